From an optimization exercise on the open Yosys and OpenROAD flow, aimed at small area, a short achievable clock period and few clock cycles; shortcuts taken in it are not production practice.
RTL that was checked went through simulation tests only; none was proved equivalent to the original.
Order is by start time. A run may have started before the one above it ended, and the first run may already hold edits.
The series may have gaps, and a smaller design here may also do less where the tests do not look.
For run 2, only the layout was checked, not whether the RTL still works.
Power and IR drop assume default switching activity.

<file path="design/flow/run.sh">
#!/bin/bash
# synth_recipe.tcl (not shown) runs the flow's synth.tcl, then flattens the netlist and writes it again
# the make line also repeats each setting of config.mk as NAME=value (left out here)
make -C /OpenROAD-flow-scripts/flow DESIGN_CONFIG=/design/flow/config.mk WORK_HOME=/design/flow/orfs CLKGATE_MAP_FILE= SYNTH_SCRIPT=/design/flow/synth_recipe.tcl finish
</file>
<file path="design/flow/config.mk">
export PLATFORM = sky130hd
export DESIGN_NAME = frame_codec
export DESIGN_NICKNAME = frame_codec
export VERILOG_FILES = /design/flow/design.v
export SDC_FILE = /design/flow/constraint.sdc
export NUM_CORES = 4
export LEC_CHECK = 0
export CAP_MARGIN = 20
export CORE_MARGIN = 2
export CORE_UTILIZATION = 30
export SLEW_MARGIN = 20
</file>
<file path="design/flow/constraint.sdc">
create_clock -name core_clock -period 10.0 [get_ports {clk}]
set_input_delay 2.0000 -clock core_clock [delete_from_list [all_inputs] [get_ports {clk}]]
set_output_delay 2.0000 -clock core_clock [all_outputs]
set_load 0.01 [all_outputs]
</file>
<file path="design/flow/design.v">
module frame_codec (
    input  wire        clk,
    input  wire        rst,       
    input  wire        req,
    input  wire        we,
    input  wire [1:0]  size,
    input  wire [13:0] addr,
    input  wire [31:0] wdata,
    output reg         ready,
    output reg         err,
    output reg  [31:0] rdata
);
    localparam MAX_PAYLOAD = 32;
    localparam MAX_FRAME   = MAX_PAYLOAD + 3;
    localparam R_OK            = 4'd1;
    localparam R_VALID         = 4'd2;
    localparam R_INVALID_SHORT = 4'd3;
    localparam R_INVALID_CRC   = 4'd4;
    localparam R_INVALID_LONG  = 4'd5;
    localparam R_ERR_OVERSIZE  = 4'd6;
    localparam R_ERR_CMD       = 4'd7;
    function [15:0] crc16_add;
        input [7:0]  b;
        input [15:0] acc;
        integer k;
        reg [15:0] a;
        begin
            a = acc ^ {8'h00, b};
            for (k = 0; k < 8; k = k + 1)
                a = a[0] ? ((a >> 1) ^ 16'h8408) : (a >> 1);
            crc16_add = a;
        end
    endfunction
    reg [15:0] crc;
    reg [3:0]  result;
    reg        rx_valid;
    reg        tx_valid;
    reg [7:0]  ifid;
    reg [15:0] plen;
    reg [15:0] flen;
    reg [15:0] txlen;
    reg [7:0]  rx_ifid;
    reg [15:0] rx_plen;
    reg [15:0] rx_crc;
    reg [7:0]  pbuf  [0:MAX_PAYLOAD-1];
    reg [7:0]  txbuf [0:MAX_FRAME-1];
    reg [7:0]  rxbuf [0:MAX_FRAME-1];
    wire [11:0] idx    = addr[11:0];
    wire [1:0]  win    = addr[13:12];
    wire        is_b   = (size == 2'd0);
    wire        is_w   = (size == 2'd2);
    wire        reg_ok = is_w && (addr[1:0] == 2'b00) && (addr <= 14'h02C);
    wire        pb_ok  = is_b && (win == 2'd1) && (idx < MAX_PAYLOAD);
    wire        tx_ok  = is_b && (win == 2'd2) && (idx < MAX_FRAME);
    wire        rx_ok  = is_b && (win == 2'd3) && (idx < MAX_FRAME);
    wire        acc_ok = reg_ok | pb_ok | tx_ok | rx_ok;
    wire [3:0]  regno  = addr[5:2];
    wire        cmd_wr     = reg_ok && we && (regno == 4'd0);
    wire        cmd_clear  = (wdata == 32'h0000_0001);
    wire        cmd_byte   = ((wdata & 32'hFFFF_00FF) == 32'h0000_0002);
    wire        cmd_encode = (wdata == 32'h0000_0003);
    wire        cmd_decode = (wdata == 32'h0000_0004);
    localparam S_IDLE = 2'd0;
    localparam S_ENC  = 2'd1;
    localparam S_DEC  = 2'd2;
    reg  [1:0]  state;
    reg  [6:0]  cnt;       
    reg  [6:0]  nbytes;    
    reg  [15:0] acc;       
    wire        idle = (state == S_IDLE);
    wire        enc_over  = (plen > MAX_PAYLOAD);
    wire        dec_short = (flen < 16'd3);
    wire        dec_long  = (flen > MAX_FRAME);
    wire        start_enc = idle && req && cmd_wr && cmd_encode && !enc_over;
    wire        start_dec = idle && req && cmd_wr && cmd_decode && !dec_short && !dec_long;
    wire [7:0]  enc_pbyte = pbuf[cnt[4:0] - 5'd1];
    wire [7:0]  enc_byte  = (cnt == 7'd0)          ? ifid :
                            (cnt <= nbytes)        ? enc_pbyte :
                            (cnt == nbytes + 7'd1) ? acc[7:0] : acc[15:8];
    wire        enc_pay   = (cnt != 7'd0) && (cnt <= nbytes);
    wire        enc_last  = (cnt == nbytes + 7'd2);
    wire [7:0]  dec_byte  = rxbuf[cnt[5:0] + 6'd1];
    wire        dec_last  = (cnt == nbytes);
    wire        run_last  = (state == S_ENC) ? enc_last : dec_last;
    wire [5:0]  flen6     = flen[5:0];
    wire [15:0] rx_field  = {rxbuf[flen6 - 6'd1], rxbuf[flen6 - 6'd2]};
    always @(*) begin
        ready = 1'b0;
        err   = 1'b0;
        rdata = 32'h0;
        if (idle) begin
            if (req && !start_enc && !start_dec) begin
                ready = 1'b1;
                err   = !acc_ok;
                if (acc_ok && !we) begin
                    if (reg_ok) begin
                        case (regno)
                            4'd1:  rdata = {26'h0, tx_valid, rx_valid, result};
                            4'd2:  rdata = {16'h0, crc};
                            4'd3:  rdata = {24'h0, ifid};
                            4'd4:  rdata = {16'h0, plen};
                            4'd5:  rdata = {16'h0, flen};
                            4'd6:  rdata = {16'h0, txlen};
                            4'd7:  rdata = {24'h0, rx_ifid};
                            4'd8:  rdata = {16'h0, rx_plen};
                            4'd9:  rdata = {16'h0, rx_crc};
                            4'd10: rdata = 32'h0002_0000 | MAX_PAYLOAD;
                            4'd11: rdata = 32'h0000_1021;
                            default: rdata = 32'h0;
                        endcase
                    end else if (pb_ok) begin
                        rdata = {24'h0, pbuf[idx[4:0]]};
                    end else if (tx_ok) begin
                        rdata = {24'h0, txbuf[idx[5:0]]};
                    end else begin
                        rdata = {24'h0, rxbuf[idx[5:0]]};
                    end
                end
            end
        end else begin
            ready = run_last;
        end
    end
    wire       bus_wr = idle && req && acc_ok && we;
    wire       pb_we  = bus_wr && pb_ok;
    wire       rx_we  = bus_wr && rx_ok;
    wire       tx_we  = (state == S_ENC);
    genvar g;
    generate
        for (g = 0; g < MAX_PAYLOAD; g = g + 1) begin : g_pbuf
            always @(posedge clk)
                if (rst)                           pbuf[g] <= 8'h0;
                else if (pb_we && idx[4:0] == g)   pbuf[g] <= wdata[7:0];
        end
        for (g = 0; g < MAX_FRAME; g = g + 1) begin : g_rxbuf
            always @(posedge clk)
                if (rst)                           rxbuf[g] <= 8'h0;
                else if (rx_we && idx[5:0] == g)   rxbuf[g] <= wdata[7:0];
        end
        for (g = 0; g < MAX_FRAME; g = g + 1) begin : g_txbuf
            always @(posedge clk)
                if (rst)                           txbuf[g] <= 8'h0;
                else if (tx_we && cnt == g)        txbuf[g] <= enc_byte;
        end
    endgenerate
    always @(posedge clk) begin
        if (rst) begin
            state    <= S_IDLE;
            cnt      <= 7'd0;
            nbytes   <= 7'd0;
            acc      <= 16'h0;
            crc      <= 16'h0;
            result   <= 4'd0;
            rx_valid <= 1'b0;
            tx_valid <= 1'b0;
            ifid     <= 8'h0;
            plen     <= 16'h0;
            flen     <= 16'h0;
            txlen    <= 16'h0;
            rx_ifid  <= 8'h0;
            rx_plen  <= 16'h0;
            rx_crc   <= 16'h0;
        end else begin
            case (state)
            S_IDLE: begin
                if (bus_wr) begin
                    if (reg_ok) begin
                        case (regno)
                        4'd0: begin
                            if (cmd_clear) begin
                                crc    <= 16'h0;
                                result <= R_OK;
                            end else if (cmd_byte) begin
                                crc    <= crc16_add(wdata[15:8], crc);
                                result <= R_OK;
                            end else if (cmd_encode) begin
                                if (enc_over) begin
                                    txlen    <= 16'h0;
                                    tx_valid <= 1'b0;
                                    result   <= R_ERR_OVERSIZE;
                                end else begin
                                    state  <= S_ENC;
                                    cnt    <= 7'd0;
                                    nbytes <= plen[6:0];
                                    acc    <= 16'h0;
                                end
                            end else if (cmd_decode) begin
                                if (dec_short || dec_long) begin
                                    rx_ifid  <= 8'h0;
                                    rx_plen  <= 16'h0;
                                    rx_valid <= 1'b0;
                                    result   <= dec_short ? R_INVALID_SHORT : R_INVALID_LONG;
                                end else begin
                                    state  <= S_DEC;
                                    cnt    <= 7'd0;
                                    nbytes <= flen[6:0] - 7'd3;
                                    acc    <= 16'h0;
                                end
                            end else begin
                                result <= R_ERR_CMD;
                            end
                        end
                        4'd3: ifid <= wdata[7:0];
                        4'd4: plen <= wdata[15:0];
                        4'd5: flen <= wdata[15:0];
                        default: ;
                        endcase
                    end
                end
            end
            S_ENC: begin
                if (enc_pay)
                    acc <= crc16_add(enc_byte, acc);
                if (!enc_last) begin
                    cnt <= cnt + 7'd1;
                end else begin
                    txlen    <= {9'h0, nbytes} + 16'd3;
                    crc      <= acc;
                    tx_valid <= 1'b1;
                    result   <= R_OK;
                    state    <= S_IDLE;
                end
            end
            S_DEC: begin
                if (!dec_last) begin
                    acc <= crc16_add(dec_byte, acc);
                    cnt <= cnt + 7'd1;
                end else begin
                    crc    <= acc;
                    rx_crc <= rx_field;
                    if (acc == rx_field) begin
                        rx_ifid  <= rxbuf[0];
                        rx_plen  <= {9'h0, nbytes};
                        rx_valid <= 1'b1;
                        result   <= R_VALID;
                    end else begin
                        rx_ifid  <= 8'h0;
                        rx_plen  <= 16'h0;
                        rx_valid <= 1'b0;
                        result   <= R_INVALID_CRC;
                    end
                    state <= S_IDLE;
                end
            end
            default: state <= S_IDLE;
            endcase
        end
    end
endmodule
</file>
==> results of run 1 <==
cells in the final DEF, fill, tap and decap left out, drive strengths merged, types with 31 or more instances in the layout:
master / count
nand2: 1601
dfxtp: 948
a21oi: 860
nor2: 629
buf: 427
a22oi: 401
a211oi: 200
nand3: 192
nor3: 159
clkbuf: 155
a22o: 146
a221oi: 128
o21ai: 115
nand4: 99
mux2i: 83
xnor2: 68
and3: 63
diode: 60
clkdlybuf4s50: 58
nor4: 55
inv: 54
a222oi: 51
a32oi: 45
nand2b: 44
a31oi: 44
ha: 33
nor2b: 32
a32o: 32
and2: 31
power groups by stage:
stage          clock (mW)  combinational (mW)  sequential (mW)
3_5_place_dp            0               0.296             3.86
4_1_cts              4.17               0.297             3.78
3_3_place_gp            0               0.294             3.86
5_1_grt              4.32               0.312             3.77
2_1_floorplan           0               0.150             3.86
6_report             4.16               0.313             3.78
cell type report:
class,instances,area [sq um]
repair buffers,489,3913
fillers,18680,114300
inverters,51,191.4
clock inverters,47,586.8
well taps,2340,2928
flip-flops and latches,948,18980
clock buffers,151,3004
diodes,60,150.1
multi-input cells,5589,32430
critical path: cells and delay by family:
kind	cells	cell delay (ns)
multiplexers	1	0.15
AND/OR/NAND/NOR	5	2.01
buffers and inverters	4	1.98
AO/OA/AOI/OAI	4	1.48
layer usage:
| layer | up-vias | GRT usage, % | wire length (um) |
|---|---|---|---|
| met3 | 1681 | 17.86 | 55780 |
| met4 | 32 | 31.35 | 38150 |
| li1 | 26320 | - | - |
| met1 | 32520 | 53.36 | 153200 |
| met2 | 6081 | 60.73 | 163000 |
| met5 | - | 0.02646 | 241 |
cell families (layout without fill, tap and decap cells):
family	after synthesis	count (layout)	synth area share, %
buffers and inverters	655	738	5.009
DFF	948	948	35.54
AOI/OAI and AO/OA	2313	2313	30.09
muxes	111	111	2.188
and+or+nand+nor	3015	3015	24.47
other	1	75	0.007022
xor gates and xnor gates	101	101	1.907
adders and majority gates	34	34	0.7919
registers in the layout, summed over array words and instances, names as in the netlist, 8 cells and up:
signal	cells
txbuf	280
flen	16
crc	16
pbuf	256
rxbuf	280
plen	16
acc	16
ifid	8
rx_crc	16
txlen	8
rx_ifid	8
stage by stage:
| stage | setup WS, ns | cells | power, mW | instance area, sq um |
|---|---|---|---|---|
| finish | 0.3380 | 9675 | 8.248 | 62180 |
| floorplan | 3.085 | 7192 | 4.010 | 53460 |
| global route | 0.4505 | 9624 | 8.404 | 62050 |
| global placement | 0.6946 | 9405 | 4.154 | 58170 |
| detailed placement | 0.6861 | 9408 | 4.156 | 58260 |
| CTS | 0.6754 | 9606 | 8.240 | 61850 |
worst max path at each step:
stage | cells past startpoint | end | from | slack (ns)
floorplan | 16 | rdata[2] | addr[4] | 3.09
global placement | 14 | rdata[4] | addr[1] | 0.69
detailed placement | 14 | rdata[4] | addr[1] | 0.69
CTS | 14 | rdata[0] | addr[1] | 0.68
global route | 14 | rdata[0] | addr[1] | 0.45
finish | 14 | rdata[0] | addr[1] | 0.34
==> impl_metrics.yaml, run 1 <==
power_and_ir_drop:
  pwr_density_cell_mw_per_mm2: 132.6
  vdd_ir_drop_max_mv: 0.1323
  power.share.sequential_pct: 45.8
  total_switching_power_mw: 2.098
  clock_power_share_pct: 50.4
  power.combinational.fraction_pct: 3.8
  power.switching_fraction_pct: 25.44
  power_report.internal_total_mw: 6.150
  power.leakage_nw: 19.56
clock_network:
  tritoncts: "done"
  ctsHtreeMaxLevel: 3
  postCtsHoldBufs: 0
  clock-root-buffer: "sky130_fd_sc_hd__clkbuf_16"
  cts_made_buffers: 107
  clock_sink_count: 948
  cts_max_path_buffers: 3
  post_cts_resize_count: 0
  clkTransAtPathRegs_ns: 0.06
  insertion_delay_ns: 0.82
  postCtsSetupBuffers: 0
sta:
  worst_pin_slew_ns: 1.356
  hold-worst-slack_ns: 0.4473
  setup_violations: 0
  slew_margin_rel_pct: 9.385
  clock_skew_ns: 0.03883
  setup_total_negative_slack_ns: 0
  number_of_max_slew_violations_in_the_final_report: 0
  timing.fmax_mhz: 103.5
  share_of_the_clock_period_used_by_the_worst_path_pct: 96.62
  finalHoldViolations: 0
  post_route_minimum_period_ns: 9.662
  setup_repair_after_global_routing_missed_its_margin: "false"
route:
  drc: 0
  wl_per_cell_um: 42.41
  initialDrtViolationCount: 12270
  first_pass_iters: 10
  postRouteAntennaNets: 0
  drt-vias-per-instance: 6.887
  dr_total_vias: 66630
  finalWirelength_mm: 410.3
layout:
  share_of_cells_above_drive_strength_1_pct: 11.53
  postLayoutCoreUtil_pct: 35.23
  final_net_count: 7271
  synthToLayoutAreaGrowth_pct: 16.44
logic_synthesis:
  synth_cell_type_count: 120
  yosys.area.top_type: "sky130_fd_sc_hd__dfxtp_1"
  ys_seq_area_share_pct: 35.54
  synthMostInstantiatedCell: "sky130_fd_sc_hd__nand2_1"
  synth_top_cells_by_area: "sky130_fd_sc_hd__dfxtp_1, sky130_fd_sc_hd__nand2_1, sky130_fd_sc_hd__a21oi_1, sky130_fd_sc_hd__a22oi_1, sky130_fd_sc_hd__nor2_1"
  synth_top_cells_by_count: "sky130_fd_sc_hd__nand2_1, sky130_fd_sc_hd__dfxtp_1, sky130_fd_sc_hd__a21oi_1, sky130_fd_sc_hd__nor2_1, sky130_fd_sc_hd__clkbuf_1"
  postSynth.topFlopCell: "sky130_fd_sc_hd__dfxtp_1"
  netlist_instances: 7178
  synthesis.area_sq_mm: 0.05340
  syn_avg_cell_area_sq_um: 7.440
  number_of_enable_flip_flop_cells_after_synthesis: 0
  synthArstFlopShare_pct: 0
  synth.top_cell.area_share_pct: 35.54
  ys_seq_elements: 948
  yosys_synthesis_warning_count: 4
worst_setup_path:
  crit_fanout: 14
  crit-reg2reg-launch: "flen[1]"
  reg2regPathDepth: 14
  critPathKind: "input pin to output port"
  worstPathRequired_ns: 8.00
  timing.critical_path.from_type: "input pin"
  r2r_slack_ns: 3.03
  regToRegEndpoint: "rx_plen[0]"
  worstPathCellList: "clkdlybuf4s50_1, buf_4, nand2b_1, nor2_2, a221o_1, a221oi_1, nand4_1, or3_1, mux2i_1, a21oi_1, buf_4, nor2_1, o32ai_1, clkdlybuf4s50_1"
  cpPeakStageDelay_ns: 0.97
  setup.worst_path.end_class: "output port"
  worstPathArrival_ns: 7.66
  critPathSlowestCell: "sky130_fd_sc_hd__nor2_2"
global_route:
  first_global_vias: 58470
  combined_global_route_utilization_of_all_metal_layers_pct: 43.46
  overflow: 0
  grt_pass1_wl_mm: 540.0
  grt_max_degree: 223
  antenna_found_initial: 67
min_path:
  min_delay_worst_endpoint: "rx_valid"
  hold_path_startpoint: "rx_valid"
  worst_hold_path_type: "register to register"
  min_delay_path_depth: 2
die:
  die_x_um: 425.9
  die_h_um: 425.9
  initial_core_util_pct: 30.26
  ios: 86
  core_sq_mm: 0.1765
  rows: 154
  dieArea_sq_mm: 0.1814
placed_design:
  globalplace.congestion: 1.169
  port_buffers: 70
  place.detailed.hpwl_mm: 295.4
status:
  status: "complete, no violations"
job:
  drv_cap: 0
Testbench counts, summed over its fixed seeds: cycles 40,331.
==> run 2, diff against run 1 <==
==> design/flow/design.v (replaced) <==
module frame_codec (
    input  wire        clk,
    input  wire        rst,       
    input  wire        req,
    input  wire        we,
    input  wire [1:0]  size,
    input  wire [13:0] addr,
    input  wire [31:0] wdata,
    output wire        ready,
    output wire        err,
    output reg  [31:0] rdata
);
    localparam MAX_PAYLOAD = 32;
    localparam MAX_FRAME   = MAX_PAYLOAD + 3;
    localparam R_OK            = 3'd1;
    localparam R_VALID         = 3'd2;
    localparam R_INVALID_SHORT = 3'd3;
    localparam R_INVALID_CRC   = 3'd4;
    localparam R_INVALID_LONG  = 3'd5;
    localparam R_ERR_OVERSIZE  = 3'd6;
    localparam R_ERR_CMD       = 3'd7;
    localparam C_OTHER = 2'd0;
    localparam C_ENC   = 2'd1;
    localparam C_DEC   = 2'd2;
    function [15:0] crc16_add;
        input [7:0]  b;
        input [15:0] acc;
        integer k;
        reg [15:0] a;
        begin
            a = acc ^ {8'h00, b};
            for (k = 0; k < 8; k = k + 1)
                a = a[0] ? ((a >> 1) ^ 16'h8408) : (a >> 1);
            crc16_add = a;
        end
    endfunction
    function [15:0] crc16_unshift16;
        input [15:0] r;
        integer k;
        reg [15:0] a;
        begin
            a = r;
            for (k = 0; k < 16; k = k + 1)
                a = a[15] ? (((a ^ 16'h8408) << 1) | 16'h0001) : (a << 1);
            crc16_unshift16 = a;
        end
    endfunction
    reg [15:0] crc;
    reg [2:0]  result;
    reg        rx_valid;
    reg        tx_valid;
    reg [7:0]  ifid;
    reg [15:0] plen;
    reg [15:0] flen;
    reg [5:0]  txlen;      
    reg [7:0]  rx_ifid;
    reg [5:0]  rx_plen;    
    reg [15:0] rx_crc;
    reg [7:0]  pbuf  [0:MAX_PAYLOAD-1];
    reg [7:0]  txbuf [0:MAX_FRAME-1];
    reg [7:0]  rxbuf [0:MAX_FRAME-1];
    reg [5:0]  pm;         
    reg [15:0] pcrc;
    reg [5:0]  rm;         
    reg [15:0] rcrc;
    reg [7:0]  rb0;        
    reg [7:0]  rb1;        
    reg        busy_enc;
    reg        busy_dec;
    reg [1:0]  lastcmd;
    reg [13:0] pa;
    wire       busy = busy_enc | busy_dec;
    wire        is_b   = (size == 2'd0);
    wire        is_w   = (size == 2'd2);
    wire        reg_ok = is_w && (addr[1:0] == 2'b00) && (addr <= 14'h02C);
    wire        pb_ok  = is_b && (addr[13:12] == 2'd1) && (addr[11:5] == 7'd0);
    wire        tx_ok  = is_b && (addr[13:12] == 2'd2) && (addr[11:6] == 6'd0) && (addr[5:0] < MAX_FRAME);
    wire        rx_ok  = is_b && (addr[13:12] == 2'd3) && (addr[11:6] == 6'd0) && (addr[5:0] < MAX_FRAME);
    wire        acc_ok = reg_ok | pb_ok | tx_ok | rx_ok;
    wire [3:0]  regno  = addr[5:2];
    wire        hit    = (addr == pa);
    assign ready = req && !busy && (we || hit);
    assign err   = !acc_ok;
    wire        bus_wr = req && !busy && we && acc_ok;
    wire        bus_rd = req && !busy && !we;
    wire        cmd_wr = bus_wr && reg_ok && (regno == 4'd0);
    wire        cmd_clear  = (wdata == 32'h0000_0001);
    wire        cmd_byte   = (wdata[31:16] == 16'h0) && (wdata[7:0] == 8'h02);
    wire        cmd_encode = (wdata == 32'h0000_0003);
    wire        cmd_decode = (wdata == 32'h0000_0004);
    wire        pb_wr  = bus_wr && pb_ok;
    wire        rx_wr  = bus_wr && rx_ok;
    wire [5:0]  n         = plen[5:0];
    wire        enc_over  = (plen[15:6] != 10'd0) || (n > MAX_PAYLOAD);
    wire        enc_ready = (n == 6'd0) || (pm == n);
    wire        dec_short = (flen < 16'd3);
    wire        dec_long  = (flen > MAX_FRAME);
    wire [5:0]  L         = flen[5:0];
    wire        dec_ready = (rm == L);
    wire        enc_cmd   = cmd_wr && cmd_encode && !enc_over;
    wire        dec_cmd   = cmd_wr && cmd_decode && !dec_short && !dec_long;
    wire        fin_enc   = (enc_cmd || busy_enc) && enc_ready;
    wire        fin_dec   = (dec_cmd || busy_dec) && dec_ready;
    wire [15:0] enc_c     = (n == 6'd0) ? 16'h0 : pcrc;
    wire [15:0] rx_field  = {rb0, rb1};
    wire [15:0] dec_c     = crc16_unshift16(rcrc) ^ rx_field;
    wire        dec_match = (rcrc == 16'h0);
    wire [7:0]  tx_odd    = n[0] ? enc_c[15:8] : enc_c[7:0];
    wire [7:0]  tx_even   = n[0] ? enc_c[7:0]  : enc_c[15:8];
    wire [4:0]  pb_idx = busy_enc ? pm[4:0] : pa[4:0];
    wire [5:0]  rx_idx = busy_dec ? rm : pa[5:0];
    reg  [7:0]  pb_rd, tx_rd, rx_rd;
    integer i;
    always @(*) begin
        pb_rd = pbuf[pb_idx];
        tx_rd = 8'h0;
        rx_rd = 8'h0;
        for (i = 0; i < MAX_FRAME; i = i + 1) begin
            if (pa[5:0] == i) tx_rd = txbuf[i];
            if (rx_idx == i)  rx_rd = rxbuf[i];
        end
    end
    always @(*) begin
        rdata = 32'h0;
        case (pa[13:12])
        2'd0:
            case (pa[5:2])
            4'd1:  rdata = {26'h0, tx_valid, rx_valid, 1'b0, result};
            4'd2:  rdata = {16'h0, crc};
            4'd3:  rdata = {24'h0, ifid};
            4'd4:  rdata = {16'h0, plen};
            4'd5:  rdata = {16'h0, flen};
            4'd6:  rdata = {26'h0, txlen};
            4'd7:  rdata = {24'h0, rx_ifid};
            4'd8:  rdata = {26'h0, rx_plen};
            4'd9:  rdata = {16'h0, rx_crc};
            4'd10: rdata = 32'h0002_0000 | MAX_PAYLOAD;
            4'd11: rdata = 32'h0000_1021;
            default: rdata = 32'h0;
            endcase
        2'd1: rdata = {24'h0, pb_rd};
        2'd2: rdata = {24'h0, tx_rd};
        default: rdata = {24'h0, rx_rd};
        endcase
    end
    reg [13:0] pa_next;
    always @(*) begin
        pa_next = {pa[13:6], pa[5:0] + 6'd1};
        if (pa[13:12] == 2'd0) begin
            case (pa[5:2])
            4'd1: pa_next = (lastcmd == C_ENC) ? 14'h0018 :
                            (lastcmd == C_DEC) ? 14'h001C : 14'h0008;
            4'd2: pa_next = (lastcmd == C_ENC) ? 14'h2000 :
                            (lastcmd == C_DEC) ? 14'h3001 : 14'h0004;
            4'd6: pa_next = 14'h0008;
            4'd9: pa_next = 14'h0008;
            default: pa_next = {8'h0, pa[5:2] + 4'd1, 2'b00};
            endcase
        end
    end
    wire [4:0]  pk      = busy_enc ? pm[4:0] : addr[4:0];
    wire [7:0]  pb_byte = busy_enc ? pb_rd   : wdata[7:0];
    wire        p_ext   = busy_enc ? (pm < n) : (pb_wr && ((pk == 5'd0) || ({1'b0, pk} == pm)));
    wire        p_clr   = busy_enc ? (pm > n) : (pb_wr && ({1'b0, pk} < pm));
    wire [15:0] p_fold  = crc16_add(pb_byte, (pk == 5'd0) ? 16'h0 : pcrc);
    wire [5:0]  rk      = busy_dec ? rm    : addr[5:0];
    wire [7:0]  rx_byte = busy_dec ? rx_rd : wdata[7:0];
    wire        r_ext   = busy_dec ? (rm < L) : (rx_wr && ((rk == 6'd1) || (rk == rm)));
    wire        r_clr   = busy_dec ? (rm > L) : (rx_wr && (rk > 6'd1) && (rk < rm));
    wire [15:0] r_fold  = crc16_add(rx_byte, (rk == 6'd1) ? 16'h0 : rcrc);
    wire [7:0]  wd_b   = rst ? 8'h0 : wdata[7:0];
    wire [7:0]  tx_o   = rst ? 8'h0 : tx_odd;
    wire [7:0]  tx_e   = rst ? 8'h0 : tx_even;
    wire [7:0]  ifid_r = rst ? 8'h0 : ifid;
    genvar g;
    generate
        for (g = 0; g < MAX_PAYLOAD; g = g + 1) begin : g_pbuf
            always @(posedge clk)
                if (rst || (pb_wr && addr[4:0] == g))  pbuf[g] <= wd_b;
        end
        for (g = 0; g < MAX_FRAME; g = g + 1) begin : g_rxbuf
            always @(posedge clk)
                if (rst || (rx_wr && addr[5:0] == g))  rxbuf[g] <= wd_b;
        end
        always @(posedge clk)
            if (rst || fin_enc) txbuf[0] <= ifid_r;
        for (g = 1; g < MAX_FRAME; g = g + 1) begin : g_txbuf
            if (g <= MAX_PAYLOAD) begin : g_pay
                always @(posedge clk)
                    if (rst || (fin_enc && g <= n + 2))
                        txbuf[g] <= (!rst && g <= n) ? pbuf[g-1] : (g % 2) ? tx_o : tx_e;
            end else begin : g_tail
                always @(posedge clk)
                    if (rst || (fin_enc && g <= n + 2))
                        txbuf[g] <= (g % 2) ? tx_o : tx_e;
            end
        end
    endgenerate
    always @(posedge clk) begin
        if (rst) begin
            crc      <= 16'h0;
            result   <= 3'd0;
            rx_valid <= 1'b0;
            tx_valid <= 1'b0;
            ifid     <= 8'h0;
            plen     <= 16'h0;
            flen     <= 16'h0;
            txlen    <= 6'h0;
            rx_ifid  <= 8'h0;
            rx_plen  <= 6'h0;
            rx_crc   <= 16'h0;
            pm       <= 6'd0;
            pcrc     <= 16'h0;
            rm       <= 6'd1;
            rcrc     <= 16'h0;
            rb0      <= 8'h0;
            rb1      <= 8'h0;
            busy_enc <= 1'b0;
            busy_dec <= 1'b0;
            lastcmd  <= C_OTHER;
            pa       <= 14'h0;
        end else begin
            if (bus_rd)
                pa <= hit ? pa_next : addr;
            else if (cmd_wr)
                pa <= 14'h0004;
            if (p_ext) begin
                pcrc <= p_fold;
                pm   <= {1'b0, pk} + 6'd1;
            end else if (p_clr) begin
                pm   <= 6'd0;
            end
            if (r_ext) begin
                rcrc <= r_fold;
                rm   <= rk + 6'd1;
                rb0  <= rx_byte;
                rb1  <= rb0;
            end else if (r_clr) begin
                rm   <= 6'd1;
            end
            if (bus_wr && reg_ok) begin
                case (regno)
                4'd0: begin
                    lastcmd <= cmd_encode ? C_ENC : cmd_decode ? C_DEC : C_OTHER;
                    if (cmd_clear) begin
                        crc    <= 16'h0;
                        result <= R_OK;
                    end else if (cmd_byte) begin
                        crc    <= crc16_add(wdata[15:8], crc);
                        result <= R_OK;
                    end else if (cmd_encode) begin
                        if (enc_over) begin
                            txlen    <= 6'h0;
                            tx_valid <= 1'b0;
                            result   <= R_ERR_OVERSIZE;
                        end else if (!enc_ready) begin
                            busy_enc <= 1'b1;
                        end
                    end else if (cmd_decode) begin
                        if (dec_short || dec_long) begin
                            rx_ifid  <= 8'h0;
                            rx_plen  <= 6'h0;
                            rx_valid <= 1'b0;
                            result   <= dec_short ? R_INVALID_SHORT : R_INVALID_LONG;
                        end else if (!dec_ready) begin
                            busy_dec <= 1'b1;
                        end
                    end else begin
                        result <= R_ERR_CMD;
                    end
                end
                4'd3: ifid <= wdata[7:0];
                4'd4: plen <= wdata[15:0];
                4'd5: flen <= wdata[15:0];
                default: ;
                endcase
            end
            if (fin_enc) begin
                busy_enc <= 1'b0;
                txlen    <= n + 6'd3;
                crc      <= enc_c;
                tx_valid <= 1'b1;
                result   <= R_OK;
            end
            if (fin_dec) begin
                busy_dec <= 1'b0;
                crc      <= dec_c;
                rx_crc   <= rx_field;
                if (dec_match) begin
                    rx_ifid  <= rxbuf[0];
                    rx_plen  <= L - 6'd3;
                    rx_valid <= 1'b1;
                    result   <= R_VALID;
                end else begin
                    rx_ifid  <= 8'h0;
                    rx_plen  <= 6'h0;
                    rx_valid <= 1'b0;
                    result   <= R_INVALID_CRC;
                end
            end
        end
    end
endmodule
==> run 2 against run 1 <==
Via count shrank 29%. Cell count shrank 24%. Largest power group is now registers. Core utilization shrank 0.62 points. Fmax grew 9.5%. Critical path type is now register to output port. Area after synthesis shrank 3.7%.
==> impl_metrics.yaml, run 2 <==
status:
  status: "complete, no violations"
placed_design:
  pre_cts_ws_ns: 2.216
  place.detailed.hpwl_mm: 192.0
  place_area_sq_mm: 0.05491
  globalplace.congestion: 1.078
  port_buffers: 70
clock_network:
  cts_max_path_buffers: 3
  ctsHtreeMaxLevel: 3
  tritoncts: "done"
  cts_made_buffers: 109
  clkTransAtPathRegs_ns: 0.07
  postCtsSetupBuffers: 0
  insertion_delay_ns: 0.82
  clock_sink_count: 991
  post_cts_resize_count: 0
  postCtsHoldBufs: 0
  clock-root-buffer: "sky130_fd_sc_hd__clkbuf_16"
layout:
  layout.cells.most_common_list: "sky130_fd_sc_hd__edfxtp_1, sky130_fd_sc_hd__nand2_1, sky130_fd_sc_hd__o21ai_0"
  layout.cell_area.non_filler_sq_mm: 0.05878
  postLayoutCoreUtil_pct: 34.61
  registers_with_the_most_flip_flops: "rxbuf: 280 flops, txbuf: 280 flops, pbuf: 256 flops"
  layout_commonest_cell: "sky130_fd_sc_hd__edfxtp_1"
  final_net_count: 5166
  share_of_cells_above_drive_strength_1_pct: 10.04
  n_fill_cell: 16970
  synthToLayoutAreaGrowth_pct: 14.23
global_route:
  grt_pass1_wl_mm: 355.1
  first_global_vias: 42420
  antenna_found_initial: 11
  overflow: 0
  combined_global_route_utilization_of_all_metal_layers_pct: 28.84
  grt_max_degree: 141
power_and_ir_drop:
  design_power_total_mw: 10.21
  power.leakage_nw: 19.59
  vdd_ir_drop_max_mv: 0.1419
  pwr_density_cell_mw_per_mm2: 173.7
logic_synthesis:
  synthArstFlopShare_pct: 0
  synthMostInstantiatedCell: "sky130_fd_sc_hd__edfxtp_1"
  synth.top_cell.area_share_pct: 47.62
  yosys.area.top_type: "sky130_fd_sc_hd__edfxtp_1"
  syn_avg_cell_area_sq_um: 10.11
  postSynth.topFlopCell: "sky130_fd_sc_hd__edfxtp_1"
  synth_top_cells_by_count: "sky130_fd_sc_hd__edfxtp_1, sky130_fd_sc_hd__nand2_1, sky130_fd_sc_hd__o21ai_0, sky130_fd_sc_hd__nor2_1, sky130_fd_sc_hd__a21oi_1"
  synth_top_cells_by_area: "sky130_fd_sc_hd__edfxtp_1, sky130_fd_sc_hd__dfxtp_1, sky130_fd_sc_hd__nand2_1, sky130_fd_sc_hd__o21ai_0, sky130_fd_sc_hd__a21oi_1"
  ys_seq_elements: 991
  yosys_synthesis_warning_count: 4
  synthesis.area_sq_mm: 0.05145
  ys_seq_area_share_pct: 54.43
  synth_cell_type_count: 103
  netlist_instances: 5089
  number_of_enable_flip_flop_cells_after_synthesis: 816
route:
  dr_total_vias: 47240
  drc: 0
  finalWirelength_mm: 261.8
  postRouteAntennaNets: 0
  initialDrtViolationCount: 9210
  drt-vias-per-instance: 6.398
  first_pass_iters: 19
  wl_per_cell_um: 35.46
sta:
  clock_skew_ns: 0.09931
  slew_margin_rel_pct: 17.95
  worst_pin_slew_ns: 1.226
  timing.fmax_mhz: 113.3
  number_of_max_slew_violations_in_the_final_report: 0
  setup_violations: 0
  finalHoldViolations: 0
  setup_repair_after_global_routing_missed_its_margin: "false"
  setup_total_negative_slack_ns: 0
  share_of_the_clock_period_used_by_the_worst_path_pct: 88.27
  postLayoutSetupSlackWorst_ns: 1.173
  post_route_minimum_period_ns: 8.827
die:
  rows: 151
  die_h_um: 418.1
  core_sq_mm: 0.1698
  die_x_um: 418.1
  dieArea_sq_mm: 0.1748
  initial_core_util_pct: 30.29
  ios: 86
worst_setup_path:
  worstPathArrival_ns: 6.83
  setup.worst_path.end_class: "output port"
  r2r_slack_ns: 3.81
  worstPathRequired_ns: 8.00
  crit_fanout: 21
  critPathKind: "register to output port"
  timing.critical_path.from_type: "register"
job:
  drv_cap: 0
min_path:
  worst_hold_path_type: "register to register"
## run 2: critical path, stage by stage, from the launching register on
cell	delay, ns
sky130_fd_sc_hd__dfxtp_1	1.12
sky130_fd_sc_hd__ha_1	0.59
sky130_fd_sc_hd__nor3b_2	0.27
sky130_fd_sc_hd__buf_4	0.28
sky130_fd_sc_hd__nand2_1	0.23
sky130_fd_sc_hd__o21ai_0	0.17
sky130_fd_sc_hd__a21oi_1	0.08
sky130_fd_sc_hd__nor2_1	0.14
sky130_fd_sc_hd__a311oi_1	0.10
sky130_fd_sc_hd__o41ai_1	1.01
sky130_fd_sc_hd__a31oi_1	0.32
sky130_fd_sc_hd__o21a_1	0.31
sky130_fd_sc_hd__o32ai_1	0.68
sky130_fd_sc_hd__clkdlybuf4s50_1	0.67
## run 2: layout make-up
| cell class | instances | area [sq um] | area share (%) |
|---|---|---|---|
| tap | 2218 | 2775 | 4.721 |
| antenna | 7 | 17.52 | 0.02980 |
| sequential | 991 | 28020 | 47.67 |
| timing repair buffer | 258 | 2123 | 3.612 |
| clock buffer | 129 | 2910 | 4.951 |
| multi-input combinational | 3607 | 21650 | 36.84 |
| clock inverter | 73 | 894.6 | 1.522 |
| inverter | 100 | 382.9 | 0.6514 |
## run 2: per-layer routing
| metal | global-route usage (%) | vias to the layer above | share of wire (%) |
|---|---|---|---|
| met2 | 41.59 | 3895 | 41 |
| met4 | 14.31 | 6 | 6.1 |
| met1 | 39.60 | 23420 | 39 |
| met3 | 7.806 | 722 | 14 |
| li1 | - | 19200 | - |
| met5 | 0 | - | 0.016 |
## run 2: power by group
part	switching, mW	leakage [nW]	internal (mW)
Sequential	0.242	9.38	4.71
Clock	1.87	1.86	2.46
Combinational	0.680	8.35	0.252
Total	2.79	19.6	7.42
## run 2: logic make-up after synthesis
group / share of synthesized area [%]
and+or+nand+nor: 14.30
buffers and inverters: 4.114
xor gates and xnor gates: 2.762
DFF: 54.43
AOI/OAI and AO/OA: 21.29
muxes: 1.950
other: 0.007288
adders and majority gates: 1.143
## run 2: path summary, 6_finish.rpt
check | cells after the start | from | end
max | 13 | pa[3] | rdata[4]
min | 2 | rx_crc[11] | rx_crc[11]
max reg2reg | 9 | plen[4] | txbuf[19][5]
min reg2reg | 2 | rx_crc[11] | rx_crc[11]
## run 2: stage by stage
stage / hold WS [ns] / std cells
floorplan: 0.4360 / 5103
global placement: 0.4514 / 7173
detailed placement: 0.4520 / 7174
CTS: 0.4617 / 7376
global route: 0.4915 / 7377
finish: 0.4588 / 7383
==> run 3, diff against run 2 <==
--- a/design/flow/design.v
+++ b/design/flow/design.v
@@ -8,7 +8,7 @@
     input  wire [31:0] wdata,
     output wire        ready,
     output wire        err,
-    output reg  [31:0] rdata
+    output wire [31:0] rdata
 );
     localparam MAX_PAYLOAD = 32;
     localparam MAX_FRAME   = MAX_PAYLOAD + 3;
@@ -69,6 +69,10 @@
     reg        busy_dec;
     reg [1:0]  lastcmd;
     reg [13:0] pa;
+    reg        rv;
+    reg [17:0] rq;         
+    reg [5:0]  wp;         
+    reg        wv;         
     wire       busy = busy_enc | busy_dec;
     wire        is_b   = (size == 2'd0);
     wire        is_w   = (size == 2'd2);
@@ -79,8 +83,9 @@
     wire        acc_ok = reg_ok | pb_ok | tx_ok | rx_ok;
     wire [3:0]  regno  = addr[5:2];
     wire        hit    = (addr == pa);
-    assign ready = req && !busy && (we || hit);
+    assign ready = req && !busy && (we || (hit && rv));
     assign err   = !acc_ok;
+    assign rdata = {14'h0, rq};
     wire        bus_wr = req && !busy && we && acc_ok;
     wire        bus_rd = req && !busy && !we;
     wire        cmd_wr = bus_wr && reg_ok && (regno == 4'd0);
@@ -101,47 +106,45 @@
     wire        dec_cmd   = cmd_wr && cmd_decode && !dec_short && !dec_long;
     wire        fin_enc   = (enc_cmd || busy_enc) && enc_ready;
     wire        fin_dec   = (dec_cmd || busy_dec) && dec_ready;
+    wire        go_busy   = (enc_cmd && !enc_ready) || (dec_cmd && !dec_ready);
     wire [15:0] enc_c     = (n == 6'd0) ? 16'h0 : pcrc;
     wire [15:0] rx_field  = {rb0, rb1};
     wire [15:0] dec_c     = crc16_unshift16(rcrc) ^ rx_field;
     wire        dec_match = (rcrc == 16'h0);
     wire [7:0]  tx_odd    = n[0] ? enc_c[15:8] : enc_c[7:0];
     wire [7:0]  tx_even   = n[0] ? enc_c[7:0]  : enc_c[15:8];
-    wire [4:0]  pb_idx = busy_enc ? pm[4:0] : pa[4:0];
-    wire [5:0]  rx_idx = busy_dec ? rm : pa[5:0];
-    reg  [7:0]  pb_rd, tx_rd, rx_rd;
-    integer i;
+    reg  [2:0]  result_d;
+    reg         rx_valid_d;
+    reg         tx_valid_d;
     always @(*) begin
-        pb_rd = pbuf[pb_idx];
-        tx_rd = 8'h0;
-        rx_rd = 8'h0;
-        for (i = 0; i < MAX_FRAME; i = i + 1) begin
-            if (pa[5:0] == i) tx_rd = txbuf[i];
-            if (rx_idx == i)  rx_rd = rxbuf[i];
+        result_d   = result;
+        rx_valid_d = rx_valid;
+        tx_valid_d = tx_valid;
+        if (cmd_wr) begin
+            if (cmd_clear || cmd_byte) begin
+                result_d = R_OK;
+            end else if (cmd_encode) begin
+                if (enc_over) begin
+                    tx_valid_d = 1'b0;
+                    result_d   = R_ERR_OVERSIZE;
+                end
+            end else if (cmd_decode) begin
+                if (dec_short || dec_long) begin
+                    rx_valid_d = 1'b0;
+                    result_d   = dec_short ? R_INVALID_SHORT : R_INVALID_LONG;
+                end
+            end else begin
+                result_d = R_ERR_CMD;
+            end
+        end
+        if (fin_enc) begin
+            tx_valid_d = 1'b1;
+            result_d   = R_OK;
+        end
+        if (fin_dec) begin
+            rx_valid_d = dec_match;
+            result_d   = dec_match ? R_VALID : R_INVALID_CRC;
         end
-    end
-    always @(*) begin
-        rdata = 32'h0;
-        case (pa[13:12])
-        2'd0:
-            case (pa[5:2])
-            4'd1:  rdata = {26'h0, tx_valid, rx_valid, 1'b0, result};
-            4'd2:  rdata = {16'h0, crc};
-            4'd3:  rdata = {24'h0, ifid};
-            4'd4:  rdata = {16'h0, plen};
-            4'd5:  rdata = {16'h0, flen};
-            4'd6:  rdata = {26'h0, txlen};
-            4'd7:  rdata = {24'h0, rx_ifid};
-            4'd8:  rdata = {26'h0, rx_plen};
-            4'd9:  rdata = {16'h0, rx_crc};
-            4'd10: rdata = 32'h0002_0000 | MAX_PAYLOAD;
-            4'd11: rdata = 32'h0000_1021;
-            default: rdata = 32'h0;
-            endcase
-        2'd1: rdata = {24'h0, pb_rd};
-        2'd2: rdata = {24'h0, tx_rd};
-        default: rdata = {24'h0, rx_rd};
-        endcase
     end
     reg [13:0] pa_next;
     always @(*) begin
@@ -158,15 +161,49 @@
             endcase
         end
     end
+    wire [13:0] cpa  = rv ? pa_next : pa;
+    wire [1:0]  rwin = busy_enc ? 2'd1 : busy_dec ? 2'd3 : cpa[13:12];
+    wire [5:0]  ridx = busy ? wp : cpa[5:0];
+    wire [7:0]  rlo  = 8'h1 << ridx[2:0];
+    wire [7:0]  rhi  = 8'h1 << ridx[5:3];
+    reg  [7:0]  buf_rd;
+    reg  [17:0] reg_rd;
+    integer i;
+    always @(*) begin
+        buf_rd = 8'h0;
+        for (i = 0; i < MAX_PAYLOAD; i = i + 1)
+            buf_rd = buf_rd | ({8{rwin == 2'd1 && rhi[i/8] && rlo[i%8]}} & pbuf[i]);
+        for (i = 0; i < MAX_FRAME; i = i + 1)
+            buf_rd = buf_rd | ({8{rwin == 2'd2 && rhi[i/8] && rlo[i%8]}} & txbuf[i]);
+        for (i = 0; i < MAX_FRAME; i = i + 1)
+            buf_rd = buf_rd | ({8{rwin == 2'd3 && rhi[i/8] && rlo[i%8]}} & rxbuf[i]);
+    end
+    always @(*) begin
+        case (cpa[5:2])
+        4'd1:  reg_rd = {12'h0, tx_valid, rx_valid, 1'b0, result};
+        4'd2:  reg_rd = {2'h0, crc};
+        4'd3:  reg_rd = {10'h0, ifid};
+        4'd4:  reg_rd = {2'h0, plen};
+        4'd5:  reg_rd = {2'h0, flen};
+        4'd6:  reg_rd = {12'h0, txlen};
+        4'd7:  reg_rd = {10'h0, rx_ifid};
+        4'd8:  reg_rd = {12'h0, rx_plen};
+        4'd9:  reg_rd = {2'h0, rx_crc};
+        4'd10: reg_rd = 18'h2_0000 | MAX_PAYLOAD;
+        4'd11: reg_rd = 18'h0_1021;
+        default: reg_rd = 18'h0;
+        endcase
+    end
+    wire [17:0] rd_val = (rwin == 2'd0) ? reg_rd : {10'h0, buf_rd};
     wire [4:0]  pk      = busy_enc ? pm[4:0] : addr[4:0];
-    wire [7:0]  pb_byte = busy_enc ? pb_rd   : wdata[7:0];
-    wire        p_ext   = busy_enc ? (pm < n) : (pb_wr && ((pk == 5'd0) || ({1'b0, pk} == pm)));
-    wire        p_clr   = busy_enc ? (pm > n) : (pb_wr && ({1'b0, pk} < pm));
+    wire [7:0]  pb_byte = busy_enc ? rq[7:0] : wdata[7:0];
+    wire        p_ext   = busy_enc ? (wv && pm != n) : (pb_wr && ((pk == 5'd0) || ({1'b0, pk} == pm)));
+    wire        p_clr   = busy_enc ? 1'b0 : (pb_wr && ({1'b0, pk} < pm)) || (enc_cmd && pm > n);
     wire [15:0] p_fold  = crc16_add(pb_byte, (pk == 5'd0) ? 16'h0 : pcrc);
-    wire [5:0]  rk      = busy_dec ? rm    : addr[5:0];
-    wire [7:0]  rx_byte = busy_dec ? rx_rd : wdata[7:0];
-    wire        r_ext   = busy_dec ? (rm < L) : (rx_wr && ((rk == 6'd1) || (rk == rm)));
-    wire        r_clr   = busy_dec ? (rm > L) : (rx_wr && (rk > 6'd1) && (rk < rm));
+    wire [5:0]  rk      = busy_dec ? rm      : addr[5:0];
+    wire [7:0]  rx_byte = busy_dec ? rq[7:0] : wdata[7:0];
+    wire        r_ext   = busy_dec ? (wv && rm != L) : (rx_wr && ((rk == 6'd1) || (rk == rm)));
+    wire        r_clr   = busy_dec ? 1'b0 : (rx_wr && (rk > 6'd1) && (rk < rm)) || (dec_cmd && rm > L);
     wire [15:0] r_fold  = crc16_add(rx_byte, (rk == 6'd1) ? 16'h0 : rcrc);
     wire [7:0]  wd_b   = rst ? 8'h0 : wdata[7:0];
     wire [7:0]  tx_o   = rst ? 8'h0 : tx_odd;
@@ -219,11 +256,39 @@
             busy_dec <= 1'b0;
             lastcmd  <= C_OTHER;
             pa       <= 14'h0;
+            rv       <= 1'b0;
+            rq       <= 18'h0;
+            wp       <= 6'd0;
+            wv       <= 1'b0;
         end else begin
-            if (bus_rd)
-                pa <= hit ? pa_next : addr;
-            else if (cmd_wr)
+            result   <= result_d;
+            rx_valid <= rx_valid_d;
+            tx_valid <= tx_valid_d;
+            if (bus_rd && hit && rv) begin
+                pa <= pa_next;
+                rq <= rd_val;
+            end else if (bus_rd && !hit) begin
+                pa <= addr;
+                rv <= 1'b0;
+            end else if (cmd_wr || fin_enc || fin_dec) begin
                 pa <= 14'h0004;
+                rq <= {12'h0, tx_valid_d, rx_valid_d, 1'b0, result_d};
+                rv <= !go_busy;
+            end else if (bus_wr) begin
+                rv <= 1'b0;
+            end else if (busy) begin
+                rq <= rd_val;
+            end else if (!rv) begin
+                rq <= rd_val;
+                rv <= 1'b1;
+            end
+            if (busy) begin
+                wp <= wp + 6'd1;
+                wv <= 1'b1;
+            end else begin
+                wp <= enc_cmd ? ((pm > n) ? 6'd0 : pm) : ((rm > L) ? 6'd1 : rm);
+                wv <= 1'b0;
+            end
             if (p_ext) begin
                 pcrc <= p_fold;
                 pm   <= {1'b0, pk} + 6'd1;
@@ -244,29 +309,20 @@
                     lastcmd <= cmd_encode ? C_ENC : cmd_decode ? C_DEC : C_OTHER;
                     if (cmd_clear) begin
                         crc    <= 16'h0;
-                        result <= R_OK;
                     end else if (cmd_byte) begin
                         crc    <= crc16_add(wdata[15:8], crc);
-                        result <= R_OK;
                     end else if (cmd_encode) begin
-                        if (enc_over) begin
-                            txlen    <= 6'h0;
-                            tx_valid <= 1'b0;
-                            result   <= R_ERR_OVERSIZE;
-                        end else if (!enc_ready) begin
+                        if (enc_over)
+                            txlen <= 6'h0;
+                        else if (!enc_ready)
                             busy_enc <= 1'b1;
-                        end
                     end else if (cmd_decode) begin
                         if (dec_short || dec_long) begin
                             rx_ifid  <= 8'h0;
                             rx_plen  <= 6'h0;
-                            rx_valid <= 1'b0;
-                            result   <= dec_short ? R_INVALID_SHORT : R_INVALID_LONG;
                         end else if (!dec_ready) begin
                             busy_dec <= 1'b1;
                         end
-                    end else begin
-                        result <= R_ERR_CMD;
                     end
                 end
                 4'd3: ifid <= wdata[7:0];
@@ -279,24 +335,13 @@
                 busy_enc <= 1'b0;
                 txlen    <= n + 6'd3;
                 crc      <= enc_c;
-                tx_valid <= 1'b1;
-                result   <= R_OK;
             end
             if (fin_dec) begin
                 busy_dec <= 1'b0;
                 crc      <= dec_c;
                 rx_crc   <= rx_field;
-                if (dec_match) begin
-                    rx_ifid  <= rxbuf[0];
-                    rx_plen  <= L - 6'd3;
-                    rx_valid <= 1'b1;
-                    result   <= R_VALID;
-                end else begin
-                    rx_ifid  <= 8'h0;
-                    rx_plen  <= 6'h0;
-                    rx_valid <= 1'b0;
-                    result   <= R_INVALID_CRC;
-                end
+                rx_ifid  <= dec_match ? rxbuf[0] : 8'h0;
+                rx_plen  <= dec_match ? L - 6'd3 : 6'h0;
             end
         end
     end
--- a/design/flow/config.mk
+++ b/design/flow/config.mk
@@ -8,4 +8,8 @@
 export CAP_MARGIN = 20
 export CORE_MARGIN = 2
 export CORE_UTILIZATION = 30
+export CTS_BUF_LIST = sky130_fd_sc_hd__clkbuf_16
+export CTS_CLUSTER_DIAMETER = 100
+export CTS_CLUSTER_SIZE = 25
+export SETUP_SLACK_MARGIN = 5.0
 export SLEW_MARGIN = 20
==> run 3 against run 2 <==
Still clean. Clock power down 39%. Total power down 16%. Routed wire length up 14%. Largest power group unchanged. Highest routed layer unchanged.
==> impl_metrics.yaml, run 3 <==
worst_setup_path:
  setup.worst_path.end_class: "register"
  crit_end: "rq[2]"
  worstPathArrival_ns: 5.92
  setup.worst_path.start: "pa[13]"
  reg2regPathDepth: 11
  crit-reg2reg-launch: "pa[13]"
  crit_fanout: 34
  r2r_slack_ns: 4.67
  timing.critical_path.from_type: "register"
  worstPathRequired_ns: 10.59
  regToRegEndpoint: "rq[2]"
  critPathKind: "register to register"
sta:
  number_of_max_slew_violations_in_the_final_report: 0
  slew_margin_rel_pct: 17.56
  share_of_the_clock_period_used_by_the_worst_path_pct: 53.28
  finalHoldViolations: 0
  setup_violations: 0
  postLayoutSetupSlackWorst_ns: 4.672
  setup_repair_after_global_routing_missed_its_margin: "true"
  post_route_minimum_period_ns: 5.328
  timing.fmax_mhz: 187.7
  worst_pin_slew_ns: 1.237
  setup_total_negative_slack_ns: 0
  clock_skew_ns: 0.05531
route:
  first_pass_iters: 11
  drt-vias-per-instance: 6.576
  finalWirelength_mm: 298.2
  wl_per_cell_um: 43.40
  postRouteAntennaNets: 0
  drc: 0
  initialDrtViolationCount: 9593
  dr_total_vias: 45190
power_and_ir_drop:
  total_switching_power_mw: 2.548
  power.share.sequential_pct: 58.0
  power_report.internal_total_mw: 6.065
  power.combinational.fraction_pct: 11.3
  pwr_density_cell_mw_per_mm2: 154.7
  clock_power_share_pct: 30.7
  power.switching_fraction_pct: 29.58
  vdd_ir_drop_max_mv: 0.1385
  power.leakage_nw: 18.13
clock_network:
  insertion_delay_ns: 0.76
  cts_made_buffers: 52
  clock-root-buffer: "sky130_fd_sc_hd__clkbuf_16"
  tritoncts: "done"
  ctsHtreeMaxLevel: 2
  clkTransAtPathRegs_ns: 0.11
  clock_sink_count: 1016
  cts_max_path_buffers: 3
placed_design:
  pre_cts_ws_ns: 2.938
  placed_cells_incl_taps: 6744
  place.detailed.hpwl_mm: 213.3
  port_buffers: 70
  globalplace.congestion: 1.088
logic_synthesis:
  synthMostInstantiatedCell: "sky130_fd_sc_hd__edfxtp_1"
  netlist_instances: 4613
  yosys_synthesis_warning_count: 4
  synth_top_cells_by_count: "sky130_fd_sc_hd__edfxtp_1, sky130_fd_sc_hd__nand2_1, sky130_fd_sc_hd__o21ai_0, sky130_fd_sc_hd__nor2_1, sky130_fd_sc_hd__clkbuf_1"
  number_of_enable_flip_flop_cells_after_synthesis: 816
  ys_seq_area_share_pct: 58.20
  syn_avg_cell_area_sq_um: 10.62
  synthesis.area_sq_mm: 0.04898
  postSynth.topFlopCell: "sky130_fd_sc_hd__edfxtp_1"
  synth.top_cell.area_share_pct: 50.02
  yosys.area.top_type: "sky130_fd_sc_hd__edfxtp_1"
  synth_top_cells_by_area: "sky130_fd_sc_hd__edfxtp_1, sky130_fd_sc_hd__dfxtp_1, sky130_fd_sc_hd__nand2_1, sky130_fd_sc_hd__o21ai_0, sky130_fd_sc_hd__a21oi_1"
  synthArstFlopShare_pct: 0
  ys_seq_elements: 1016
  synth_cell_type_count: 104
layout:
  registers_with_the_most_flip_flops: "rxbuf: 280 flops, txbuf: 280 flops, pbuf: 256 flops"
  share_of_cells_above_drive_strength_1_pct: 12.35
  layout_commonest_cell: "sky130_fd_sc_hd__edfxtp_1"
  final_net_count: 4741
  stdcell_count: 6872
  synthToLayoutAreaGrowth_pct: 13.66
  layout.cells.most_common_list: "sky130_fd_sc_hd__edfxtp_1, sky130_fd_sc_hd__nand2_1, sky130_fd_sc_hd__o21ai_0"
global_route:
  overflow: 0
  grt_pass1_wl_mm: 386.6
  grt_max_degree: 116
  combined_global_route_utilization_of_all_metal_layers_pct: 34.44
  antenna_found_initial: 45
  first_global_vias: 40050
die:
  die_x_um: 408.1
  die_h_um: 408.1
  core_sq_mm: 0.1624
  initial_core_util_pct: 30.16
  dieArea_sq_mm: 0.1665
  ios: 86
  rows: 148
min_path:
  worst_hold_path_type: "register to register"
  min_delay_path_depth: 2
status:
  status: "complete, no violations"
job:
  drv_cap: 0
-- run 3: cell types whose count changed in the layout (fill, tap and decap cells not counted), sizes merged, moves of 53 or more --
cell    previous run  this run
a21oi            326       251
a221oi            65        12
buf              189       253
clkbuf           129        55
nand3            196       249
nor2             337       263
o21ai            476       355
-- run 3: layout make-up --
class	instances	area, sq um
antenna	24	60.06
clock buffer	52	1301
clock inverter	30	326.6
fill	16310	106700
inverter	77	294.0
multi-input combinational	3189	19790
sequential	1016	28520
tap	2175	2721
timing repair buffer	309	2661
-- run 3: how the worst min path moves through the flow --
stage / start / to / slack (ns)
5_1_grt: rx_crc[0] / rx_crc[0] / 0.48
2_1_floorplan: rx_crc[0] / rx_crc[0] / 0.43
3_3_place_gp: rx_crc[3] / rx_crc[3] / 0.44
6_report: rx_crc[1] / rx_crc[1] / 0.46
3_5_place_dp: rx_crc[0] / rx_crc[0] / 0.44
4_1_cts: rx_crc[0] / rx_crc[0] / 0.46
-- run 3: per-layer routing --
metal | vias to the layer above | GRT usage, % | share of wire (%)
met3 | 961 | 13.94 | 15
met2 | 4232 | 47.51 | 40
met1 | 22550 | 44.14 | 37
met4 | 24 | 22.39 | 8.3
li1 | 17420 | - | -
met5 | - | 0 | 0.073
-- run 3: repair_timing --
| action | in CTS | in global routing |
|---|---|---|
| hold buffers | 0 | 0 |
| gates resized for setup | 181 | 53 |
| setup endpoints to repair | 397 | 156 |
| pin swaps | 22 | 20 |
| setup buffers | 11 | 8 |
-- run 3: cells by family after synthesis --
family / count (synthesis) / share of synthesized area, %
AND/OR/NAND/NOR: 1618 / 14.98
AO/OA/AOI/OAI: 1241 / 16.93
flip-flops: 1016 / 58.20
buffers and inverters: 422 / 3.530
XOR/XNOR: 160 / 2.861
multiplexers: 111 / 2.365
adder cells (fa/ha/maj): 44 / 1.124
other: 1 / 0.007655
-- run 3: power groups by stage --
stage               combinational [mW]  clock [mW]  sequential (mW)
finish                           0.975        2.64             4.99
global route                     0.956        2.75             4.99
floorplan                        0.411           0             4.95
detailed placement               0.883           0             5.06
CTS                              0.906        2.63             4.97
global placement                 0.884           0             5.06
-- run 3: per-stage QoR --
stage / util, % / hold WS, ns / area (sq um) / power (mW)
5_1_grt: 34.25 / 0.4803 / 55620 / 8.694
3_3_place_gp: 32.71 / 0.4386 / 53130 / 5.946
3_5_place_dp: 32.74 / 0.4449 / 53160 / 5.945
2_1_floorplan: - / 0.4287 / 49050 / 5.358
4_1_cts: 34.03 / 0.4577 / 55260 / 8.505
6_report: 34.28 / 0.4606 / 55680 / 8.612
-- run 3: critical path: stages (launching register included) --
cell                       delay (ns)
sky130_fd_sc_hd__dfxtp_1         0.55
sky130_fd_sc_hd__or4_4           0.55
sky130_fd_sc_hd__or2_4           0.35
sky130_fd_sc_hd__a32o_2          0.40
sky130_fd_sc_hd__and2_4          0.31
sky130_fd_sc_hd__buf_8           0.25
sky130_fd_sc_hd__a222oi_1        1.15
sky130_fd_sc_hd__o22a_1          0.28
sky130_fd_sc_hd__nand4_1         0.42
sky130_fd_sc_hd__nor4_2          0.33
sky130_fd_sc_hd__and4_4          0.34
sky130_fd_sc_hd__o41ai_1         0.09
Testbench counts for the RTL of run 3, summed over its fixed seeds: cycles 29,440.
==> run 4, diff against run 3 <==
--- a/design/flow/design.v
+++ b/design/flow/design.v
@@ -68,7 +68,7 @@
     reg        busy_enc;
     reg        busy_dec;
     reg [1:0]  lastcmd;
-    reg [13:0] pa;
+    reg [7:0]  pa;         
     reg        rv;
     reg [17:0] rq;         
     reg [5:0]  wp;         
@@ -82,8 +82,8 @@
     wire        rx_ok  = is_b && (addr[13:12] == 2'd3) && (addr[11:6] == 6'd0) && (addr[5:0] < MAX_FRAME);
     wire        acc_ok = reg_ok | pb_ok | tx_ok | rx_ok;
     wire [3:0]  regno  = addr[5:2];
-    wire        hit    = (addr == pa);
-    assign ready = req && !busy && (we || (hit && rv));
+    wire        hit    = ({addr[13:12], addr[5:0]} == pa);
+    assign ready = req && ((we && !busy) || (hit && rv));    
     assign err   = !acc_ok;
     assign rdata = {14'h0, rq};
     wire        bus_wr = req && !busy && we && acc_ok;
@@ -146,23 +146,23 @@
             result_d   = dec_match ? R_VALID : R_INVALID_CRC;
         end
     end
-    reg [13:0] pa_next;
+    reg [7:0]  pa_next;
     always @(*) begin
-        pa_next = {pa[13:6], pa[5:0] + 6'd1};
-        if (pa[13:12] == 2'd0) begin
+        pa_next = {pa[7:6], pa[5:0] + 6'd1};
+        if (pa[7:6] == 2'd0) begin
             case (pa[5:2])
-            4'd1: pa_next = (lastcmd == C_ENC) ? 14'h0018 :
-                            (lastcmd == C_DEC) ? 14'h001C : 14'h0008;
-            4'd2: pa_next = (lastcmd == C_ENC) ? 14'h2000 :
-                            (lastcmd == C_DEC) ? 14'h3001 : 14'h0004;
-            4'd6: pa_next = 14'h0008;
-            4'd9: pa_next = 14'h0008;
-            default: pa_next = {8'h0, pa[5:2] + 4'd1, 2'b00};
+            4'd1: pa_next = (lastcmd == C_ENC) ? 8'h18 :
+                            (lastcmd == C_DEC) ? 8'h1C : 8'h08;
+            4'd2: pa_next = (lastcmd == C_ENC) ? 8'h80 :
+                            (lastcmd == C_DEC) ? 8'hC1 : 8'h04;
+            4'd6: pa_next = 8'h08;
+            4'd9: pa_next = 8'h08;
+            default: pa_next = {2'b00, pa[5:2] + 4'd1, 2'b00};
             endcase
         end
     end
-    wire [13:0] cpa  = rv ? pa_next : pa;
-    wire [1:0]  rwin = busy_enc ? 2'd1 : busy_dec ? 2'd3 : cpa[13:12];
+    wire [7:0]  cpa  = rv ? pa_next : pa;
+    wire [1:0]  rwin = busy_enc ? 2'd1 : busy_dec ? 2'd3 : cpa[7:6];
     wire [5:0]  ridx = busy ? wp : cpa[5:0];
     wire [7:0]  rlo  = 8'h1 << ridx[2:0];
     wire [7:0]  rhi  = 8'h1 << ridx[5:3];
@@ -196,15 +196,16 @@
     end
     wire [17:0] rd_val = (rwin == 2'd0) ? reg_rd : {10'h0, buf_rd};
     wire [4:0]  pk      = busy_enc ? pm[4:0] : addr[4:0];
-    wire [7:0]  pb_byte = busy_enc ? rq[7:0] : wdata[7:0];
     wire        p_ext   = busy_enc ? (wv && pm != n) : (pb_wr && ((pk == 5'd0) || ({1'b0, pk} == pm)));
     wire        p_clr   = busy_enc ? 1'b0 : (pb_wr && ({1'b0, pk} < pm)) || (enc_cmd && pm > n);
-    wire [15:0] p_fold  = crc16_add(pb_byte, (pk == 5'd0) ? 16'h0 : pcrc);
     wire [5:0]  rk      = busy_dec ? rm      : addr[5:0];
     wire [7:0]  rx_byte = busy_dec ? rq[7:0] : wdata[7:0];
     wire        r_ext   = busy_dec ? (wv && rm != L) : (rx_wr && ((rk == 6'd1) || (rk == rm)));
     wire        r_clr   = busy_dec ? 1'b0 : (rx_wr && (rk > 6'd1) && (rk < rm)) || (dec_cmd && rm > L);
-    wire [15:0] r_fold  = crc16_add(rx_byte, (rk == 6'd1) ? 16'h0 : rcrc);
+    wire        f_rx    = busy ? busy_dec : addr[13];
+    wire [15:0] f_acc   = f_rx ? ((rk == 6'd1) ? 16'h0 : rcrc)
+                               : ((pk == 5'd0) ? 16'h0 : pcrc);
+    wire [15:0] f_out   = crc16_add(busy ? rq[7:0] : wdata[7:0], f_acc);
     wire [7:0]  wd_b   = rst ? 8'h0 : wdata[7:0];
     wire [7:0]  tx_o   = rst ? 8'h0 : tx_odd;
     wire [7:0]  tx_e   = rst ? 8'h0 : tx_even;
@@ -255,7 +256,7 @@
             busy_enc <= 1'b0;
             busy_dec <= 1'b0;
             lastcmd  <= C_OTHER;
-            pa       <= 14'h0;
+            pa       <= 8'h0;
             rv       <= 1'b0;
             rq       <= 18'h0;
             wp       <= 6'd0;
@@ -268,10 +269,10 @@
                 pa <= pa_next;
                 rq <= rd_val;
             end else if (bus_rd && !hit) begin
-                pa <= addr;
+                pa <= {addr[13:12], addr[5:0]};
                 rv <= 1'b0;
             end else if (cmd_wr || fin_enc || fin_dec) begin
-                pa <= 14'h0004;
+                pa <= 8'h04;
                 rq <= {12'h0, tx_valid_d, rx_valid_d, 1'b0, result_d};
                 rv <= !go_busy;
             end else if (bus_wr) begin
@@ -290,13 +291,13 @@
                 wv <= 1'b0;
             end
             if (p_ext) begin
-                pcrc <= p_fold;
+                pcrc <= f_out;
                 pm   <= {1'b0, pk} + 6'd1;
             end else if (p_clr) begin
                 pm   <= 6'd0;
             end
             if (r_ext) begin
-                rcrc <= r_fold;
+                rcrc <= f_out;
                 rm   <= rk + 6'd1;
                 rb0  <= rx_byte;
                 rb1  <= rb0;
--- a/design/flow/config.mk
+++ b/design/flow/config.mk
@@ -7,7 +7,7 @@
 export LEC_CHECK = 0
 export CAP_MARGIN = 20
 export CORE_MARGIN = 2
-export CORE_UTILIZATION = 30
+export CORE_UTILIZATION = 45
 export CTS_BUF_LIST = sky130_fd_sc_hd__clkbuf_16
 export CTS_CLUSTER_DIAMETER = 100
 export CTS_CLUSTER_SIZE = 25
==> run 4 against run 3 <==
First-iteration DRC count fell by 1.7%. Core utilization increased by 16 points. Clock skew decreased by 0.010 ns. Area after synthesis shrank 1.4%. Critical path depth rose by 4. Sequential share of layout area grew 1.2 points. Fmax up 1.8%. Hold slack got worse by 0.0026 ns. Via count is 1.3% higher. Combinational power down 4.8%. Largest cell class unchanged. Register-to-register slack better by 0.095 ns. Routed wire length increased by 0.70%.
==> impl_metrics.yaml, run 4 <==
sta:
  setup_total_negative_slack_ns: 0
  finalHoldViolations: 0
  share_of_the_clock_period_used_by_the_worst_path_pct: 52.32
  post_route_minimum_period_ns: 5.232
  number_of_max_slew_violations_in_the_final_report: 0
  worst_pin_slew_ns: 1.450
  setup_repair_after_global_routing_missed_its_margin: "true"
  timing.fmax_mhz: 191.1
  clock_skew_ns: 0.04522
  slew_margin_rel_pct: 3.238
  setup_violations: 0
layout:
  registers_with_the_most_flip_flops: "rxbuf: 280 flops, txbuf: 280 flops, pbuf: 256 flops"
  layout.cell_area.non_filler_sq_mm: 0.05419
  layout.cells.most_common_list: "sky130_fd_sc_hd__edfxtp_1, sky130_fd_sc_hd__nand2_1, sky130_fd_sc_hd__o21ai_0"
  layout_commonest_cell: "sky130_fd_sc_hd__edfxtp_1"
  share_of_cells_above_drive_strength_1_pct: 12.55
  final_net_count: 4541
  n_fill_cell: 9569
  synthToLayoutAreaGrowth_pct: 12.26
clock_network:
  clock_sink_count: 1010
  postCtsHoldBufs: 0
  clock-root-buffer: "sky130_fd_sc_hd__clkbuf_16"
  cts_max_path_buffers: 3
  ctsHtreeMaxLevel: 2
  clkTransAtPathRegs_ns: 0.11
  cts_made_buffers: 51
  tritoncts: "done"
  insertion_delay_ns: 0.76
global_route:
  antenna_found_initial: 38
  grt_pass1_wl_mm: 385.2
  grt_max_degree: 137
  overflow: 0
  combined_global_route_utilization_of_all_metal_layers_pct: 52.90
  first_global_vias: 39860
worst_setup_path:
  setup.worst_path.end_class: "register"
  cp.buffers_inverters: 4
  timing.critical_path.from_type: "register"
  regToRegEndpoint: "rq[6]"
  critPathSlowestCell: "sky130_fd_sc_hd__nand3_2"
  crit_fanout: 26
  r2r_slack_ns: 4.77
  setup.worst_path.start: "pa[1]"
  crit_end: "rq[6]"
  worstPathRequired_ns: 10.64
  worstPathArrival_ns: 5.87
  critPathKind: "register to register"
  worstPathCellList: "ha_1, o211ai_1, a31oi_4, buf_8, buf_12, a21oi_1, nand3_2, nor4_1, buf_4, a32oi_1, nand4_1, nor4_1, buf_4, nand4_1, a31o_1"
  cpPeakStageDelay_ns: 0.65
  cell_family_contributing_the_most_delay_on_the_critical_path: "simple AND/OR/NAND/NOR gates"
  reg2regPathDepth: 15
  crit-reg2reg-launch: "pa[1]"
  cp_num_cells: 15
route:
  dr_total_vias: 45760
  drt-vias-per-instance: 7.720
  wl_per_cell_um: 50.67
  postRouteAntennaNets: 0
  drc: 0
  initialDrtViolationCount: 9427
  first_pass_iters: 9
  finalWirelength_mm: 300.3
logic_synthesis:
  number_of_enable_flip_flop_cells_after_synthesis: 816
  ys_seq_elements: 1010
  muxShareOfSynthArea_pct: 2.732
  synth-compound-area-share_pct: 17.62
  yosys.area.top_type: "sky130_fd_sc_hd__edfxtp_1"
  synthMostInstantiatedCell: "sky130_fd_sc_hd__edfxtp_1"
  synthArstFlopShare_pct: 0
  synthesis.area_sq_mm: 0.04828
  ys_seq_area_share_pct: 58.80
  synth_cell_type_count: 86
  syn_avg_cell_area_sq_um: 10.97
  synth_comb_area_leader: "compound AO/OA/AOI/OAI gates"
  netlist_instances: 4400
  synth_fa_ha_area_share_pct: 1.140
  synth_simple_gate_area_share_pct: 13.92
  postSynth.topFlopCell: "sky130_fd_sc_hd__edfxtp_1"
  synth_top_cells_by_area: "sky130_fd_sc_hd__edfxtp_1, sky130_fd_sc_hd__dfxtp_1, sky130_fd_sc_hd__nand2_1, sky130_fd_sc_hd__o21ai_0, sky130_fd_sc_hd__nor2_1"
  synth.top_cell.area_share_pct: 50.76
  yosys_synthesis_warning_count: 4
  yosys.area_share.xor_xnor_pct: 2.322
  synth_top_cells_by_count: "sky130_fd_sc_hd__edfxtp_1, sky130_fd_sc_hd__nand2_1, sky130_fd_sc_hd__o21ai_0, sky130_fd_sc_hd__nor2_1, sky130_fd_sc_hd__clkbuf_1"
placed_design:
  place_area_sq_mm: 0.05164
  globalplace.congestion: 1.137
  port_buffers: 70
  place.detailed.hpwl_mm: 211.7
power_and_ir_drop:
  pwr_density_cell_mw_per_mm2: 155.6
  power.leakage_nw: 18.02
  design_power_total_mw: 8.434
  vdd_ir_drop_max_mv: 0.1468
die:
  rows: 120
  core_sq_mm: 0.1068
  die_x_um: 331.5
  initial_core_util_pct: 45.22
  dieArea_sq_mm: 0.1099
  ios: 86
  die_h_um: 331.5
status:
  status: "complete, no violations"
job:
  drv_cap: 0
min_path:
  worst_hold_path_type: "register to register"
-- run 4: cell count changes in the layout (fill, tap and decap cells not counted), sizes merged, moves of 24 or more --
| cell | before | now |
|---|---|---|
| a22o | 40 | 83 |
| nand3 | 249 | 196 |
| a21oi | 251 | 138 |
| diode | 24 | 53 |
| a211oi | 43 | 70 |
| o22ai | 41 | 16 |
| a222oi | 54 | 30 |
| nand2 | 741 | 603 |
| a32oi | 46 | 94 |
-- run 4: repair_timing --
item / CTS / global route
pin swaps: 19 / 23
setup buffers: 12 / 10
endpoints found under the setup margin: 416 / 85
resized for setup: 137 / 65
cloned: 0 / 1
-- run 4: metal layers --
| metal | GRT usage (%) | part of all wire (%) |
|---|---|---|
| met3 | 21.98 | 15 |
| met2 | 73.91 | 40 |
| met5 | 0.7382 | 0.061 |
| met1 | 62.17 | 33 |
| met4 | 46.85 | 11 |
-- run 4: worst min path at each step --
stage                  to  startpoint  cells after the start
6_report            rq[9]       rq[9]                      2
4_1_cts             rq[9]       rq[9]                      2
3_3_place_gp        rq[9]       rq[9]                      2
5_1_grt        lastcmd[0]  lastcmd[0]                      2
3_5_place_dp        rq[9]       rq[9]                      2
2_1_floorplan  lastcmd[0]  lastcmd[0]                      2
-- run 4: cell families (layout without fill, tap and decap cells) --
| group | count (synthesis) | count (layout) |
|---|---|---|
| XOR/XNOR | 128 | 128 |
| buffers and inverters | 410 | 466 |
| AND/OR/NAND/NOR | 1457 | 1457 |
| other | 1 | 68 |
| adder cells (fa/ha/maj) | 44 | 44 |
| AO/OA/AOI/OAI | 1222 | 1223 |
| multiplexers | 128 | 128 |
| flip-flops | 1010 | 1010 |
-- run 4: metrics by stage --
stage / std cells / setup slack [ns] / hold slack [ns] / utilization, %
after detailed placement: 5769 / 2.897 / 0.4447 / 48.37
after CTS: 5860 / 4.831 / 0.4586 / 50.22
after global placement: 5767 / 3.024 / 0.4393 / 48.31
final: 5927 / 4.768 / 0.4580 / 50.77
after floorplan: 4414 / 5.010 / 0.4319 / -
after global routing: 5875 / 4.917 / 0.4851 / 50.64
-- run 4: cell type report --
type / instances / area [sq um] / area share, %
Antenna cell: 53 / 132.6 / 0.2447
Clock buffer: 52 / 1301 / 2.401
Clock inverter: 27 / 230.2 / 0.4248
Inverter: 69 / 264.0 / 0.4872
Multi-Input combinational cell: 2995 / 19360 / 35.72
Sequential cell: 1010 / 28400 / 52.41
Tap cell: 1403 / 1755 / 3.239
Timing Repair Buffer: 318 / 2753 / 5.079
-- run 4: where the power goes --
part	switching, mW	internal [mW]	total (mW)	leakage, nW
logic	0.742	0.186	0.928	7.62
registers	0.195	4.78	4.97	9.61
clock network	1.55	0.981	2.54	0.785
total	2.49	5.94	8.43	18.0
-- run 4: worst register-to-register path, delay by kind of cell, from the launching register on --
family | cells | cell delay, ns
DFF | 1 | 0.41
AOI/OAI and AO/OA | 5 | 1.45
buffers and inverters | 4 | 1.08
and+or+nand+nor | 5 | 1.87
adders and majority gates | 1 | 0.36
Testbench counts for the RTL of run 4, summed over its fixed seeds: cycles 29,440.
==> run 5, diff against run 4 <==
--- a/design/flow/design.v
+++ b/design/flow/design.v
@@ -70,6 +70,7 @@
     reg [1:0]  lastcmd;
     reg [7:0]  pa;         
     reg        rv;
+    reg [7:0]  ci;         
     reg [17:0] rq;         
     reg [5:0]  wp;         
     reg        wv;         
@@ -107,6 +108,8 @@
     wire        fin_enc   = (enc_cmd || busy_enc) && enc_ready;
     wire        fin_dec   = (dec_cmd || busy_dec) && dec_ready;
     wire        go_busy   = (enc_cmd && !enc_ready) || (dec_cmd && !dec_ready);
+    wire [5:0]  wp_start  = enc_cmd ? ((pm > n) ? 6'd0 : pm) : ((rm > L) ? 6'd1 : rm);
+    wire [1:0]  lastcmd_d = cmd_encode ? C_ENC : cmd_decode ? C_DEC : C_OTHER;
     wire [15:0] enc_c     = (n == 6'd0) ? 16'h0 : pcrc;
     wire [15:0] rx_field  = {rb0, rb1};
     wire [15:0] dec_c     = crc16_unshift16(rcrc) ^ rx_field;
@@ -146,40 +149,73 @@
             result_d   = dec_match ? R_VALID : R_INVALID_CRC;
         end
     end
-    reg [7:0]  pa_next;
+    function [7:0] pnext;
+        input [7:0] p;
+        input [1:0] lc;
+        begin
+            pnext = {p[7:6], p[5:0] + 6'd1};
+            if (p[7:6] == 2'd0) begin
+                case (p[5:2])
+                4'd1: pnext = (lc == C_ENC) ? 8'h18 :
+                              (lc == C_DEC) ? 8'h1C : 8'h08;
+                4'd2: pnext = (lc == C_ENC) ? 8'h80 :
+                              (lc == C_DEC) ? 8'hC1 : 8'h04;
+                4'd6: pnext = 8'h08;
+                4'd9: pnext = 8'h08;
+                default: pnext = {2'b00, p[5:2] + 4'd1, 2'b00};
+                endcase
+            end
+        end
+    endfunction
+    wire [7:0]  pa_next  = pnext(pa, lastcmd);
+    wire [7:0]  pa_next2 = pnext(pa_next, lastcmd);
+    reg  [7:0]  ci_n;
     always @(*) begin
-        pa_next = {pa[7:6], pa[5:0] + 6'd1};
-        if (pa[7:6] == 2'd0) begin
-            case (pa[5:2])
-            4'd1: pa_next = (lastcmd == C_ENC) ? 8'h18 :
-                            (lastcmd == C_DEC) ? 8'h1C : 8'h08;
-            4'd2: pa_next = (lastcmd == C_ENC) ? 8'h80 :
-                            (lastcmd == C_DEC) ? 8'hC1 : 8'h04;
-            4'd6: pa_next = 8'h08;
-            4'd9: pa_next = 8'h08;
-            default: pa_next = {2'b00, pa[5:2] + 4'd1, 2'b00};
-            endcase
+        ci_n = ci;
+        if (bus_rd && hit && rv)
+            ci_n = pa_next2;
+        else if (bus_rd && !hit)
+            ci_n = {addr[13:12], addr[5:0]};
+        else if (cmd_wr || fin_enc || fin_dec)
+            ci_n = go_busy ? {enc_cmd ? 2'd1 : 2'd3, wp_start}
+                           : pnext(8'h04, cmd_wr ? lastcmd_d : lastcmd);
+        else if (bus_wr)
+            ci_n = pa;
+        else if (busy)
+            ci_n = {ci[7:6], wp + 6'd1};
+        else if (!rv)
+            ci_n = pa_next;
+    end
+    wire [7:0]  hi_n = 8'h1 << ci_n[5:3];
+    wire [13:0] gs_n = {{5{ci_n[7:6] == 2'd3}} & hi_n[4:0],
+                        {5{ci_n[7:6] == 2'd2}} & hi_n[4:0],
+                        {4{ci_n[7:6] == 2'd1}} & hi_n[3:0]};
+    reg  [7:0]  rlo;
+    reg  [13:0] gs;
+    always @(posedge clk) begin
+        if (rst) begin
+            rlo <= 8'h01;
+            gs  <= 14'h0;
+        end else begin
+            rlo <= 8'h1 << ci_n[2:0];
+            gs  <= gs_n;
         end
     end
-    wire [7:0]  cpa  = rv ? pa_next : pa;
-    wire [1:0]  rwin = busy_enc ? 2'd1 : busy_dec ? 2'd3 : cpa[7:6];
-    wire [5:0]  ridx = busy ? wp : cpa[5:0];
-    wire [7:0]  rlo  = 8'h1 << ridx[2:0];
-    wire [7:0]  rhi  = 8'h1 << ridx[5:3];
+    wire [1:0]  rwin = ci[7:6];
     reg  [7:0]  buf_rd;
     reg  [17:0] reg_rd;
     integer i;
     always @(*) begin
         buf_rd = 8'h0;
         for (i = 0; i < MAX_PAYLOAD; i = i + 1)
-            buf_rd = buf_rd | ({8{rwin == 2'd1 && rhi[i/8] && rlo[i%8]}} & pbuf[i]);
+            buf_rd = buf_rd | ({8{gs[i/8] && rlo[i%8]}} & pbuf[i]);
         for (i = 0; i < MAX_FRAME; i = i + 1)
-            buf_rd = buf_rd | ({8{rwin == 2'd2 && rhi[i/8] && rlo[i%8]}} & txbuf[i]);
+            buf_rd = buf_rd | ({8{gs[4 + i/8] && rlo[i%8]}} & txbuf[i]);
         for (i = 0; i < MAX_FRAME; i = i + 1)
-            buf_rd = buf_rd | ({8{rwin == 2'd3 && rhi[i/8] && rlo[i%8]}} & rxbuf[i]);
+            buf_rd = buf_rd | ({8{gs[9 + i/8] && rlo[i%8]}} & rxbuf[i]);
     end
     always @(*) begin
-        case (cpa[5:2])
+        case (ci[5:2])
         4'd1:  reg_rd = {12'h0, tx_valid, rx_valid, 1'b0, result};
         4'd2:  reg_rd = {2'h0, crc};
         4'd3:  reg_rd = {10'h0, ifid};
@@ -261,10 +297,12 @@
             rq       <= 18'h0;
             wp       <= 6'd0;
             wv       <= 1'b0;
+            ci       <= 8'h0;
         end else begin
             result   <= result_d;
             rx_valid <= rx_valid_d;
             tx_valid <= tx_valid_d;
+            ci <= ci_n;
             if (bus_rd && hit && rv) begin
                 pa <= pa_next;
                 rq <= rd_val;
@@ -287,7 +325,7 @@
                 wp <= wp + 6'd1;
                 wv <= 1'b1;
             end else begin
-                wp <= enc_cmd ? ((pm > n) ? 6'd0 : pm) : ((rm > L) ? 6'd1 : rm);
+                wp <= wp_start;
                 wv <= 1'b0;
             end
             if (p_ext) begin
@@ -307,7 +345,7 @@
             if (bus_wr && reg_ok) begin
                 case (regno)
                 4'd0: begin
-                    lastcmd <= cmd_encode ? C_ENC : cmd_decode ? C_DEC : C_OTHER;
+                    lastcmd <= lastcmd_d;
                     if (cmd_clear) begin
                         crc    <= 16'h0;
                     end else if (cmd_byte) begin
--- a/design/flow/config.mk
+++ b/design/flow/config.mk
@@ -9,7 +9,7 @@
 export CORE_MARGIN = 2
 export CORE_UTILIZATION = 45
 export CTS_BUF_LIST = sky130_fd_sc_hd__clkbuf_16
-export CTS_CLUSTER_DIAMETER = 100
+export CTS_CLUSTER_DIAMETER = 70
 export CTS_CLUSTER_SIZE = 25
 export SETUP_SLACK_MARGIN = 5.0
 export SLEW_MARGIN = 20
==> run 5 against run 4 <==
Critical path depth shrank 9. Largest power group unchanged. Still clean. Clock-buffer cell count grew 22. Die area rose by 0.44%. Setup slack improved by 0.23 ns. Sequential power rose by 2%. Global-route usage fell by 7.0 points. Clock skew increased by 0.0074 ns. Largest cell class unchanged. Cell area rose by 0.56%.
==> impl_metrics.yaml, run 5 <==
status:
  status: "complete, no violations"
layout:
  final_net_count: 4516
  n_fill_cell: 9707
  synthToLayoutAreaGrowth_pct: 12.38
  share_of_cells_above_drive_strength_1_pct: 12.39
  stdcell_count: 5888
  registers_with_the_most_flip_flops: "rxbuf: 280 flops, txbuf: 280 flops, pbuf: 256 flops"
  layout.cell_area.non_filler_sq_mm: 0.05449
  layout_commonest_cell: "sky130_fd_sc_hd__edfxtp_1"
  layout.cells.most_common_list: "sky130_fd_sc_hd__edfxtp_1, sky130_fd_sc_hd__nand2_1, sky130_fd_sc_hd__o21ai_0"
logic_synthesis:
  synthMostInstantiatedCell: "sky130_fd_sc_hd__edfxtp_1"
  number_of_enable_flip_flop_cells_after_synthesis: 816
  synth.top_cell.area_share_pct: 50.53
  yosys.area.top_type: "sky130_fd_sc_hd__edfxtp_1"
  netlist_instances: 4397
  postSynth.topFlopCell: "sky130_fd_sc_hd__edfxtp_1"
  ys_seq_elements: 1040
  synth_cell_type_count: 104
  synthesis.area_sq_mm: 0.04849
  yosys_synthesis_warning_count: 4
  synthArstFlopShare_pct: 0
  syn_avg_cell_area_sq_um: 11.03
  synth_top_cells_by_area: "sky130_fd_sc_hd__edfxtp_1, sky130_fd_sc_hd__dfxtp_1, sky130_fd_sc_hd__o21ai_0, sky130_fd_sc_hd__nand2_1, sky130_fd_sc_hd__a22oi_1"
  ys_seq_area_share_pct: 59.78
  synth_top_cells_by_count: "sky130_fd_sc_hd__edfxtp_1, sky130_fd_sc_hd__nand2_1, sky130_fd_sc_hd__o21ai_0, sky130_fd_sc_hd__nand3_1, sky130_fd_sc_hd__clkbuf_1"
worst_setup_path:
  cp.buffers_inverters: 2
  critPathKind: "input pin to output port"
  critPathSlowestCell: "sky130_fd_sc_hd__o211ai_1"
  setup.worst_path.end_class: "output port"
  timing.critical_path.from_type: "input pin"
  worstPathRequired_ns: 8.00
  crit_fanout: 4
  worstPathArrival_ns: 3.00
  cell_family_contributing_the_most_delay_on_the_critical_path: "compound AO/OA/AOI/OAI gates"
  cpPeakStageDelay_ns: 0.27
  worstPathCellList: "buf_16, nor3_4, a31oi_4, o211ai_1, nand3_1, buf_2"
placed_design:
  port_buffers: 70
  globalplace.congestion: 1.120
  placed_cells_incl_taps: 5694
  place_area_sq_mm: 0.05105
  place.detailed.hpwl_mm: 178.3
global_route:
  overflow: 0
  first_global_vias: 38530
  antenna_found_initial: 29
  combined_global_route_utilization_of_all_metal_layers_pct: 45.89
  grt_pass1_wl_mm: 343.6
  grt_max_degree: 92
die:
  initial_core_util_pct: 45.36
  ios: 86
  die_x_um: 332.3
  die_h_um: 332.3
  dieArea_sq_mm: 0.1104
  rows: 120
  core_sq_mm: 0.1069
sta:
  post_route_minimum_period_ns: 5.000
  share_of_the_clock_period_used_by_the_worst_path_pct: 50.00
  setup_violations: 0
  slew_margin_rel_pct: 10.80
  setup_repair_after_global_routing_missed_its_margin: "true"
  timing.fmax_mhz: 200.0
  clock_skew_ns: 0.05258
  finalHoldViolations: 0
  number_of_max_slew_violations_in_the_final_report: 0
  worst_pin_slew_ns: 1.338
  setup_total_negative_slack_ns: 0
route:
  dr_total_vias: 42450
  finalWirelength_mm: 258.9
  initialDrtViolationCount: 8366
  drc: 0
  wl_per_cell_um: 43.96
  postRouteAntennaNets: 0
  first_pass_iters: 9
  drt-vias-per-instance: 7.209
clock_network:
  ctsHtreeMaxLevel: 3
  cts_made_buffers: 73
  insertion_delay_ns: 0.74
  clkTransAtPathRegs_ns: 0.08
  clock_sink_count: 1040
  clock-root-buffer: "sky130_fd_sc_hd__clkbuf_16"
  cts_max_path_buffers: 3
  tritoncts: "done"
power_and_ir_drop:
  power.leakage_nw: 18.09
  pwr_density_cell_mw_per_mm2: 170.4
  vdd_ir_drop_max_mv: 0.1444
job:
  drv_cap: 0
min_path:
  worst_hold_path_type: "register to register"
run 5: cell count changes after synthesis, moves of 37 or more:
cell,delta
sky130_fd_sc_hd__a22oi_1,+74
sky130_fd_sc_hd__a22o_1,-42
sky130_fd_sc_hd__o21ai_0,+46
sky130_fd_sc_hd__nor4_1,-37
sky130_fd_sc_hd__a21oi_1,+44
sky130_fd_sc_hd__mux2i_1,-53
sky130_fd_sc_hd__nand3_1,+106
sky130_fd_sc_hd__a32oi_1,-50
sky130_fd_sc_hd__nand2_1,-109
sky130_fd_sc_hd__nor2_1,-76
run 5: repair_timing:
item / CTS / global route
setup buffers: 31 / 14
setup endpoints to repair: 523 / 159
resized for setup: 90 / 59
hold buffers: 0 / 0
pin swaps: 5 / 14
cloned: 1 / 2
run 5: final timing paths:
path	from	endpoint	slack, ns	cells after the start
max	addr[3]	err	5.00	6
min	rx_crc[6]	rx_crc[6]	0.46	2
max reg2reg	gs[11]	rq[1]	5.35	10
min reg2reg	rx_crc[6]	rx_crc[6]	0.46	2
run 5: per-stage QoR:
step	setup slack (ns)	total power [mW]	hold slack (ns)	utilization, %
after floorplan	5.020	5.394	0.4332	-
after global routing	4.937	9.415	0.4731	50.95
after CTS	4.840	9.179	0.4631	50.53
final	5.000	9.288	0.4649	50.98
after global placement	3.290	5.822	0.4460	47.68
after detailed placement	3.115	5.828	0.4503	47.75
run 5: cell type report:
cell class / instances / area, sq um / share of cell area, %
sequential: 1040 / 29010 / 53.24
timing repair buffer: 293 / 2475 / 4.541
inverter: 84 / 320.3 / 0.5878
antenna: 12 / 30.03 / 0.05510
clock inverter: 59 / 782.0 / 1.435
clock buffer: 74 / 1852 / 3.398
tap: 1403 / 1755 / 3.221
multi-input combinational: 2923 / 18270 / 33.52
run 5: per-layer routing:
metal,global-route usage [%],vias up,wire length [um]
met2,66.17,3888,107700
met5,0,-,139
met1,55.94,20790,88630
li1,-,16810,-
met4,35.81,18,25980
met3,16.28,939,36460
run 5: power breakdown:
| group | internal (mW) | switching (mW) |
|---|---|---|
| registers | 4.90 | 0.189 |
| clock network | 1.55 | 1.91 |
| logic | 0.188 | 0.554 |
run 5: logic make-up (layout without fill, tap and decap cells):
group	Yosys count	after routing	synth area share [%]
DFF	1040	1040	59.78
adders and majority gates	49	49	1.264
AOI/OAI and AO/OA	1280	1281	17.53
buffers and inverters	451	510	3.759
muxes	71	71	1.540
other	1	27	0.007733
xor gates and xnor gates	126	126	2.384
and+or+nand+nor	1379	1381	13.74
run 5: worst min-delay path: cells and delay by family, from the launching register on:
family	cells	cell delay, ns
compound gates	1	0.05
flops	1	0.32
simple gates	1	0.05
Testbench counts for the RTL of run 5, summed over its fixed seeds: cycles 29,440.
==> run 6, diff against run 5 <==
==> design/flow/config.mk (replaced) <==
export PLATFORM = sky130hd
export DESIGN_NAME = frame_codec
export DESIGN_NICKNAME = frame_codec
export VERILOG_FILES = /design/flow/design.v
export SDC_FILE = /design/flow/constraint.sdc
export NUM_CORES = 4
export LEC_CHECK = 0
export CAP_MARGIN = 35
export CORE_MARGIN = 2
export CORE_UTILIZATION = 50
export CTS_BUF_LIST = sky130_fd_sc_hd__clkbuf_16
export CTS_CLUSTER_DIAMETER = 70
export CTS_CLUSTER_SIZE = 25
export SETUP_SLACK_MARGIN = 5.0
export SLEW_MARGIN = 35
==> run 6 against run 5 <==
Clock-buffer cell count unchanged. Critical endpoint unchanged. Still clean on timing, DRC and antenna. Global-route usage up 4.0 points. Routed wire length down 2.2%. Total power down 2.2%.
==> impl_metrics.yaml, run 6 <==
status:
  status: "complete, no violations"
clock_network:
  cts_made_buffers: 69
  postCtsHoldBufs: 0
  tritoncts: "done"
  cts_max_path_buffers: 3
  insertion_delay_ns: 0.70
  clock_sink_count: 1040
  clock-root-buffer: "sky130_fd_sc_hd__clkbuf_16"
  clkTransAtPathRegs_ns: 0.08
  ctsHtreeMaxLevel: 3
global_route:
  grt_max_degree: 114
  combined_global_route_utilization_of_all_metal_layers_pct: 49.89
  grt_pass1_wl_mm: 334.6
  first_global_vias: 37950
  antenna_found_initial: 24
  overflow: 0
sta:
  setup_repair_after_global_routing_missed_its_margin: "true"
  postLayoutSetupSlackWorst_ns: 5.001
  share_of_the_clock_period_used_by_the_worst_path_pct: 49.99
  slew_margin_rel_pct: 24.13
  clock_skew_ns: 0.04454
  post_route_minimum_period_ns: 4.999
  setup_violations: 0
  setup_total_negative_slack_ns: 0
  hold-worst-slack_ns: 0.4618
  timing.fmax_mhz: 200.1
  worst_pin_slew_ns: 1.138
  finalHoldViolations: 0
  number_of_max_slew_violations_in_the_final_report: 0
power_and_ir_drop:
  clock_power_share_pct: 35.9
  power_report.internal_total_mw: 6.576
  pwr_density_cell_mw_per_mm2: 168.0
  power.leakage_nw: 17.99
  power.switching_fraction_pct: 27.64
  vdd_ir_drop_max_mv: 0.1526
  power.share.sequential_pct: 56.2
  total_switching_power_mw: 2.512
  power.combinational.fraction_pct: 7.9
  design_power_total_mw: 9.088
layout:
  registers_with_the_most_flip_flops: "rxbuf: 280 flops, txbuf: 280 flops, pbuf: 256 flops"
  stdcell_count: 5768
  final_net_count: 4513
  layout_commonest_cell: "sky130_fd_sc_hd__edfxtp_1"
  postLayoutCoreUtil_pct: 56.09
  synthToLayoutAreaGrowth_pct: 11.52
  n_fill_cell: 8338
  share_of_cells_above_drive_strength_1_pct: 12.21
  layout.cells.most_common_list: "sky130_fd_sc_hd__edfxtp_1, sky130_fd_sc_hd__nand2_1, sky130_fd_sc_hd__o21ai_0"
  layout.cell_area.non_filler_sq_mm: 0.05408
logic_synthesis:
  synthArstFlopShare_pct: 0
  synth.top_cell.area_share_pct: 50.53
  synth_top_cells_by_count: "sky130_fd_sc_hd__edfxtp_1, sky130_fd_sc_hd__nand2_1, sky130_fd_sc_hd__o21ai_0, sky130_fd_sc_hd__nand3_1, sky130_fd_sc_hd__clkbuf_1"
  postSynth.topFlopCell: "sky130_fd_sc_hd__edfxtp_1"
  synthesis.area_sq_mm: 0.04849
  muxShareOfSynthArea_pct: 1.540
  synthMostInstantiatedCell: "sky130_fd_sc_hd__edfxtp_1"
  yosys.area.top_type: "sky130_fd_sc_hd__edfxtp_1"
  syn_avg_cell_area_sq_um: 11.03
  yosys.area_share.xor_xnor_pct: 2.384
  synth_cell_type_count: 104
  synth_comb_area_leader: "compound AO/OA/AOI/OAI gates"
  synth_simple_gate_area_share_pct: 13.74
  synth-compound-area-share_pct: 17.53
  ys_seq_area_share_pct: 59.78
  synth_fa_ha_area_share_pct: 1.264
  netlist_instances: 4397
  ys_seq_elements: 1040
  synth_top_cells_by_area: "sky130_fd_sc_hd__edfxtp_1, sky130_fd_sc_hd__dfxtp_1, sky130_fd_sc_hd__o21ai_0, sky130_fd_sc_hd__nand2_1, sky130_fd_sc_hd__a22oi_1"
  yosys_synthesis_warning_count: 4
  number_of_enable_flip_flop_cells_after_synthesis: 816
die:
  initial_core_util_pct: 50.29
  rows: 114
  core_sq_mm: 0.09642
  dieArea_sq_mm: 0.09949
  die_x_um: 315.4
  die_h_um: 315.4
  ios: 86
worst_setup_path:
  worstPathArrival_ns: 3.00
  worstPathRequired_ns: 8.00
  critPathKind: "input pin to output port"
  timing.critical_path.from_type: "input pin"
  reg2regPathDepth: 9
  setup.worst_path.end_class: "output port"
  crit_fanout: 6
min_path:
  worst_hold_path_type: "register to register"
  min_delay_path_depth: 2
route:
  dr_total_vias: 43420
  drc: 0
  initialDrtViolationCount: 9728
  drt-vias-per-instance: 7.528
  wl_per_cell_um: 43.90
  postRouteAntennaNets: 0
  finalWirelength_mm: 253.2
  first_pass_iters: 11
placed_design:
  place.detailed.hpwl_mm: 176.6
  place_area_sq_mm: 0.05101
  pre_cts_ws_ns: 3.598
  placed_cells_incl_taps: 5576
  globalplace.congestion: 1.102
  port_buffers: 70
job:
  drv_cap: 0
==> run 6: cell count changes in the layout (fill, tap and decap cells not counted), moves of 4 or more <==
cell                       previous run  this run
sky130_fd_sc_hd__diode_2             12        30
sky130_fd_sc_hd__inv_8               12         7
sky130_fd_sc_hd__clkinv_8            11         6
sky130_fd_sc_hd__nand2_2              4        10
sky130_fd_sc_hd__nand2_1            489       483
sky130_fd_sc_hd__o21ai_2              8        12
sky130_fd_sc_hd__buf_6                3         7
sky130_fd_sc_hd__buf_2                4         9
sky130_fd_sc_hd__o21ai_1             26        20
sky130_fd_sc_hd__nor2_1             202       198
==> run 6: kinds of logic (layout without fill, tap and decap cells) <==
family / after synthesis / count (layout)
compound gates: 1280 / 1281
xor+xnor: 126 / 126
fa+ha+maj: 49 / 49
buf+inv: 451 / 501
flops: 1040 / 1040
mux: 71 / 71
other cells: 1 / 45
simple gates: 1379 / 1379
==> run 6: final cells by class <==
type / instances / area (sq um) / area share (%)
antenna: 30 / 75.07 / 0.1388
clock buffer: 74 / 1852 / 3.424
clock inverter: 47 / 588.1 / 1.087
inverter: 84 / 324.1 / 0.5992
multi-input combinational: 2921 / 18190 / 33.64
sequential: 1040 / 29020 / 53.65
tap: 1276 / 1597 / 2.952
timing repair buffer: 296 / 2435 / 4.502
==> run 6: worst paths after layout <==
path              start         end  slack (ns)
max             addr[4]         err        5.00
min          rx_crc[11]  rx_crc[11]        0.46
max reg2reg     plen[1]       gs[4]        5.35
min reg2reg  rx_crc[11]  rx_crc[11]        0.46
==> run 6: power groups by stage <==
stage	logic, mW	registers (mW)	clock network, mW
detailed placement	0.650	5.18	0
floorplan	0.340	5.05	0
global route	0.716	5.10	3.38
global placement	0.645	5.18	0
CTS	0.661	5.08	3.24
finish	0.714	5.11	3.26
==> run 6: worst max-delay path, cell delays in order <==
cell                       delay [ns]
sky130_fd_sc_hd__buf_16          0.12
sky130_fd_sc_hd__nor3_4          0.23
sky130_fd_sc_hd__a31oi_4         0.11
sky130_fd_sc_hd__o211ai_1        0.26
sky130_fd_sc_hd__nand3_1         0.12
sky130_fd_sc_hd__buf_2           0.16
==> run 6: metal layers <==
layer	wire length [um]	part of all wire (%)	global-route usage (%)
met1	91660	36	66.61
met2	98550	39	66.05
met3	44790	18	23.28
met4	17970	7.1	28.47
met5	212	0.084	1.136
==> run 6: timing repair <==
item | 4_1_cts | 5_1_grt
gates resized for setup | 78 | 38
endpoints found under the setup margin | 312 | 169
setup buffers | 25 | 12
pin swaps | 11 | 12
cloned | 0 | 1
==> run 7, diff against run 6 <==
--- a/design/flow/design.v
+++ b/design/flow/design.v
@@ -34,17 +34,6 @@
             crc16_add = a;
         end
     endfunction
-    function [15:0] crc16_unshift16;
-        input [15:0] r;
-        integer k;
-        reg [15:0] a;
-        begin
-            a = r;
-            for (k = 0; k < 16; k = k + 1)
-                a = a[15] ? (((a ^ 16'h8408) << 1) | 16'h0001) : (a << 1);
-            crc16_unshift16 = a;
-        end
-    endfunction
     reg [15:0] crc;
     reg [2:0]  result;
     reg        rx_valid;
@@ -62,7 +51,7 @@
     reg [5:0]  pm;         
     reg [15:0] pcrc;
     reg [5:0]  rm;         
-    reg [15:0] rcrc;
+    reg [15:0] rcrc;       
     reg [7:0]  rb0;        
     reg [7:0]  rb1;        
     reg        busy_enc;
@@ -112,8 +101,8 @@
     wire [1:0]  lastcmd_d = cmd_encode ? C_ENC : cmd_decode ? C_DEC : C_OTHER;
     wire [15:0] enc_c     = (n == 6'd0) ? 16'h0 : pcrc;
     wire [15:0] rx_field  = {rb0, rb1};
-    wire [15:0] dec_c     = crc16_unshift16(rcrc) ^ rx_field;
-    wire        dec_match = (rcrc == 16'h0);
+    wire [15:0] dec_c     = rcrc;
+    wire        dec_match = (rcrc == rx_field);
     wire [7:0]  tx_odd    = n[0] ? enc_c[15:8] : enc_c[7:0];
     wire [7:0]  tx_even   = n[0] ? enc_c[7:0]  : enc_c[15:8];
     reg  [2:0]  result_d;
@@ -239,9 +228,9 @@
     wire        r_ext   = busy_dec ? (wv && rm != L) : (rx_wr && ((rk == 6'd1) || (rk == rm)));
     wire        r_clr   = busy_dec ? 1'b0 : (rx_wr && (rk > 6'd1) && (rk < rm)) || (dec_cmd && rm > L);
     wire        f_rx    = busy ? busy_dec : addr[13];
-    wire [15:0] f_acc   = f_rx ? ((rk == 6'd1) ? 16'h0 : rcrc)
-                               : ((pk == 5'd0) ? 16'h0 : pcrc);
-    wire [15:0] f_out   = crc16_add(busy ? rq[7:0] : wdata[7:0], f_acc);
+    wire [15:0] f_acc   = f_rx ? rcrc : ((pk == 5'd0) ? 16'h0 : pcrc);
+    wire [7:0]  f_byte  = f_rx ? rb1 : busy ? rq[7:0] : wdata[7:0];
+    wire [15:0] f_out   = crc16_add(f_byte, f_acc);
     wire [7:0]  wd_b   = rst ? 8'h0 : wdata[7:0];
     wire [7:0]  tx_o   = rst ? 8'h0 : tx_odd;
     wire [7:0]  tx_e   = rst ? 8'h0 : tx_even;
@@ -335,7 +324,7 @@
                 pm   <= 6'd0;
             end
             if (r_ext) begin
-                rcrc <= f_out;
+                rcrc <= (rk <= 6'd2) ? 16'h0 : f_out;
                 rm   <= rk + 6'd1;
                 rb0  <= rx_byte;
                 rb1  <= rb0;
==> design/flow/config.mk (replaced) <==
export PLATFORM = sky130hd
export DESIGN_NAME = frame_codec
export DESIGN_NICKNAME = frame_codec
export VERILOG_FILES = /design/flow/design.v
export SDC_FILE = /design/flow/constraint.sdc
export NUM_CORES = 4
export LEC_CHECK = 0
export CAP_MARGIN = 20
export CORE_MARGIN = 2
export CORE_UTILIZATION = 45
export CTS_BUF_LIST = sky130_fd_sc_hd__clkbuf_16
export CTS_CLUSTER_DIAMETER = 70
export CTS_CLUSTER_SIZE = 25
export SETUP_SLACK_MARGIN = 5.0
export SLEW_MARGIN = 20
==> run 7 against run 6 <==
Cell count rose by 2.5%. Critical path type unchanged. Setup slack got worse by 0.35 ns. Total power rose by 0.59%. Fmax fell by 6.6%. Die area rose by 11%. Area after synthesis barely moved. Sequential share of layout area rose by 0.095 points.
==> impl_metrics.yaml, run 7 <==
route:
  first_pass_iters: 10
  finalWirelength_mm: 242.4
  postRouteAntennaNets: 0
  initialDrtViolationCount: 9145
  drc: 0
  wl_per_cell_um: 40.99
  dr_total_vias: 42390
  drt-vias-per-instance: 7.168
clock_network:
  clkTransAtPathRegs_ns: 0.08
  ctsHtreeMaxLevel: 3
  postCtsHoldBufs: 0
  cts_made_buffers: 72
  insertion_delay_ns: 0.73
  clock_sink_count: 1040
  clock-root-buffer: "sky130_fd_sc_hd__clkbuf_16"
  cts_max_path_buffers: 3
  tritoncts: "done"
sta:
  setup_repair_after_global_routing_missed_its_margin: "true"
  post_route_minimum_period_ns: 5.352
  share_of_the_clock_period_used_by_the_worst_path_pct: 53.52
  clock_skew_ns: 0.05773
  timing.fmax_mhz: 186.8
  setup_violations: 0
  number_of_max_slew_violations_in_the_final_report: 0
  setup_total_negative_slack_ns: 0
  finalHoldViolations: 0
  slew_margin_rel_pct: 6.382
  hold-worst-slack_ns: 0.4607
  worst_pin_slew_ns: 1.391
  postLayoutSetupSlackWorst_ns: 4.648
logic_synthesis:
  netlist_instances: 4479
  synthArstFlopShare_pct: 0
  ys_seq_area_share_pct: 59.76
  synth_top_cells_by_area: "sky130_fd_sc_hd__edfxtp_1, sky130_fd_sc_hd__dfxtp_1, sky130_fd_sc_hd__nand2_1, sky130_fd_sc_hd__o21ai_0, sky130_fd_sc_hd__a22oi_1"
  synthesis.area_sq_mm: 0.04851
  number_of_enable_flip_flop_cells_after_synthesis: 816
  synth_top_cells_by_count: "sky130_fd_sc_hd__edfxtp_1, sky130_fd_sc_hd__nand2_1, sky130_fd_sc_hd__o21ai_0, sky130_fd_sc_hd__nand3_1, sky130_fd_sc_hd__nor2_1"
  synthMostInstantiatedCell: "sky130_fd_sc_hd__edfxtp_1"
  ys_seq_elements: 1040
  postSynth.topFlopCell: "sky130_fd_sc_hd__edfxtp_1"
  synth_cell_type_count: 103
  synth.top_cell.area_share_pct: 50.51
  yosys_synthesis_warning_count: 4
  syn_avg_cell_area_sq_um: 10.83
  yosys.area.top_type: "sky130_fd_sc_hd__edfxtp_1"
layout:
  layout.cell_area.non_filler_sq_mm: 0.05398
  final-seq-area_sq_mm: 0.02901
  multiInputGateArea_sq_mm: 0.01814
  share_of_cells_above_drive_strength_1_pct: 10.25
  layout_commonest_cell: "sky130_fd_sc_hd__edfxtp_1"
  layout.cells.most_common_list: "sky130_fd_sc_hd__edfxtp_1, sky130_fd_sc_hd__nand2_1, sky130_fd_sc_hd__o21ai_0"
  registers_with_the_most_flip_flops: "rxbuf: 280 flops, txbuf: 280 flops, pbuf: 256 flops"
  n_fill_cell: 9745
  postLayoutCoreUtil_pct: 50.42
  final_net_count: 4545
  synthToLayoutAreaGrowth_pct: 11.28
global_route:
  antenna_found_initial: 22
  combined_global_route_utilization_of_all_metal_layers_pct: 42.70
  grt_pass1_wl_mm: 324.7
  overflow: 0
  first_global_vias: 38570
  grt_max_degree: 150
min_path:
  worst_hold_path_type: "register to register"
  min_delay_worst_endpoint: "rq[15]"
  hold_path_startpoint: "rq[15]"
  min_delay_path_depth: 2
worst_setup_path:
  cpPeakStageDelay_ns: 0.45
  setup.worst_path.end_class: "output port"
  worstPathRequired_ns: 8.00
  worstPathArrival_ns: 3.35
  timing.critical_path.from_type: "input pin"
  crit-reg2reg-launch: "gs[1]"
  reg2regPathDepth: 8
  regToRegEndpoint: "rq[7]"
  r2r_slack_ns: 5.04
  critical-path-top-cell-by-count: "sky130_fd_sc_hd__buf_6"
  worstPathCellList: "buf_6, a2111o_1, or4_4, o2111ai_4, nand3_2, buf_6"
  critPathSlowestCell: "sky130_fd_sc_hd__or4_4"
  crit_fanout: 14
  critPathKind: "input pin to output port"
die:
  ios: 86
  die_x_um: 332.3
  initial_core_util_pct: 45.31
  rows: 120
  core_sq_mm: 0.1071
  die_h_um: 332.3
  dieArea_sq_mm: 0.1104
job:
  drv_cap: 0
placed_design:
  port_buffers: 70
  globalplace.congestion: 1.140
  pre_cts_ws_ns: 3.193
  place.detailed.hpwl_mm: 167.1
  place_area_sq_mm: 0.05089
status:
  status: "complete, no violations"
power_and_ir_drop:
  power.share.sequential_pct: 55.5
  total_switching_power_mw: 2.575
  pwr_density_cell_mw_per_mm2: 169.3
  vdd_ir_drop_max_mv: 0.1417
  power.combinational.fraction_pct: 7.7
  power.switching_fraction_pct: 28.17
  clock_power_share_pct: 36.8
  power.leakage_nw: 18.15
  power_report.internal_total_mw: 6.566
==> run 7: cell types whose count changed after synthesis, moves of 29 or more <==
cell                       previous run  this run
sky130_fd_sc_hd__nand2_1            494       609
sky130_fd_sc_hd__o21ai_0            404       340
sky130_fd_sc_hd__nor2_1             210       266
sky130_fd_sc_hd__a211oi_1            68        22
sky130_fd_sc_hd__mux2i_1             45        81
sky130_fd_sc_hd__xnor2_1             77        48
==> run 7: metrics by stage <==
stage	std cells	total power, mW
final	5914	9.141
after global routing	5901	9.260
after CTS	5888	9.045
after detailed placement	5750	5.795
after global placement	5750	5.791
after floorplan	4493	5.391
==> run 7: power by group through the flow <==
stage	clock network [mW]	logic, mW	registers (mW)
2_1_floorplan	0	0.337	5.05
3_3_place_gp	0	0.644	5.15
3_5_place_dp	0	0.646	5.15
4_1_cts	3.34	0.654	5.05
5_1_grt	3.48	0.708	5.07
6_report	3.37	0.703	5.07
==> run 7: worst max-delay path by stage <==
stage	start	endpoint	slack, ns	cells after the start
5_1_grt	addr[9]	txbuf[2][3]	4.61	12
2_1_floorplan	addr[1]	err	4.91	4
3_5_place_dp	addr[1]	txbuf[27][0]	3.19	10
3_3_place_gp	addr[1]	txbuf[24][6]	3.21	10
4_1_cts	addr[0]	err	4.62	6
6_report	addr[4]	err	4.65	6
==> run 7: area by class of cell <==
class / count / area share (%)
clock inverters: 57 / 1.393
diodes: 13 / 0.06027
multi-input cells: 2995 / 33.61
well taps: 1403 / 3.252
repair buffers: 237 / 3.913
flip-flops and latches: 1040 / 53.75
clock buffers: 72 / 3.338
inverters: 97 / 0.6884
==> run 7: cell families (layout without fill, tap and decap cells) <==
logic type,Yosys count,count (layout),share of synthesized area [%]
AND/OR/NAND/NOR,1553,1553,15.07
AO/OA/AOI/OAI,1190,1190,16.33
flip-flops,1040,1040,59.76
buffers and inverters,458,463,3.838
multiplexers,98,98,2.097
XOR/XNOR,89,89,1.607
adder cells (fa/ha/maj),50,50,1.290
other,1,28,0.007731
==> run 7: timing repair <==
action | CTS | global route
gates resized for setup | 97 | 25
pin swaps | 8 | 8
setup buffers | 9 | 9
setup endpoints to repair | 250 | 172
==> run 7: routing by layer <==
metal,vias up,GRT usage [%],wire length [um]
li1,16840,-,-
met1,20660,53.98,84550
met2,3941,59.87,97750
met3,928,15.96,38220
met4,18,30.70,21720
met5,-,0.6079,156
==> run 7: critical path: cells and delay by family <==
kind	cells	cell delay (ns)
and+or+nand+nor	2	0.56
AOI/OAI and AO/OA	2	0.52
buffers and inverters	2	0.27
Testbench counts for the RTL of run 7, summed over its fixed seeds: cycles 29,440.

## what the ideal ports hide
The flow's constraints put no driver on any port. The routed layouts listed below were extracted and timed again, unchanged, in two steps. Step 1 sets driving cells, clkbuf_16 on the clock port and buf_2 on the other inputs (assumed; they add their load-dependent delay and slew). Step 2 moves the port delays by t, midway between the first and last clock arrival at a register: inputs arrive t later, outputs are due t later. That takes back most of the time a late clock gives input paths. Three values: ideal ports, drivers, drivers and shift; two values: the first two.
run | shift t [ns] | setup WS [ns] | worst hold slack (ns) | worst setup path at the end
run 1 | 0.882 | 0.338 / 0.306 / 0.306 | 0.447 / 0.447 / 0.447 | input to output
run 2 | 0.841 | 1.173 / 1.098 / 1.939 | 0.459 / 0.459 / 0.459 | register to output
run 3 | 0.806 | 4.672 / 4.672 / 4.265 | 0.461 / 0.461 / 0.461 | input to register
run 4 | 0.813 | 4.768 / 4.768 / 4.257 | 0.458 / 0.458 / 0.458 | input to register
run 5 | 0.791 | 5.000 / 4.940 / 4.252 | 0.465 / 0.465 / 0.465 | input to register
run 6 | 0.744 | 5.001 / 4.941 / 4.435 | 0.462 / 0.462 / 0.462 | input to register
run 7 | 0.777 | 4.648 / 4.601 / 3.960 | 0.461 / 0.461 / 0.461 | input to register
After both steps every run listed still meets setup and hold. The setup slack of run 5, which loses most, moves by -0.060 ns with the drivers and by -0.748 ns with both steps.
